From an optimization exercise on the open Yosys and OpenROAD flow, aimed at small area, a short achievable clock period and few clock cycles per item; shortcuts taken in it are not production practice.
The RTL was checked by simulation tests, not by an equivalence proof against the original design.
Order is by start time. A run may have started before the one above it ended, and the first run may already hold edits.
Not every run is shown, and edits may drop behaviour that the tests do not exercise.

<file path="flow/design.v">
module fp32_mul (
    input  wire [31:0] a,
    input  wire [31:0] b,
    output reg  [31:0] y
);
    wire        sa = a[31], sb = b[31];
    wire [7:0]  ea = a[30:23], eb = b[30:23];
    wire [22:0] fa = a[22:0], fb = b[22:0];
    wire        sy = sa ^ sb;
    wire a_nan  = (ea == 8'hFF) && (fa != 0);
    wire b_nan  = (eb == 8'hFF) && (fb != 0);
    wire a_inf  = (ea == 8'hFF) && (fa == 0);
    wire b_inf  = (eb == 8'hFF) && (fb == 0);
    wire a_zero = (ea == 8'h00) && (fa == 0);
    wire b_zero = (eb == 8'h00) && (fb == 0);
    wire [23:0] ma = {ea != 0, fa};
    wire [23:0] mb = {eb != 0, fb};
    wire signed [10:0] xa = (ea == 0) ? 11'sd1 : $signed({3'b000, ea});
    wire signed [10:0] xb = (eb == 0) ? 11'sd1 : $signed({3'b000, eb});
    wire [47:0] prod = ma * mb;
    reg [5:0] lz;
    integer i;
    always @* begin
        lz = 6'd48;
        for (i = 0; i < 48; i = i + 1)
            if (prod[i]) lz = 6'd47 - i[5:0];
    end
    wire signed [10:0] er = xa + xb - 11'sd126 - $signed({5'b0, lz});
    wire [47:0] pn = prod << lz;
    wire signed [10:0] shs = 11'sd1 - er;
    wire [5:0] sh = (er >= 11'sd1) ? 6'd0 : ((shs > 11'sd49) ? 6'd49 : shs[5:0]);
    wire [47:0] ps = pn >> sh;
    wire [47:0] lost_mask = ~(48'hFFFF_FFFF_FFFF << sh);
    wire        lost = |(pn & lost_mask);
    wire [7:0]  efield = (er >= 11'sd1) ? er[7:0] : 8'd0;
    wire [30:0] mag    = {efield, ps[46:24]};
    wire        guard  = ps[23];
    wire        sticky = (|ps[22:0]) | lost;
    wire        rup    = guard & (sticky | ps[24]);
    wire [30:0] magr   = mag + {30'd0, rup};
    always @* begin
        if (a_nan || b_nan || (a_inf && b_zero) || (b_inf && a_zero))
            y = 32'h7FC0_0000;
        else if (a_inf || b_inf)
            y = {sy, 8'hFF, 23'd0};
        else if (a_zero || b_zero)
            y = {sy, 31'd0};
        else if (er >= 11'sd255)
            y = {sy, 8'hFF, 23'd0};
        else
            y = {sy, magr};
    end
endmodule
module fp32_add (
    input  wire [31:0] a,
    input  wire [31:0] b,
    input  wire        sub,
    output reg  [31:0] y
);
    wire [31:0] bb = {b[31] ^ sub, b[30:0]};
    wire a_nan = (a[30:23] == 8'hFF) && (a[22:0] != 0);
    wire b_nan = (bb[30:23] == 8'hFF) && (bb[22:0] != 0);
    wire a_inf = (a[30:23] == 8'hFF) && (a[22:0] == 0);
    wire b_inf = (bb[30:23] == 8'hFF) && (bb[22:0] == 0);
    wire        swap = bb[30:0] > a[30:0];
    wire [31:0] p = swap ? bb : a;
    wire [31:0] q = swap ? a : bb;
    wire [7:0]  xp = (p[30:23] == 0) ? 8'd1 : p[30:23];
    wire [7:0]  xq = (q[30:23] == 0) ? 8'd1 : q[30:23];
    wire [23:0] mp = {p[30:23] != 0, p[22:0]};
    wire [23:0] mq = {q[30:23] != 0, q[22:0]};
    wire [7:0]  d  = xp - xq;
    wire [4:0]  ds = (d > 8'd27) ? 5'd27 : d[4:0];
    wire [26:0] ap  = {mp, 3'b000};
    wire [26:0] aq0 = {mq, 3'b000};
    wire [26:0] aqs = aq0 >> ds;
    wire        qst = |(aq0 & ~(27'h7FF_FFFF << ds));
    wire [26:0] aq  = {aqs[26:1], aqs[0] | qst};
    wire        same = (p[31] == q[31]);
    wire [27:0] s = same ? ({1'b0, ap} + {1'b0, aq}) : ({1'b0, ap} - {1'b0, aq});
    reg [4:0] lz;
    integer i;
    always @* begin
        lz = 5'd27;
        for (i = 0; i < 27; i = i + 1)
            if (s[i]) lz = 5'd26 - i[4:0];
    end
    wire [4:0]  lmax = (xp - 8'd1 > 8'd27) ? 5'd27 : (xp[4:0] - 5'd1);
    wire [4:0]  lsh  = (lz < lmax) ? lz : lmax;
    wire [26:0] sl   = s[26:0] << lsh;
    wire [26:0] sr   = {s[27:2], s[1] | s[0]};
    wire [26:0] sn   = s[27] ? sr : sl;
    wire [8:0]  en   = s[27] ? ({1'b0, xp} + 9'd1) : ({1'b0, xp} - {4'd0, lsh});
    wire [7:0]  efield = sn[26] ? en[7:0] : 8'd0;
    wire [30:0] mag  = {efield, sn[25:3]};
    wire        rup  = sn[2] & (sn[1] | sn[0] | sn[3]);
    wire [30:0] magr = mag + {30'd0, rup};
    always @* begin
        if (a_nan || b_nan || (a_inf && b_inf && (a[31] != bb[31])))
            y = 32'h7FC0_0000;
        else if (a_inf)
            y = a;
        else if (b_inf)
            y = bb;
        else if (s == 0)
            y = {a[31] & bb[31], 31'd0};
        else if (en >= 9'd255)
            y = {p[31], 8'hFF, 23'd0};
        else
            y = {p[31], magr};
    end
endmodule
module fp32_div (
    input  wire        clk,
    input  wire        rst,
    input  wire        start,
    input  wire [31:0] a,
    input  wire [31:0] b,
    output reg         done,
    output wire [31:0] q
);
    reg [4:0] lza, lzb;
    integer i;
    always @* begin
        lza = 5'd0;
        lzb = 5'd0;
        for (i = 0; i < 23; i = i + 1) begin
            if (a[i]) lza = 5'd23 - i[4:0];
            if (b[i]) lzb = 5'd23 - i[4:0];
        end
    end
    wire [23:0] na = (a[30:23] == 0) ? ({1'b0, a[22:0]} << lza) : {1'b1, a[22:0]};
    wire [23:0] nb = (b[30:23] == 0) ? ({1'b0, b[22:0]} << lzb) : {1'b1, b[22:0]};
    wire signed [10:0] xa = (a[30:23] == 0) ? (11'sd1 - $signed({6'd0, lza})) : $signed({3'd0, a[30:23]});
    wire signed [10:0] xb = (b[30:23] == 0) ? (11'sd1 - $signed({6'd0, lzb})) : $signed({3'd0, b[30:23]});
    wire               alt = na < nb;
    wire signed [10:0] e0  = xa - xb + 11'sd127 - (alt ? 11'sd1 : 11'sd0);
    wire [24:0]        r0  = alt ? {na, 1'b0} : {1'b0, na};
    reg        busy, zero;
    reg [4:0]  cnt;
    reg [24:0] rem;
    reg [23:0] dv;
    reg [25:0] qb;
    reg signed [10:0] e;
    wire [25:0] diff = {1'b0, rem} - {2'b0, dv};
    wire        ge   = !diff[25];
    wire signed [10:0] shs = 11'sd1 - e;
    wire [4:0]  sh  = (e >= 11'sd1) ? 5'd0 : ((shs > 11'sd27) ? 5'd27 : shs[4:0]);
    wire [25:0] qs  = qb >> sh;
    wire        lost = |(qb & ~(26'h3FF_FFFF << sh));
    wire [7:0]  efield = (e >= 11'sd1) ? e[7:0] : 8'd0;
    wire [30:0] mag = {efield, qs[24:2]};
    wire        stk = qs[0] | lost | (rem != 0);
    wire        rup = qs[1] & (stk | qs[2]);
    wire [30:0] magr = mag + {30'd0, rup};
    assign q = zero ? 32'd0 : ((e >= 11'sd255) ? 32'h7F80_0000 : {1'b0, magr});
    always @(posedge clk) begin
        if (rst) begin
            busy <= 1'b0;
            done <= 1'b0;
        end else begin
            done <= 1'b0;
            if (!busy) begin
                if (start) begin
                    busy <= 1'b1;
                    zero <= (a[30:0] == 0);
                    cnt  <= 5'd25;
                    rem  <= r0;
                    dv   <= nb;
                    qb   <= 26'd0;
                    e    <= e0;
                end
            end else begin
                qb  <= {qb[24:0], ge};
                rem <= ge ? {diff[23:0], 1'b0} : {rem[23:0], 1'b0};
                if (cnt == 5'd0) begin
                    busy <= 1'b0;
                    done <= 1'b1;
                end
                cnt <= cnt - 5'd1;
            end
        end
    end
endmodule
module env_gen (
    input  wire        clk,
    input  wire        rst,
    input  wire        cmd_valid,
    output wire        cmd_ready,
    input  wire [1:0]  cmd_op,
    input  wire [95:0] cmd_data,
    output wire        g_valid,
    input  wire        g_ready,
    output wire [31:0] gain
);
    localparam [31:0] ONE     = 32'h3F80_0000;
    localparam [31:0] SUSTAIN = 32'h3F33_3333;    
    localparam [3:0] ST_IDLE  = 4'd0;
    localparam [3:0] ST_HELD  = 4'd1;    
    localparam [3:0] ST_DIV1  = 4'd2;    
    localparam [3:0] ST_SUB   = 4'd3;    
    localparam [3:0] ST_MUL1  = 4'd4;    
    localparam [3:0] ST_ADD1  = 4'd5;    
    localparam [3:0] ST_DIV2  = 4'd6;    
    localparam [3:0] ST_FADE  = 4'd7;    
    localparam [3:0] ST_MUL2  = 4'd8;    
    localparam [3:0] ST_OUT   = 4'd9;
    reg [3:0]  state;
    reg [31:0] ca, cr, cds;           
    reg [31:0] held, off;
    reg [31:0] attack, rel, t, fade, gr;
    reg        div_started;
    assign cmd_ready = (state == ST_IDLE);
    assign g_valid   = (state == ST_OUT);
    assign gain      = gr;
    function automatic flt(input [31:0] a, input [31:0] b);
        reg an, bn;
        begin
            an = (a[30:23] == 8'hFF) && (a[22:0] != 0);
            bn = (b[30:23] == 8'hFF) && (b[22:0] != 0);
            if (an || bn)                          flt = 1'b0;
            else if (a[30:0] == 0 && b[30:0] == 0) flt = 1'b0;
            else if (a[31] != b[31])               flt = a[31];
            else if (!a[31])                       flt = a[30:0] < b[30:0];
            else                                   flt = a[30:0] > b[30:0];
        end
    endfunction
    function automatic [31:0] fmax(input [31:0] a, input [31:0] b);
        fmax = flt(a, b) ? b : a;
    endfunction
    function automatic [31:0] fmin(input [31:0] a, input [31:0] b);
        fmin = flt(b, a) ? b : a;
    endfunction
    reg [5:0]  olz;
    integer i;
    always @* begin
        olz = 6'd32;
        for (i = 0; i < 32; i = i + 1)
            if (off[i]) olz = 6'd31 - i[5:0];
    end
    wire [31:0] offn  = off << olz[4:0];
    wire [30:0] offm  = {8'd158 - {2'b00, olz}, offn[30:8]};
    wire        offr  = offn[7] & ((|offn[6:0]) | offn[8]);
    wire [31:0] off_f = (off == 0) ? 32'd0 : {1'b0, offm + {30'd0, offr}};
    reg [31:0] ma, mb, aa, ab, da, db;
    reg        asub;
    always @* begin
        ma = cds; mb = t; aa = held; ab = ONE; asub = 1'b0; da = held; db = ca;
        case (state)
            ST_HELD: begin aa = (off != 0) ? 32'd0 : held; ab = ONE; end
            ST_SUB:  begin aa = ca; ab = held; asub = 1'b1; end
            ST_MUL1: begin ma = cds; mb = t; end
            ST_ADD1: begin aa = t; ab = ONE; end
            ST_DIV2: begin da = off_f; db = cr; end
            ST_FADE: begin aa = ONE; ab = t; asub = 1'b1; end
            ST_MUL2: begin ma = fmin(attack, rel); mb = fade; end
            default: ;
        endcase
    end
    wire [31:0] mres, ares, dres;
    wire        ddone;
    wire        dstart = (state == ST_DIV1 || state == ST_DIV2) && !div_started;
    fp32_mul u_mul (.a(ma), .b(mb), .y(mres));
    fp32_add u_add (.a(aa), .b(ab), .sub(asub), .y(ares));
    fp32_div u_div (.clk(clk), .rst(rst), .start(dstart), .a(da), .b(db), .done(ddone), .q(dres));
    always @(posedge clk) begin
        if (rst) begin
            state <= ST_IDLE;
            ca  <= 32'h4596_0000;           
            cr  <= 32'h46BB_8000;           
            cds <= 32'h3883_126F;           
            held <= 32'd0;
            off  <= 32'd0;
            gr   <= 32'd0;
            div_started <= 1'b0;
        end else begin
            case (state)
                ST_IDLE: if (cmd_valid) begin
                    case (cmd_op)
                        2'd0: begin
                            state <= (cmd_data[31:0] != 0) ? ST_HELD : ST_DIV1;
                            if (cmd_data[31:0] == 0 && off != 32'hFFFF_FFFF)
                                off <= off + 32'd1;
                        end
                        2'd1: begin
                            ca <= cmd_data[31:0]; cr <= cmd_data[63:32]; cds <= cmd_data[95:64];
                            held <= 32'd0; off <= 32'd0;
                        end
                        2'd2: begin
                            held <= cmd_data[31:0]; off <= cmd_data[63:32];
                        end
                        default: begin
                            held <= 32'd0; off <= 32'd0;
                        end
                    endcase
                end
                ST_HELD: begin
                    held  <= ares;
                    off   <= 32'd0;
                    state <= ST_DIV1;
                end
                ST_DIV1, ST_DIV2: begin
                    div_started <= 1'b1;
                    if (ddone) begin
                        div_started <= 1'b0;
                        if (state == ST_DIV1) begin
                            attack <= dres;
                            state  <= ST_SUB;
                        end else begin
                            t     <= dres;
                            state <= ST_FADE;
                        end
                    end
                end
                ST_SUB:  begin t <= ares; state <= ST_MUL1; end
                ST_MUL1: begin t <= mres; state <= ST_ADD1; end
                ST_ADD1: begin rel <= fmax(ares, SUSTAIN); state <= ST_DIV2; end
                ST_FADE: begin fade <= fmax(ares, 32'd0); state <= ST_MUL2; end
                ST_MUL2: begin gr <= fmax(mres, 32'd0); state <= ST_OUT; end
                ST_OUT:  if (g_ready) state <= ST_IDLE;
                default: state <= ST_IDLE;
            endcase
        end
    end
endmodule
</file>
<file path="flow/config.mk">
export PLATFORM = sky130hd
export DESIGN_NAME = env_gen
export DESIGN_NICKNAME = env_gen
export VERILOG_FILES = /design/flow/design.v
export SDC_FILE = /design/flow/constraint.sdc
export NUM_CORES = 4
export LEC_CHECK = 0
export CAP_MARGIN = 20
export CORE_MARGIN = 2
export CORE_UTILIZATION = 40
export SLEW_MARGIN = 20
</file>
<file path="flow/run.sh">
#!/bin/bash
# synth_recipe.tcl (not shown) runs the flow's synth.tcl, then flattens the netlist and writes it again
# the make line also repeats each setting of config.mk as NAME=value (left out here)
make -C /OpenROAD-flow-scripts/flow DESIGN_CONFIG=/design/flow/config.mk WORK_HOME=/design/flow/orfs CLKGATE_MAP_FILE= SYNTH_SCRIPT=/design/flow/synth_recipe.tcl finish
</file>
<file path="flow/constraint.sdc">
create_clock -name core_clock -period 18.5 [get_ports {clk}]
set_input_delay 3.7000 -clock core_clock [delete_from_list [all_inputs] [get_ports {clk}]]
set_output_delay 3.7000 -clock core_clock [all_outputs]
set_load 0.01 [all_outputs]
</file>
==> impl_metrics.json, run 1 <==
{
  "start_util_pct": 40.21,
  "ys_types": 131,
  "dp_hpwl_um": 281700,
  "grt_antenna_before_repair": 14,
  "end_kind": "register",
  "ctsLongestPathBuffers": 3,
  "nets": 11780,
  "synth_edf_count": 219,
  "track_usage_pct": 36.36,
  "syn_to_final_growth_pct": 25.30,
  "cp-start-kind": "register",
  "tightest_slew_ns": 1.127,
  "reg2reg_from": "rel[12]$_SDFFCE_PP1P_",
  "tns_ns": 0,
  "fmax_ghz": 0.05564,
  "ys_seq_area_share_pct": 14.71,
  "die_x_um": 427.3,
  "crit_type": "reg2reg",
  "clock_skew_ns": 0.08659,
  "grt_pass1_wl_um": 506200,
  "arrival_ns": 18.48,
  "place_area_sq_um": 86020,
  "core_area_sq_um": 178200,
  "netlist_area_sq_um": 71660,
  "drt_wl_total_um": 342100,
  "crit_top_cell": "buf_4",
  "setup_viol": 0,
  "path_max_fanout": 18,
  "rows": 155,
  "final_layout_size_suffix_gt1_share_pct": 20.69,
  "gp_congestion": 1.031,
  "clk_latency_ns": 0.68,
  "wl_per_cell_um": 25.97,
  "drtAntennaViolNets": 0,
  "cts_sinks": 417,
  "fin_area_sq_um": 89790,
  "whs_path_depth": 2,
  "io_pins": 136,
  "worstRegToRegCells": 76,
  "path_clk_slew_ns": 0.06,
  "cts_buffers": 50,
  "holdWs_ns": 0.4407,
  "async_reset_ff_share_pct": 0,
  "r2r_end": "gr[12]$_SDFFE_PP0N_",
  "htree_levels": 2,
  "drv_cap": 0,
  "slowest_stage": "or4b_2",
  "rsz0062_at_grt": "yes",
  "critPathRequiredTime_ns": 19.01,
  "port_buffers": 135,
  "finalHoldViolCount": 0,
  "via_per_inst": 6.100,
  "die_h_um": 427.3,
  "cts_tree": "done",
  "vias": 80360,
  "worst_hold_path_type": "reg2reg",
  "min-delay-start": "gr[29]$_SDFFE_PP0N_",
  "final_util_pct": 50.38,
  "whs_endpoint": "gr[29]$_SDFFE_PP0N_",
  "period_minus_slack_ns": 17.97,
  "grt_max_degree": 90,
  "grt-ovfl-total": 0,
  "synth_cells": 9576,
  "drc": 0,
  "synthFlopType": "edfxtp_1",
  "report.final.slew_viol_count": 0,
  "fin_crit_sh_pct": 97.15,
  "slowest_delay_ns": 0.68,
  "outcome": "finished clean",
  "ys_ff_latch": 417,
  "reg2reg_slack_ns": 0.53,
  "dr.pass1.iters": 8,
  "clock-root-buffer": "clkbuf_16",
  "dieArea_sq_um": 182600,
  "avgSynthCellArea_sq_um": 7.483,
  "grt_pass1_vias": 78660,
  "drtIter0Drc": 8745,
  "slew_headroom_pct": 24.04,
  "yosysWarnings": 4
}
-- routing by layer --
metal | GRT usage [%] | wire length, um | share of wire [%]
met5 | 0 | 86 | 0.025
met4 | 19.55 | 21990 | 6.4
met3 | 4.254 | 24940 | 7.3
met2 | 58.92 | 155100 | 45
met1 | 47.25 | 140000 | 41
-- placed cells by master (no fill, tap or decap), drive strengths merged, types with 259 or more instances in the layout --
cell type / netlist / routed
fa: 496 / 496
o21ai: 504 / 504
nand2: 958 / 958
buf: 115 / 1593
ha: 412 / 412
mux2i: 347 / 347
nor3: 259 / 259
a21oi: 577 / 577
nand3: 266 / 266
nor2: 1257 / 1257
inv: 849 / 857
-- repair_timing --
item                       in CTS  in global routing
hold buffers                    0                  0
hold endpoints to repair        0                  0
setup endpoints to repair      93                111
resized for setup              58                262
pin swaps                      20                105
setup buffers                  12                 50
gates cloned                    0                  4
-- stage by stage --
step	std cells	setup slack, ns
floorplan	9576	0.0005240
global placement	13010	-0.4447
detailed placement	13010	-0.6874
CTS	13110	0.003851
global route	13170	-0.1991
finish	13170	0.5277
-- worst max-delay path by stage --
stage	start	to	slack, ns	cells past startpoint
2_1_floorplan	rel[28]$_SDFFCE_PP1P_	gr[0]$_SDFFE_PP0N_	0.0005	75
3_3_place_gp	attack[28]$_DFFE_PP_	gr[12]$_SDFFE_PP0N_	-0.44	76
3_5_place_dp	rel[30]$_SDFFCE_PP0P_	gr[4]$_SDFFE_PP0N_	-0.69	73
4_1_cts	attack[20]$_DFFE_PP_	gr[4]$_SDFFE_PP0N_	0.004	85
5_1_grt	rel[25]$_SDFFCE_PP1P_	gr[12]$_SDFFE_PP0N_	-0.20	83
6_report	rel[12]$_SDFFCE_PP1P_	gr[12]$_SDFFE_PP0N_	0.53	76
-- synth_stat cells, drive strengths merged, types with 71 or more instances --
| library cell | count | share of area [%] |
|---|---|---|
| mux2 | 74 | 1.2 |
| o22ai | 89 | 0.78 |
| edfxtp | 219 | 9.2 |
| dfxtp | 198 | 5.5 |
| nand3 | 266 | 1.9 |
| o211ai | 162 | 1.7 |
| o21ai | 504 | 3.5 |
| a31oi | 111 | 0.97 |
| ha | 412 | 7.2 |
| a22oi | 102 | 1.1 |
| nor4 | 122 | 1.1 |
| a21o | 141 | 1.5 |
| buf | 115 | 0.97 |
| and3 | 71 | 0.62 |
| nand4 | 110 | 0.98 |
| clkbuf | 473 | 2.5 |
| nand2b | 116 | 1.0 |
| xnor2 | 130 | 1.6 |
| fa | 496 | 14 |
| nor3 | 259 | 1.8 |
| a21oi | 577 | 4.1 |
| and2 | 106 | 0.93 |
| nand2 | 958 | 5.0 |
| inv | 849 | 4.4 |
| nor2 | 1257 | 6.7 |
| or2 | 79 | 0.69 |
| a211oi | 108 | 1.2 |
| mux2i | 347 | 4.9 |
-- worst max-delay path, delay by kind of cell (launching register included) --
kind            cells  cell delay, ns
xor+xnor            2            0.42
compound gates     25            5.30
flops               1            0.48
simple gates       14            3.22
fa+ha+maj          14            5.64
buf+inv            20            2.59
mux                 1            0.16
-- cell families after synthesis --
kind of cell,Yosys count,share of synthesized area (%)
AO/OA/AOI/OAI,2530,23.80
XOR/XNOR,200,2.499
adder cells (fa/ha/maj),910,21.08
buffers and inverters,1441,7.918
flip-flops,417,14.71
multiplexers,421,6.060
AND/OR/NAND/NOR,3657,23.94
-- flip-flops by register name, summed over array words and instances (netlist names), 4 cells and up --
| register | count |
|---|---|
| ca | 32 |
| cds | 32 |
| fade | 32 |
| gr | 32 |
| held | 32 |
| off | 32 |
| rel | 32 |
| t | 32 |
| attack | 31 |
| cr | 31 |
| u_div.qb | 26 |
| u_div.rem | 25 |
| u_div.dv | 24 |
| u_div.e | 11 |
| u_div.cnt | 5 |
| state | 4 |
-- layout make-up --
cell class / instances / area (sq um)
inverter: 853 / 3202
clock inverter: 30 / 360.3
antenna: 6 / 15.01
timing repair buffer: 1728 / 13980
clock buffer: 64 / 1364
tap: 2355 / 2947
sequential: 417 / 10540
fill: 17550 / 88440
multi-input combinational: 7720 / 57380
Testbench counts, summed over its fixed seeds: cycles 130,246, items 2,048.
Power of run 1 is not shown: default switching activity piles up to over one toggle a cycle in this logic, so the estimate is an artifact.
==> run 2: changes to the inputs <==
==> flow/design.v (replaced) <==
module fp32_mul_s1 (
    input  wire [31:0] a,
    input  wire [31:0] b,
    output wire [61:0] o
);
    wire [7:0]  ea = a[30:23], eb = b[30:23];
    wire [22:0] fa = a[22:0], fb = b[22:0];
    wire        sy = a[31] ^ b[31];
    wire a_nan  = (ea == 8'hFF) && (fa != 0);
    wire b_nan  = (eb == 8'hFF) && (fb != 0);
    wire a_inf  = (ea == 8'hFF) && (fa == 0);
    wire b_inf  = (eb == 8'hFF) && (fb == 0);
    wire a_zero = (ea == 8'h00) && (fa == 0);
    wire b_zero = (eb == 8'h00) && (fb == 0);
    wire sp = a_nan | b_nan | a_inf | b_inf;                        
    wire sn = a_nan | b_nan | (a_inf & b_zero) | (b_inf & a_zero);  
    wire zr = a_zero | b_zero;
    wire [23:0] ma = {ea != 0, fa};
    wire [23:0] mb = {eb != 0, fb};
    wire [9:0]  er0 = {2'b00, (ea == 0) ? 8'd1 : ea} + {2'b00, (eb == 0) ? 8'd1 : eb};
    wire [47:0] prod = ma * mb;
    assign o = {sp, sn, sy, zr, er0, prod};
endmodule
module fp32_mul_s2 (
    input  wire [61:0] i,
    output reg  [31:0] y
);
    wire        sp = i[61], sn = i[60], sy = i[59], zr = i[58];
    wire [9:0]  er0 = i[57:48];
    wire [47:0] prod = i[47:0];
    reg [5:0] lz;
    integer k;
    always @* begin
        lz = 6'd48;
        for (k = 0; k < 48; k = k + 1)
            if (prod[k]) lz = 6'd47 - k[5:0];
    end
    wire signed [10:0] er = $signed({1'b0, er0}) - 11'sd126 - $signed({5'b0, lz});
    wire [47:0] pn = prod << lz;
    wire signed [10:0] shs = 11'sd1 - er;
    wire [5:0]  sh = (er >= 11'sd1) ? 6'd0 : ((shs > 11'sd49) ? 6'd49 : shs[5:0]);
    wire [47:0] ps = pn >> sh;
    wire        lost = |(pn & ~(48'hFFFF_FFFF_FFFF << sh));
    wire [7:0]  efield = (er >= 11'sd1) ? er[7:0] : 8'd0;
    wire [30:0] mag    = {efield, ps[46:24]};
    wire        rup    = ps[23] & ((|ps[22:0]) | lost | ps[24]);
    wire [30:0] magr   = mag + {30'd0, rup};
    always @* begin
        if (sp)
            y = sn ? 32'h7FC0_0000 : {sy, 8'hFF, 23'd0};
        else if (zr)
            y = {sy, 31'd0};
        else if (er >= 11'sd255)
            y = {sy, 8'hFF, 23'd0};
        else
            y = {sy, magr};
    end
endmodule
module fp32_add_s1 (
    input  wire [31:0] a,
    input  wire [31:0] b,
    output wire [40:0] o
);
    wire a_nan = (a[30:23] == 8'hFF) && (a[22:0] != 0);
    wire b_nan = (b[30:23] == 8'hFF) && (b[22:0] != 0);
    wire a_inf = (a[30:23] == 8'hFF) && (a[22:0] == 0);
    wire b_inf = (b[30:23] == 8'hFF) && (b[22:0] == 0);
    wire sp = a_nan | b_nan | a_inf | b_inf;
    wire sn = a_nan | b_nan | (a_inf & b_inf & (a[31] != b[31]));
    wire ss = a_inf ? a[31] : b[31];
    wire zs = a[31] & b[31];              
    wire        swap = b[30:0] > a[30:0];
    wire [31:0] p = swap ? b : a;
    wire [31:0] q = swap ? a : b;
    wire [7:0]  xp = (p[30:23] == 0) ? 8'd1 : p[30:23];
    wire [7:0]  xq = (q[30:23] == 0) ? 8'd1 : q[30:23];
    wire [23:0] mp = {p[30:23] != 0, p[22:0]};
    wire [23:0] mq = {q[30:23] != 0, q[22:0]};
    wire [7:0]  d  = xp - xq;
    wire [4:0]  ds = (d > 8'd27) ? 5'd27 : d[4:0];
    wire [26:0] ap  = {mp, 3'b000};
    wire [26:0] aq0 = {mq, 3'b000};
    wire [26:0] aqs = aq0 >> ds;
    wire        qst = |(aq0 & ~(27'h7FF_FFFF << ds));
    wire [26:0] aq  = {aqs[26:1], aqs[0] | qst};
    wire        same = (p[31] == q[31]);
    wire [27:0] s = same ? ({1'b0, ap} + {1'b0, aq}) : ({1'b0, ap} - {1'b0, aq});
    assign o = {sp, sn, ss, zs, p[31], xp, s};
endmodule
module fp32_add_s2 (
    input  wire [40:0] i,
    output reg  [31:0] y
);
    wire        sp = i[40], sn = i[39], ss = i[38], zs = i[37], sg = i[36];
    wire [7:0]  xp = i[35:28];
    wire [27:0] s  = i[27:0];
    reg [4:0] lz;
    integer k;
    always @* begin
        lz = 5'd27;
        for (k = 0; k < 27; k = k + 1)
            if (s[k]) lz = 5'd26 - k[4:0];
    end
    wire [4:0]  lmax = (xp - 8'd1 > 8'd27) ? 5'd27 : (xp[4:0] - 5'd1);
    wire [4:0]  lsh  = (lz < lmax) ? lz : lmax;
    wire [26:0] sl   = s[26:0] << lsh;
    wire [26:0] sr   = {s[27:2], s[1] | s[0]};
    wire [26:0] sn_  = s[27] ? sr : sl;
    wire [8:0]  en   = s[27] ? ({1'b0, xp} + 9'd1) : ({1'b0, xp} - {4'd0, lsh});
    wire [7:0]  efield = sn_[26] ? en[7:0] : 8'd0;
    wire [30:0] mag  = {efield, sn_[25:3]};
    wire        rup  = sn_[2] & (sn_[1] | sn_[0] | sn_[3]);
    wire [30:0] magr = mag + {30'd0, rup};
    always @* begin
        if (sp)
            y = sn ? 32'h7FC0_0000 : {ss, 8'hFF, 23'd0};
        else if (s == 0)
            y = {zs, 31'd0};
        else if (en >= 9'd255)
            y = {sg, 8'hFF, 23'd0};
        else
            y = {sg, magr};
    end
endmodule
module fp32_div_rows #(
    parameter integer K = 3
) (
    input  wire [23:0] d,
    input  wire [23:0] ri,
    input  wire [23:0] qi,
    output reg  [23:0] ro,
    output reg  [23:0] qo
);
    reg [24:0] r2;
    reg [25:0] df;
    integer k;
    always @* begin
        ro = ri;
        qo = qi;
        for (k = 0; k < K; k = k + 1) begin
            r2 = {ro, 1'b0};
            df = {1'b0, r2} - {2'b00, d};
            qo = {qo[22:0], ~df[25]};
            ro = df[25] ? r2[23:0] : df[23:0];
        end
    end
endmodule
module env_gen (
    input  wire        clk,
    input  wire        rst,
    input  wire        cmd_valid,
    output wire        cmd_ready,
    input  wire [1:0]  cmd_op,
    input  wire [95:0] cmd_data,
    output wire        g_valid,
    input  wire        g_ready,
    output wire [31:0] gain
);
    localparam [31:0] ONE     = 32'h3F80_0000;
    localparam [31:0] SUSTAIN = 32'h3F33_3333;    
    localparam [1:0] T_ON = 2'd0, T_OFF = 2'd1, T_MOP = 2'd2;
    localparam integer K  = 3;             
    localparam integer ND = 24 / K;        
    localparam integer S_I   = 0;
    localparam integer S_0   = 1;
    localparam integer S_1   = 2;
    localparam integer S_D0  = 3;
    localparam integer S_T1  = S_D0 + ND;
    localparam integer S_T2A = S_T1 + 1;
    localparam integer S_T2B = S_T1 + 2;
    localparam integer S_T3  = S_T1 + 3;
    localparam integer S_T4  = S_T1 + 4;
    localparam integer S_T5A = S_T1 + 5;
    localparam integer S_T5B = S_T1 + 6;
    localparam integer NS    = S_T5B + 1;
    function automatic flt(input [31:0] a, input [31:0] b);
        reg an, bn;
        begin
            an = (a[30:23] == 8'hFF) && (a[22:0] != 0);
            bn = (b[30:23] == 8'hFF) && (b[22:0] != 0);
            if (an || bn)                          flt = 1'b0;
            else if (a[30:0] == 0 && b[30:0] == 0) flt = 1'b0;
            else if (a[31] != b[31])               flt = a[31];
            else if (!a[31])                       flt = a[30:0] < b[30:0];
            else                                   flt = a[30:0] > b[30:0];
        end
    endfunction
    function automatic [31:0] fmax(input [31:0] a, input [31:0] b);
        fmax = flt(a, b) ? b : a;
    endfunction
    function automatic [31:0] fmin(input [31:0] a, input [31:0] b);
        fmin = flt(b, a) ? b : a;
    endfunction
    function automatic [31:0] inc1(input [31:0] h);
        reg [7:0]  e, ee;
        reg [4:0]  d;
        reg [47:0] ext;
        reg        g, st, rup;
        reg [25:0] s;
        reg [4:0]  k;
        begin
            e  = h[30:23];
            ee = (e == 8'd0) ? 8'd1 : e;
            if (e < 8'd127) begin
                d   = (8'd127 - ee > 8'd26) ? 5'd26 : (5'd31 & (8'd127 - ee));
                ext = {e != 8'd0, h[22:0], 24'd0} >> d;
                g   = ext[23];
                st  = |ext[22:0];
                rup = g & (st | ext[24]);
                inc1 = {1'b0, 8'd127, ext[46:24]} + {31'd0, rup};
            end else if (e > 8'd151) begin
                inc1 = h;
            end else begin
                k = 5'd31 & (8'd151 - e);        
                s = {2'b01, h[22:0], 1'b0} + (26'd1 << k);
                if (s[25]) begin
                    rup  = s[1] & (s[0] | s[2]);
                    inc1 = {1'b0, e + 8'd1, s[24:2]} + {31'd0, rup};
                end else begin
                    rup  = s[0] & s[1];
                    inc1 = {1'b0, e, s[23:1]} + {31'd0, rup};
                end
            end
        end
    endfunction
    function automatic [32:0] normc(input [31:0] x);
        reg [4:0]  lz;
        reg [23:0] m;
        integer i;
        begin
            lz = 5'd0;
            for (i = 0; i < 23; i = i + 1)
                if (x[i]) lz = 5'd23 - i[4:0];
            if (x[30:23] != 0)
                normc = {2'b00, x[30:23], x[22:0]};
            else begin
                m = {1'b0, x[22:0]} << lz;
                normc = {10'd1 - {5'd0, lz}, m[22:0]};
            end
        end
    endfunction
    reg [31:0] cA, cDS;
    reg [22:0] nAs, nRs;              
    reg [9:0]  nAe, nRe;              
    reg [31:0] held, off, held_t, m;
    reg        bv;
    reg [1:0]  bop;
    reg [95:0] bd;
    reg        rdy;
    assign cmd_ready = rdy;
    reg [NS-1:0] v;
    reg [1:0]    ty [0:NS-1];
    reg          rf [0:S_T1];
    reg          run;
    wire off_nz = (off != 32'd0);
    wire bgate  = (bd[31:0] != 32'd0);
    wire bstep  = (bop == 2'd0);
    reg hz;
    integer j;
    always @* begin
        hz = 1'b0;
        for (j = S_T3; j < NS; j = j + 1)
            if (v[j] && ty[j] != T_OFF) hz = 1'b1;
        hz = hz & v[S_T2B] & (ty[S_T2B] == T_OFF);
    end
    wire fen     = run & ~hz;
    wire empty   = ~(|v);
    wire consume = bv & fen & (bstep | empty);
    wire issue   = consume & (bop == 2'd0 || bop == 2'd2);
    wire [1:0] ity = (bop == 2'd2) ? T_MOP : (bgate ? T_ON : T_OFF);
    reg        ov, sv;
    reg [31:0] od, sd;
    assign g_valid = ov;
    assign gain    = od;
    wire [31:0] out6;                 
    wire        inc6 = run & v[S_T5B] & (ty[S_T5B] != T_MOP);
    wire        taken = ov & g_ready;
    wire        sv_n  = sv ? ~taken : (ov & ~taken & inc6);
    wire        run_n = ~sv_n;
    reg [NS-1:0] v_n;
    reg [1:0]    ty_n [0:NS-1];
    integer jj;
    always @* begin
        for (jj = 0; jj < NS; jj = jj + 1) begin
            v_n[jj]  = v[jj];
            ty_n[jj] = ty[jj];
        end
        if (fen) begin
            v_n[0]  = issue;
            ty_n[0] = ity;
            for (jj = 1; jj <= S_T2B; jj = jj + 1) begin
                v_n[jj]  = v[jj-1];
                ty_n[jj] = ty[jj-1];
            end
        end
        if (run) begin
            v_n[S_T3]  = fen & v[S_T2B];
            ty_n[S_T3] = ty[S_T2B];
            for (jj = S_T3 + 1; jj < NS; jj = jj + 1) begin
                v_n[jj]  = v[jj-1];
                ty_n[jj] = ty[jj-1];
            end
        end
    end
    reg hz_n;
    always @* begin
        hz_n = 1'b0;
        for (jj = S_T3; jj < NS; jj = jj + 1)
            if (v_n[jj] && ty_n[jj] != T_OFF) hz_n = 1'b1;
        hz_n = hz_n & v_n[S_T2B] & (ty_n[S_T2B] == T_OFF);
    end
    wire fen_n   = run_n & ~hz_n;
    wire empty_n = ~(|v_n);
    wire acc     = cmd_valid & rdy;
    wire bv_n    = acc | (bv & ~consume);
    wire bstep_n = acc ? (cmd_op == 2'd0) : bstep;
    wire rdy_n   = ~bv_n | (fen_n & (bstep_n | empty_n));
    always @(posedge clk) begin
        if (rst) begin
            bv   <= 1'b0;
            rdy  <= 1'b1;
            cA   <= 32'h4596_0000;            
            nAs  <= 23'h16_0000;
            nAe  <= 10'd139;
            nRs  <= 23'h3B_8000;              
            nRe  <= 10'd141;
            cDS  <= 32'h3883_126F;            
            held <= 32'd0;
            off  <= 32'd0;
        end else begin
            rdy <= rdy_n;
            bv  <= bv_n;
            if (rdy) begin
                bop <= cmd_op;
                bd  <= cmd_data;
            end
            if (consume) begin
                case (bop)
                    2'd0: if (bgate) begin
                        held <= off_nz ? ONE : inc1(held);
                        off  <= 32'd0;
                    end else if (off != 32'hFFFF_FFFF)
                        off <= off + 32'd1;
                    2'd1: begin
                        cA  <= bd[31:0];
                        {nAe, nAs} <= normc(bd[31:0]);
                        {nRe, nRs} <= normc(bd[63:32]);
                        cDS <= bd[95:64];
                        held <= 32'd0; off <= 32'd0;
                    end
                    2'd2: begin
                        held <= bd[31:0]; off <= bd[63:32];
                    end
                    default: begin
                        held <= 32'd0; off <= 32'd0;
                    end
                endcase
            end
        end
    end
    integer q;
    always @(posedge clk) begin
        if (rst) begin
            v <= {NS{1'b0}};
        end else begin
            v <= v_n;
        end
        for (q = 0; q < NS; q = q + 1) ty[q] <= ty_n[q];
        if (fen) begin
            rf[0] <= off_nz;
            for (q = 1; q <= S_T1; q = q + 1) rf[q] <= rf[q-1];
        end
    end
    wire [31:0] w0 = (ty[S_I] == T_OFF) ? off : {held[30:23] != 0, held[22:0], 8'd0};
    reg  [4:0]  lz0;
    integer i0;
    always @* begin
        lz0 = 5'd0;
        for (i0 = 0; i0 < 32; i0 = i0 + 1)
            if (w0[i0]) lz0 = 5'd31 - i0[4:0];
    end
    wire [31:0] wn0  = w0 << lz0;
    wire        rup0 = wn0[7] & ((|wn0[6:0]) | wn0[8]);
    wire [24:0] sg0  = {1'b0, wn0[31:8]} + {24'd0, rup0};
    wire [9:0]  eb0  = (ty[S_I] == T_OFF) ? 10'd158
                     : {2'b00, (held[30:23] == 0) ? 8'd1 : held[30:23]};
    wire [9:0]  en0  = eb0 - {5'd0, lz0} + {9'd0, sg0[24]};
    wire [23:0] nn0  = sg0[24] ? 24'h80_0000 : sg0[23:0];
    wire        z0   = (w0 == 32'd0);
    reg [23:0] s0_n;
    reg [9:0]  s0_e;
    reg        s0_z;
    always @(posedge clk) if (fen) begin
        s0_n <= nn0; s0_e <= en0; s0_z <= z0;
    end
    wire [23:0] d1  = (ty[S_0] == T_OFF) ? {1'b1, nRs} : {1'b1, nAs};
    wire [9:0]  ed1 = (ty[S_0] == T_OFF) ? nRe : nAe;
    wire        ge1 = s0_n >= d1;
    wire [24:0] r1a = {1'b0, s0_n} - {1'b0, d1};
    wire [24:0] r1b = {s0_n, 1'b0} - {1'b0, d1};
    wire [23:0] r1  = ge1 ? r1a[23:0] : r1b[23:0];
    wire [9:0]  eq1 = s0_e - ed1 + 10'd127 - {9'd0, ~ge1};
    reg [23:0] dr [0:ND];
    reg [23:0] dq [0:ND];
    reg [9:0]  de [0:ND];
    reg        dz [0:ND];
    always @(posedge clk) if (fen) begin
        dr[0] <= r1; dq[0] <= 24'd0; de[0] <= eq1; dz[0] <= s0_z;
    end
    genvar g;
    generate
        for (g = 0; g < ND; g = g + 1) begin : dstage
            wire [23:0] dd = (ty[S_1 + g] == T_OFF) ? {1'b1, nRs} : {1'b1, nAs};
            wire [23:0] ro, qo;
            fp32_div_rows #(.K(K)) u_rows (.d(dd), .ri(dr[g]), .qi(dq[g]), .ro(ro), .qo(qo));
            always @(posedge clk) if (fen) begin
                dr[g+1] <= ro; dq[g+1] <= qo; de[g+1] <= de[g]; dz[g+1] <= dz[g];
            end
        end
    endgenerate
    wire [23:0] qf  = dq[ND];
    wire [9:0]  eqf = de[ND];
    wire        stf = (dr[ND] != 24'd0);
    wire [24:0] qv  = {1'b1, qf};
    wire        qneg = eqf[9] | (eqf == 10'd0);
    wire [9:0]  shw  = 10'd1 - eqf;
    wire [4:0]  sht  = qneg ? ((shw > 10'd26) ? 5'd26 : shw[4:0]) : 5'd0;
    wire [24:0] qs   = qv >> sht;
    wire        lost = |(qv & ~(25'h1FF_FFFF << sht));
    wire [7:0]  efq  = qneg ? 8'd0 : eqf[7:0];
    wire        rupq = qs[0] & (stf | lost | qs[1]);
    wire [30:0] magq = {efq, qs[23:1]} + {30'd0, rupq};
    wire [31:0] qres = dz[ND] ? 32'd0
                     : ((!eqf[9] && eqf >= 10'd255) ? 32'h7F80_0000 : {1'b0, magq});
    reg [31:0] t1_q;
    always @(posedge clk) begin
        if (rst)
            held_t <= 32'd0;
        else if (consume && bop != 2'd0)
            held_t <= (bop == 2'd2) ? bd[31:0] : 32'd0;
        else if (fen && v[S_T1-1] && ty[S_T1-1] == T_ON)
            held_t <= rf[S_T1-1] ? ONE : inc1(held_t);
        if (fen) t1_q <= qres;
    end
    wire        t2off = (ty[S_T1] == T_OFF);
    wire [31:0] u1a = t2off ? ONE : cA;
    wire [31:0] u1b = t2off ? t1_q : held_t;
    wire [40:0] u1m;
    fp32_add_s1 u_add1a (.a(u1a), .b({~u1b[31], u1b[30:0]}), .o(u1m));
    reg [40:0] t2a_m;
    reg        t2a_ge1;
    reg [31:0] t2a_x, t2b_x;
    always @(posedge clk) if (fen) begin
        t2a_m   <= u1m;
        t2a_ge1 <= (t1_q[30:23] >= 8'd127);
        t2a_x   <= t1_q;
    end
    wire [31:0] u1y;
    fp32_add_s2 u_add1b (.i(t2a_m), .y(u1y));
    reg [31:0] t2b_t;
    always @(posedge clk) if (fen) begin
        t2b_t <= (ty[S_T2A] == T_OFF && t2a_ge1) ? 32'd0 : u1y;
        t2b_x <= t2a_x;
    end
    wire [31:0] mla = (ty[S_T2B] == T_OFF) ? m : cDS;
    wire [61:0] mlm;
    fp32_mul_s1 u_mula (.a(mla), .b(t2b_t), .o(mlm));
    reg [61:0] t3_m;
    reg [31:0] t3_x, t4_x, t4_p;
    always @(posedge clk) if (run) begin
        t3_m <= mlm;
        t3_x <= t2b_x;
    end
    wire [31:0] mly;
    fp32_mul_s2 u_mulb (.i(t3_m), .y(mly));
    always @(posedge clk) if (run) begin
        t4_p <= mly;
        t4_x <= t3_x;
    end
    wire [40:0] u2m;
    fp32_add_s1 u_add2a (.a(t4_p), .b(ONE), .o(u2m));
    reg [40:0] t5a_m;
    reg [31:0] t5a_x, t5b_x, t5b_r;
    always @(posedge clk) if (run) begin
        t5a_m <= u2m;
        t5a_x <= (ty[S_T4] == T_OFF) ? fmax(t4_p, 32'd0) : t4_x;
    end
    wire [31:0] u2y;
    fp32_add_s2 u_add2b (.i(t5a_m), .y(u2y));
    always @(posedge clk) if (run) begin
        t5b_r <= fmax(u2y, SUSTAIN);
        t5b_x <= t5a_x;
    end
    wire [31:0] mm6 = fmin(t5b_x, t5b_r);
    assign out6 = (ty[S_T5B] == T_OFF) ? t5b_x : fmax(mm6, 32'd0);
    always @(posedge clk) begin
        if (rst)
            m <= 32'd0;
        else if (consume && (bop == 2'd1 || bop == 2'd3))
            m <= 32'd0;
        else if (run && v[S_T5B] && ty[S_T5B] != T_OFF)
            m <= mm6;
    end
    always @(posedge clk) begin
        if (rst) begin
            ov  <= 1'b0;
            sv  <= 1'b0;
            run <= 1'b1;
        end else begin
            run <= run_n;
            sv  <= sv_n;
            if (sv) begin
                if (taken) od <= sd;
            end else if (ov && !taken) begin
                if (inc6) sd <= out6;
            end else begin
                ov <= inc6;
                if (inc6) od <= out6;
            end
        end
    end
endmodule
==> run 2 against run 1 <==
Sequential share of layout area up 12 points. Clock skew up 0.0074 ns. Register-to-register slack better by 3.2 ns. Hold slack worse by 0.043 ns. Critical path type unchanged. Die area up 110%.
==> impl_metrics.json, run 2 <==
{
  "top_register": "dr",
  "cts_buffers": 171,
  "syn_to_final_growth_pct": 8.548,
  "async_reset_ff_share_pct": 0,
  "worst_hold_path_type": "reg2reg",
  "rows": 224,
  "synthFlopType": "edfxtp_1",
  "yosysWarnings": 18,
  "synthSimpleGateAreaFrac_pct": 19.12,
  "holdWs_ns": 0.3976,
  "vias": 135500,
  "cts_tree": "done",
  "clk_latency_ns": 0.94,
  "io_pins": 136,
  "setup_viol": 0,
  "synth_cells": 17610,
  "netlist_area_sq_um": 150100,
  "end_kind": "register",
  "wl_per_cell_um": 23.89,
  "grt_pass1_wl_um": 804300,
  "clock_skew_ns": 0.09399,
  "ctsHoldBuffers": 0,
  "report.final.slew_viol_count": 0,
  "die_x_um": 616.6,
  "synth_fa_ha_area_share_pct": 15.81,
  "layout_commonest_cell": "nand2_1",
  "core_area_sq_um": 373000,
  "gp_congestion": 0.9876,
  "dieArea_sq_um": 380200,
  "track_usage_pct": 27.13,
  "tns_ns": 0,
  "port_buffers": 135,
  "post_cts_resized": 0,
  "grt-ovfl-total": 0,
  "avgSynthCellArea_sq_um": 8.523,
  "synth.most_common_cell": "nand2_1",
  "multi_input_area_sq_um": 103400,
  "top_regs": "dr (216), dq (108), bd (96)",
  "clock-root-buffer": "clkbuf_16",
  "grt_max_degree": 175,
  "critPathRequiredTime_ns": 19.13,
  "rsz0062_at_grt": "no",
  "yosysTopAreaCell": "edfxtp_1",
  "path_max_fanout": 36,
  "ys_ff_latch": 1403,
  "final_layout_size_suffix_gt1_share_pct": 8.224,
  "start_util_pct": 40.24,
  "fmax_ghz": 0.06755,
  "path_clk_slew_ns": 0.06,
  "cp-start-kind": "register",
  "yosys.area.top_type_share_pct": 22.31,
  "grt_antenna_before_repair": 19,
  "arrival_ns": 15.44,
  "synth_compound_area_share_pct": 18.90,
  "synthTopCellsByArea": "edfxtp_1, ha_1, fa_1",
  "drtAntennaViolNets": 0,
  "nets": 19010,
  "drc": 0,
  "layout_common_cells": "nand2_1, nor2_1, a21oi_1",
  "slowest_delay_ns": 0.79,
  "htree_levels": 4,
  "slew_headroom_pct": 21.18,
  "finalHoldViolCount": 0,
  "drt_wl_total_um": 536200,
  "synth_comb_area_leader": "simple AND/OR/NAND/NOR gates",
  "dr.pass1.iters": 7,
  "via_per_inst": 6.034,
  "largest_register_ffs": 216,
  "synth_xor_area_share_pct": 5.438,
  "fin_crit_sh_pct": 80.03,
  "crit_type": "reg2reg",
  "synth_edf_count": 1115,
  "die_h_um": 616.6,
  "drv_cap": 0,
  "period_minus_slack_ns": 14.80,
  "outcome": "finished clean",
  "synthMuxAreaShare_pct": 9.346,
  "seq_area_sq_um": 39250,
  "crit_top_cell": "o21ai_0",
  "cts_sinks": 1403,
  "synth_common_cells": "nand2_1, nor2_1, a21oi_1",
  "tightest_slew_ns": 1.170,
  "drtIter0Drc": 12960,
  "ys_seq_area_share_pct": 26.15,
  "post_cts_buffers": 0,
  "ctsLongestPathBuffers": 4,
  "grt_pass1_vias": 128000,
  "ys_types": 120,
  "dp_hpwl_um": 403600,
  "slowest_stage": "a2111oi_0",
  "fill_cells": 36800
}
-- run 2: cell count changes in the layout (fill, tap and decap cells not counted), moves of 526 or more --
cell	before	now
ha_1	401	1086
xnor2_1	124	650
nand2_1	948	1915
buf_4	1524	367
a21oi_1	521	1134
edfxtp_1	219	1115
-- run 2: path summary, 6_finish.rpt --
check / from / end / slack (ns) / cells after the start
setup / recovery: ty[9][0]$_DFFE_PP_ / dr[8][13]$_DFFE_PP_ / 3.70 / 50
hold reg to reg: de[3][3]$_DFFE_PP_ / de[4][3]$_DFFE_PP_ / 0.40 / 0
setup reg to reg: ty[9][0]$_DFFE_PP_ / dr[8][13]$_DFFE_PP_ / 3.70 / 50
hold / removal: de[3][3]$_DFFE_PP_ / de[4][3]$_DFFE_PP_ / 0.40 / 0
-- run 2: cells by family (layout without fill, tap and decap cells) --
| logic type | count (synthesis) | after routing |
|---|---|---|
| simple gates | 6064 | 6064 |
| compound gates | 4294 | 4294 |
| buf+inv | 2054 | 1903 |
| fa+ha+maj | 1595 | 1595 |
| flops | 1403 | 1403 |
| mux | 1268 | 1268 |
| xor+xnor | 932 | 932 |
| other cells | 1 | 17 |
-- run 2: per-stage QoR --
stage               setup WS [ns]  instance area (sq um)  instances  util, %
floorplan                   1.412                 150100      17610        -
global placement            3.656                 157100      22120    42.10
detailed placement          3.936                 157100      22120    42.10
CTS                         3.815                 162900      22430    43.66
global route                2.408                 162900      22440    43.67
finish                      3.695                 162900      22450    43.68
-- run 2: routing by layer --
metal  wire, um  track usage (%)
met1     227400            35.73
met4      29130            13.03
met5         27                0
met3      36560            3.545
met2     243100            43.98
-- run 2: layout make-up --
| class | instances | share of cell area [%] |
|---|---|---|
| repair buffers | 503 | 2.536 |
| multi-input cells | 14160 | 63.45 |
| well taps | 4972 | 3.818 |
| diodes | 15 | 0.02304 |
| clock inverters | 103 | 0.7695 |
| flip-flops and latches | 1403 | 24.09 |
| clock buffers | 211 | 2.806 |
| inverters | 1086 | 2.503 |
-- run 2: worst max-delay path: cells and delay by family, from the launching register on --
| kind | cells | cell delay, ns |
|---|---|---|
| multiplexers | 4 | 1.71 |
| AND/OR/NAND/NOR | 11 | 1.68 |
| flip-flops | 1 | 0.40 |
| AO/OA/AOI/OAI | 28 | 7.82 |
| adder cells (fa/ha/maj) | 3 | 1.00 |
| buffers and inverters | 4 | 1.81 |
Testbench counts for the RTL of run 2, summed over its fixed seeds: cycles 2,272, items 2,048.
Power of run 2 is left out for the same reason.
==> run 3: changes to the inputs <==
==> flow/design.v (replaced) <==
module fp32_mul_a (
    input  wire [36:0]  a,
    input  wire [36:0]  b,
    output wire [110:0] o
);
    wire a_z = a[36], a_i = a[35], b_z = b[36], b_i = b[35];
    wire sp = a_i | b_i;
    wire sn = (a_i & b_z) | (b_i & a_z);
    wire sy = a[34] ^ b[34];
    wire zr = a_z | b_z;
    wire [10:0] er0 = {a[33], a[33:24]} + {b[33], b[33:24]} - 11'd126;
    wire [31:0] p2 = a[23:0] * b[23:16];
    wire [31:0] p1 = a[23:0] * b[15:8];
    wire [31:0] p0 = a[23:0] * b[7:0];
    assign o = {sp, sn, sy, zr, er0, p2, p1, p0};
endmodule
module fp32_mul_b (
    input  wire [110:0] i,
    output wire [40:0]  o
);
    wire [3:0]  hdr = i[110:107];
    wire [10:0] er0 = i[106:96];
    wire [31:0] p2 = i[95:64];
    wire [31:0] p1 = i[63:32];
    wire [31:0] p0 = i[31:0];
    wire [47:0] p = {p2, 16'd0} + {8'd0, p1, 8'd0} + {16'd0, p0};
    wire [24:0] sg = p[47] ? p[47:23] : p[46:22];
    wire        st = p[47] ? (|p[22:0]) : (|p[21:0]);
    wire [10:0] er = p[47] ? er0 : (er0 - 11'd1);
    assign o = {hdr, er, sg, st};
endmodule
module fp32_mul_c (
    input  wire [40:0] i,
    output reg  [31:0] y
);
    wire sp = i[40], sn = i[39], sy = i[38], zr = i[37];
    wire signed [10:0] er = i[36:26];
    wire [24:0] sg = i[25:1];
    wire        st = i[0];
    wire        neg = (er < 11'sd1);
    wire signed [10:0] shs = 11'sd1 - er;
    wire [4:0]  sh  = neg ? ((shs > 11'sd26) ? 5'd26 : shs[4:0]) : 5'd0;
    wire [24:0] ss  = sg >> sh;
    wire        lost = |(sg & ~(25'h1FF_FFFF << sh));
    wire [7:0]  efield = neg ? 8'd0 : er[7:0];
    wire        rup = ss[0] & (st | lost | ss[1]);
    wire [30:0] magr = {efield, ss[23:1]} + {30'd0, rup};
    always @* begin
        if (sp)
            y = sn ? 32'h7FC0_0000 : {sy, 8'hFF, 23'd0};
        else if (zr)
            y = {sy, 31'd0};
        else if (er >= 11'sd255)
            y = {sy, 8'hFF, 23'd0};
        else
            y = {sy, magr};
    end
endmodule
module fp32_add_a (
    input  wire [31:0] a,
    input  wire [31:0] b,
    output wire [66:0] o
);
    wire a_nan = (a[30:23] == 8'hFF) && (a[22:0] != 0);
    wire b_nan = (b[30:23] == 8'hFF) && (b[22:0] != 0);
    wire a_inf = (a[30:23] == 8'hFF) && (a[22:0] == 0);
    wire b_inf = (b[30:23] == 8'hFF) && (b[22:0] == 0);
    wire sp = a_nan | b_nan | a_inf | b_inf;
    wire sn = a_nan | b_nan | (a_inf & b_inf & (a[31] != b[31]));
    wire ss = a_inf ? a[31] : b[31];
    wire zs = a[31] & b[31];
    wire [7:0] xa = (a[30:23] == 0) ? 8'd1 : a[30:23];
    wire [7:0] xb = (b[30:23] == 0) ? 8'd1 : b[30:23];
    wire [8:0] dab = {1'b0, xa} - {1'b0, xb};
    wire [8:0] dba = {1'b0, xb} - {1'b0, xa};
    wire        swap = b[30:0] > a[30:0];
    wire [8:0]  d  = swap ? dba : dab;
    wire [4:0]  ds = (d[7:0] > 8'd27) ? 5'd27 : d[4:0];
    wire [7:0]  xp = swap ? xb : xa;
    wire [23:0] ma = {a[30:23] != 0, a[22:0]};
    wire [23:0] mb = {b[30:23] != 0, b[22:0]};
    wire [23:0] mp = swap ? mb : ma;
    wire [23:0] mq = swap ? ma : mb;
    wire        sg = swap ? b[31] : a[31];
    wire        same = (a[31] == b[31]);
    assign o = {sp, sn, ss, zs, sg, same, xp, ds, mp, mq};
endmodule
module fp32_add_b (
    input  wire [66:0] i,
    output wire [40:0] o
);
    wire [4:0]  hdr = i[66:62];
    wire        same = i[61];
    wire [7:0]  xp = i[60:53];
    wire [4:0]  ds = i[52:48];
    wire [23:0] mp = i[47:24];
    wire [23:0] mq = i[23:0];
    wire [26:0] ap  = {mp, 3'b000};
    wire [26:0] aq0 = {mq, 3'b000};
    wire [26:0] aqs = aq0 >> ds;
    wire        qst = |(aq0 & ~(27'h7FF_FFFF << ds));
    wire [26:0] aq  = {aqs[26:1], aqs[0] | qst};
    wire [27:0] s = same ? ({1'b0, ap} + {1'b0, aq}) : ({1'b0, ap} - {1'b0, aq});
    assign o = {hdr, xp, s};
endmodule
module fp32_add_c1p (
    input  wire [40:0] i,
    output wire [41:0] o       
);
    wire [4:0]  hdr = i[40:36];
    wire [7:0]  xp = i[35:28];
    wire [27:0] s  = i[27:0];
    reg [4:0] lz;
    integer k;
    always @* begin
        lz = 5'd27;
        for (k = 0; k < 27; k = k + 1)
            if (s[k]) lz = 5'd26 - k[4:0];
    end
    wire [4:0]  lmax = (xp - 8'd1 > 8'd27) ? 5'd27 : (xp[4:0] - 5'd1);
    wire [4:0]  lsh  = (lz < lmax) ? lz : lmax;
    wire [26:0] sl   = s[26:0] << lsh;
    wire [26:0] sr   = {s[27:2], s[1] | s[0]};
    wire [26:0] sn_  = s[27] ? sr : sl;
    wire [8:0]  en   = s[27] ? ({1'b0, xp} + 9'd1) : ({1'b0, xp} - {4'd0, lsh});
    assign o = {hdr, s == 28'd0, en, sn_};
endmodule
module fp32_add_c2p (
    input  wire [41:0] i,
    output reg  [31:0] y
);
    wire        sp = i[41], sn = i[40], ss = i[39], zs = i[38], sg = i[37], sz = i[36];
    wire [8:0]  en  = i[35:27];
    wire [26:0] sn_ = i[26:0];
    wire [7:0]  efield = sn_[26] ? en[7:0] : 8'd0;
    wire [30:0] mag  = {efield, sn_[25:3]};
    wire        rup  = sn_[2] & (sn_[1] | sn_[0] | sn_[3]);
    wire [30:0] magr = mag + {30'd0, rup};
    always @* begin
        if (sp)
            y = sn ? 32'h7FC0_0000 : {ss, 8'hFF, 23'd0};
        else if (sz)
            y = {zs, 31'd0};
        else if (en >= 9'd255)
            y = {sg, 8'hFF, 23'd0};
        else
            y = {sg, magr};
    end
endmodule
module fp32_add_c1u (
    input  wire [40:0] i,
    output wire [38:0] o       
);
    wire        zs = i[37], sg = i[36];
    wire [7:0]  xp = i[35:28];
    wire [27:0] s  = i[27:0];
    reg [4:0] lz;
    integer k;
    always @* begin
        lz = 5'd27;
        for (k = 0; k < 27; k = k + 1)
            if (s[k]) lz = 5'd26 - k[4:0];
    end
    wire [26:0] sr = {s[27:2], s[1] | s[0]};
    wire [26:0] fl = s[26:0] << lz;
    wire [26:0] fn = s[27] ? sr : fl;
    wire [9:0]  fe = s[27] ? ({2'b00, xp} + 10'd1) : ({2'b00, xp} - {5'd0, lz});
    wire        z  = (s == 28'd0);
    assign o = {z, z ? zs : sg, fe, fn};
endmodule
module fp32_add_c2u (
    input  wire [38:0] i,
    output wire        un_z,
    output wire        un_s,
    output wire [9:0]  un_e,
    output wire [23:0] un_f
);
    wire [9:0]  fe = i[36:27];
    wire [26:0] fn = i[26:0];
    wire        fru = fn[2] & (fn[1] | fn[0] | fn[3]);
    wire [24:0] fm  = {1'b0, fn[26:3]} + {24'd0, fru};
    assign un_z = i[38];
    assign un_s = i[37];
    assign un_e = fe + {9'd0, fm[24]};
    assign un_f = fm[24] ? 24'h80_0000 : fm[23:0];
endmodule
module div_norm (
    input  wire        is_off,
    input  wire [31:0] held,
    input  wire [31:0] off,
    output wire [36:0] o
);
    wire [31:0] w0 = is_off ? off : {held[30:23] != 0, held[22:0], 8'd0};
    reg  [4:0]  lz;
    integer i;
    always @* begin
        lz = 5'd0;
        for (i = 0; i < 32; i = i + 1)
            if (w0[i]) lz = 5'd31 - i[4:0];
    end
    wire [31:0] wn = w0 << lz;
    wire [9:0]  eb = is_off ? 10'd158 : {2'b00, (held[30:23] == 0) ? 8'd1 : held[30:23]};
    assign o = {wn[31:7], |wn[6:0], eb - {5'd0, lz}, w0 == 32'd0};
endmodule
module div_round (
    input  wire [36:0] i,
    output wire [34:0] o
);
    wire [24:0] w  = i[36:12];
    wire        st = i[11];
    wire [9:0]  e  = i[10:1];
    wire        rup = w[0] & (st | w[1]);
    wire [24:0] sg  = {1'b0, w[24:1]} + {24'd0, rup};
    assign o = {sg[24] ? 24'h80_0000 : sg[23:0], e + {9'd0, sg[24]}, i[0]};
endmodule
module div_first (
    input  wire [34:0] i,
    input  wire        is_off,
    input  wire [22:0] nAs,
    input  wire [9:0]  nAe,
    input  wire [22:0] nRs,
    input  wire [9:0]  nRe,
    output wire [34:0] o
);
    wire [23:0] n  = i[34:11];
    wire [9:0]  en = i[10:1];
    wire [23:0] d  = is_off ? {1'b1, nRs} : {1'b1, nAs};
    wire [9:0]  ed = is_off ? nRe : nAe;
    wire        ge = n >= d;
    wire [24:0] ra = {1'b0, n} - {1'b0, d};
    wire [24:0] rb = {n, 1'b0} - {1'b0, d};
    wire [23:0] r  = ge ? ra[23:0] : rb[23:0];
    wire [9:0]  eq = en - ed + 10'd127 - {9'd0, ~ge};
    assign o = {r, eq, i[0]};
endmodule
module div_rows #(
    parameter integer K = 2
) (
    input  wire        is_off,
    input  wire [22:0] nAs,
    input  wire [22:0] nRs,
    input  wire [23:0] ri,
    input  wire [23:0] qi,
    output reg  [23:0] ro,
    output reg  [23:0] qo
);
    wire [23:0] d = is_off ? {1'b1, nRs} : {1'b1, nAs};
    reg [24:0] r2;
    reg [25:0] df;
    integer k;
    always @* begin
        ro = ri;
        qo = qi;
        for (k = 0; k < K; k = k + 1) begin
            r2 = {ro, 1'b0};
            df = {1'b0, r2} - {2'b00, d};
            qo = {qo[22:0], ~df[25]};
            ro = df[25] ? r2[23:0] : df[23:0];
        end
    end
endmodule
module div_qround (
    input  wire [23:0] qf,      
    input  wire [23:0] rem,
    input  wire [9:0]  eqf,
    input  wire        z,
    output wire [31:0] q
);
    wire        stf  = (rem != 24'd0);
    wire [24:0] qv   = {1'b1, qf};
    wire        qneg = eqf[9] | (eqf == 10'd0);
    wire [9:0]  shw  = 10'd1 - eqf;
    wire [4:0]  sht  = qneg ? ((shw > 10'd26) ? 5'd26 : shw[4:0]) : 5'd0;
    wire [24:0] qs   = qv >> sht;
    wire        lost = |(qv & ~(25'h1FF_FFFF << sht));
    wire [7:0]  efq  = qneg ? 8'd0 : eqf[7:0];
    wire        rupq = qs[0] & (stf | lost | qs[1]);
    wire [30:0] magq = {efq, qs[23:1]} + {30'd0, rupq};
    assign q = z ? 32'd0 : ((!eqf[9] && eqf >= 10'd255) ? 32'h7F80_0000 : {1'b0, magq});
endmodule
module env_gen (
    input  wire        clk,
    input  wire        rst,
    input  wire        cmd_valid,
    output wire        cmd_ready,
    input  wire [1:0]  cmd_op,
    input  wire [95:0] cmd_data,
    output wire        g_valid,
    input  wire        g_ready,
    output wire [31:0] gain
);
    localparam [31:0] ONE = 32'h3F80_0000;
    localparam [1:0] T_ON = 2'd0, T_OFF = 2'd1, T_MOP = 2'd2;
    localparam integer K  = 2;             
    localparam integer ND = 24 / K;        
    localparam integer S_I   = 0;          
    localparam integer S_P1  = 1;          
    localparam integer S_P2  = 2;          
    localparam integer S_P3  = 3;          
    localparam integer S_D0  = 4;          
    localparam integer S_T1  = S_D0 + ND;  
    localparam integer S_A1  = S_T1 + 1;   
    localparam integer S_A4  = S_T1 + 4;
    localparam integer S_M1  = S_T1 + 5;   
    localparam integer S_M2  = S_T1 + 6;
    localparam integer S_M3  = S_T1 + 7;
    localparam integer S_U1  = S_T1 + 8;   
    localparam integer S_U4  = S_T1 + 11;
    localparam integer NS    = S_U4 + 1;
    localparam integer W     = S_U4 - S_A4 + 1;
    reg [31:0] cA;
    reg [22:0] nAs, nRs;              
    reg [9:0]  nAe, nRe;              
    reg [36:0] nDS;                   
    reg [31:0] held, off;             
    reg [31:0] held_t;                
    reg [31:0] held_c, off_c;         
    reg [36:0] mu;                    
    reg        bv, bg;
    reg [1:0]  bop;
    reg [95:0] bd;
    reg [31:0] gq;
    reg [4:0]  wp, ip, cp;
    reg [NS-1:0] v;
    reg [1:0]    ty [0:NS-1];
    reg          rf [0:S_T1];
    reg [3:0]    cnt;                 
    reg          df;                  
    reg          cpend, cpon;         
    wire [4:0] inq    = wp - cp;
    wire       replay = (ip != wp);
    wire       rgate  = gq[ip];
    wire       cnt_ok = (cnt >= W - 1);
    wire       empty  = ~(|v) & ~replay & ~cpend;
    wire       r_issue = ~df & replay & (rgate | cnt_ok);
    wire       can_b  = ~df & ~replay &
                        ((bop == 2'd0) ? ((bg | cnt_ok) & (inq < 5'd30)) : empty);
    wire       consume = bv & can_b;
    wire       b_issue = consume & ~bop[0];                
    wire       issue   = r_issue | b_issue;
    wire       igate   = r_issue ? rgate : bg;
    wire       istep   = r_issue | (consume & (bop == 2'd0));
    wire [1:0] ity     = (b_issue & bop[1]) ? T_MOP : (igate ? T_ON : T_OFF);
    assign cmd_ready = ~bv | can_b;
    wire off_nz = (off != 32'd0);
    reg        ov;
    reg [31:0] od;
    assign g_valid = ov;
    assign gain    = od;
    wire [31:0] out6;
    wire [36:0] m6;
    wire        arr    = v[NS-1] & ~df;
    wire        arr_g  = arr & (ty[NS-1] != T_MOP);
    wire        commit = arr_g & (~ov | g_ready);
    wire        drop   = arr_g & ov & ~g_ready;
    always @(posedge clk) begin
        if (rst) begin
            ov    <= 1'b0;
            df    <= 1'b0;
            cpend <= 1'b0;
        end else begin
            df    <= drop;
            cpend <= commit;
            cpon  <= (ty[NS-1] == T_ON);
            if (commit) begin
                ov <= 1'b1;
                od <= out6;
            end else if (g_ready)
                ov <= 1'b0;
        end
    end
    wire [36:0] uA, uR, uD;
    fp_unpk u_unA (.x(bd[31:0]),  .u(uA));
    fp_unpk u_unR (.x(bd[63:32]), .u(uR));
    fp_unpk u_unD (.x(bd[95:64]), .u(uD));
    wire [31:0] held_inc, held_t_inc, held_c_inc;
    fp_inc1 u_inc0 (.h(held),   .y(held_inc));
    fp_inc1 u_inc1 (.h(held_t), .y(held_t_inc));
    fp_inc1 u_inc2 (.h(held_c), .y(held_c_inc));
    always @(posedge clk) begin
        if (rst) begin
            bv   <= 1'b0;
            cA   <= 32'h4596_0000;            
            nAs  <= 23'h16_0000;
            nAe  <= 10'd139;
            nRs  <= 23'h3B_8000;              
            nRe  <= 10'd141;
            nDS  <= {3'b000, 10'd113, 24'h83_126F};    
            held <= 32'd0;
            off  <= 32'd0;
            held_c <= 32'd0;
            off_c  <= 32'd0;
            wp <= 5'd0; ip <= 5'd0; cp <= 5'd0;
            cnt <= W - 1;
        end else begin
            bv <= (cmd_valid & cmd_ready) | (bv & ~consume);
            if (cmd_ready) begin
                bop <= cmd_op;
                bd  <= cmd_data;
                bg  <= (cmd_data[31:0] != 32'd0);
            end
            if (cpend) begin
                cp <= cp + 5'd1;
                if (cpon) begin
                    held_c <= (off_c != 32'd0) ? ONE : held_c_inc;
                    off_c  <= 32'd0;
                end else if (off_c != 32'hFFFF_FFFF)
                    off_c <= off_c + 32'd1;
            end
            if (df) begin
                held <= held_c;
                off  <= off_c;
                ip   <= cp;
                cnt  <= W - 1;
            end else begin
                if (issue && ity != T_OFF) cnt <= 4'd0;
                else if (!cnt_ok)          cnt <= cnt + 4'd1;
                if (istep) begin
                    ip <= ip + 5'd1;
                    if (igate) begin
                        held <= off_nz ? ONE : held_inc;
                        off  <= 32'd0;
                    end else if (off != 32'hFFFF_FFFF)
                        off <= off + 32'd1;
                end
                if (consume && bop == 2'd0) begin
                    gq[wp] <= bg;
                    wp <= wp + 5'd1;
                end
                if (consume && bop != 2'd0) begin
                    case (bop)
                        2'd1: begin
                            cA  <= bd[31:0];
                            nAe <= uA[33:24]; nAs <= uA[22:0];
                            nRe <= uR[33:24]; nRs <= uR[22:0];
                            nDS <= uD;
                            held <= 32'd0; off <= 32'd0;
                            held_c <= 32'd0; off_c <= 32'd0;
                        end
                        2'd2: begin
                            held <= bd[31:0]; off <= bd[63:32];
                            held_c <= bd[31:0]; off_c <= bd[63:32];
                        end
                        default: begin
                            held <= 32'd0; off <= 32'd0;
                            held_c <= 32'd0; off_c <= 32'd0;
                        end
                    endcase
                end
            end
        end
    end
    integer q;
    always @(posedge clk) begin
        if (rst || df)
            v <= {NS{1'b0}};
        else
            v <= {v[NS-2:0], issue};
        ty[0] <= ity;
        for (q = 1; q < NS; q = q + 1) ty[q] <= ty[q-1];
        rf[0] <= off_nz;
        for (q = 1; q <= S_T1; q = q + 1) rf[q] <= rf[q-1];
    end
    wire [36:0] p1_n;
    div_norm u_dn (.is_off(ty[S_I] == T_OFF), .held(held), .off(off), .o(p1_n));
    reg  [36:0] p1;
    always @(posedge clk) p1 <= p1_n;
    wire [34:0] p2_n;
    div_round u_dr (.i(p1), .o(p2_n));
    reg  [34:0] p2;
    always @(posedge clk) p2 <= p2_n;
    wire [34:0] p3_n;
    div_first u_df (.i(p2), .is_off(ty[S_P2] == T_OFF), .nAs(nAs), .nAe(nAe),
                    .nRs(nRs), .nRe(nRe), .o(p3_n));
    reg [23:0] dr [0:ND];
    reg [9:0]  de [0:ND];
    reg        dz [0:ND];
    always @(posedge clk) begin
        dr[0] <= p3_n[34:11]; de[0] <= p3_n[10:1]; dz[0] <= p3_n[0];
    end
    genvar g;
    generate
        for (g = 0; g < ND; g = g + 1) begin : dstage
            localparam integer QW = K * (g + 1);
            reg  [QW-1:0] qr;
            wire [23:0] qin;
            if (g == 0) begin : q0
                assign qin = 24'd0;
            end else begin : qn
                assign qin = {{(24 - K * g){1'b0}}, dstage[g-1].qr};
            end
            wire [23:0] ro, qo;
            div_rows #(.K(K)) u_rows (.is_off(ty[S_P3 + g] == T_OFF), .nAs(nAs), .nRs(nRs),
                                      .ri(dr[g]), .qi(qin), .ro(ro), .qo(qo));
            always @(posedge clk) begin
                dr[g+1] <= ro; qr <= qo[QW-1:0]; de[g+1] <= de[g]; dz[g+1] <= dz[g];
            end
        end
    endgenerate
    wire [31:0] qres;
    div_qround u_qr (.qf(dstage[ND-1].qr), .rem(dr[ND]), .eqf(de[ND]), .z(dz[ND]), .q(qres));
    reg [31:0] t1_q;
    always @(posedge clk) t1_q <= qres;
    always @(posedge clk) begin
        if (rst)
            held_t <= 32'd0;
        else if (df)
            held_t <= held_c;
        else if (consume && bop != 2'd0)
            held_t <= (bop == 2'd2) ? bd[31:0] : 32'd0;
        else if (v[S_T1-1] && ty[S_T1-1] == T_ON)
            held_t <= rf[S_T1-1] ? ONE : held_t_inc;
    end
    wire        aoff = (ty[S_T1] == T_OFF);
    wire [31:0] u1a = aoff ? ONE : cA;
    wire [31:0] u1b = aoff ? t1_q : held_t;
    wire [66:0] a1_n;
    fp32_add_a u_a1 (.a(u1a), .b({~u1b[31], u1b[30:0]}), .o(a1_n));
    reg [66:0] a1;
    reg        a1_ge, a2_ge, a3_ge;
    reg [31:0] a1_x, a2_x, a3_x, a4_x;
    always @(posedge clk) begin
        a1 <= a1_n; a1_ge <= aoff & (t1_q[30:23] >= 8'd127); a1_x <= t1_q;
    end
    wire [40:0] a2_n;
    fp32_add_b u_a2 (.i(a1), .o(a2_n));
    reg [40:0] a2;
    always @(posedge clk) begin
        a2 <= a2_n; a2_ge <= a1_ge; a2_x <= a1_x;
    end
    wire [38:0] a3_n;
    fp32_add_c1u u_a3 (.i(a2), .o(a3_n));
    reg [38:0] a3;
    always @(posedge clk) begin
        a3 <= a3_n; a3_ge <= a2_ge; a3_x <= a2_x;
    end
    wire        a4z, a4s;
    wire [9:0]  a4e;
    wire [23:0] a4f;
    fp32_add_c2u u_a4 (.i(a3), .un_z(a4z), .un_s(a4s), .un_e(a4e), .un_f(a4f));
    reg [36:0] a4;
    always @(posedge clk) begin
        a4 <= {a4z | a3_ge, 1'b0, a4s & ~a3_ge, a4e, a4f}; a4_x <= a3_x;
    end
    wire [36:0]  mla = (ty[S_A4] == T_OFF) ? mu : nDS;
    wire [110:0] m1_n;
    fp32_mul_a u_m1 (.a(mla), .b(a4), .o(m1_n));
    reg [110:0] m1;
    reg [31:0]  m1_x, m2_x, m3_x, m3_p;
    always @(posedge clk) begin
        m1 <= m1_n; m1_x <= a4_x;
    end
    wire [40:0] m2_n;
    fp32_mul_b u_m2 (.i(m1), .o(m2_n));
    reg [40:0] m2;
    always @(posedge clk) begin
        m2 <= m2_n; m2_x <= m1_x;
    end
    wire [31:0] m3_n;
    fp32_mul_c u_m3 (.i(m2), .y(m3_n));
    always @(posedge clk) begin
        m3_p <= m3_n;
        m3_x <= (ty[S_M2] != T_OFF) ? m2_x
              : ((m3_n[31] && m3_n[30:0] != 31'd0 && !(m3_n[30:23] == 8'hFF && m3_n[22:0] != 23'd0)) ? 32'd0 : m3_n);
    end
    wire [66:0] u1_n;
    fp32_add_a u_u1 (.a(m3_p), .b(ONE), .o(u1_n));
    reg [66:0] u1;
    reg [31:0] u1_x, u2_x, u3_x, u4_x, u4_r;
    always @(posedge clk) begin
        u1 <= u1_n; u1_x <= m3_x;
    end
    wire [40:0] u2_n;
    fp32_add_b u_u2 (.i(u1), .o(u2_n));
    reg [40:0] u2;
    always @(posedge clk) begin
        u2 <= u2_n; u2_x <= u1_x;
    end
    wire [41:0] u3_n;
    fp32_add_c1p u_u3 (.i(u2), .o(u3_n));
    reg [41:0] u3;
    always @(posedge clk) begin
        u3 <= u3_n; u3_x <= u2_x;
    end
    wire [31:0] u4_n;
    fp32_add_c2p u_u4 (.i(u3), .y(u4_n));
    always @(posedge clk) begin
        u4_r <= u4_n; u4_x <= u3_x;
    end
    env_t6 u_t6 (.r(u4_r), .x(u4_x), .is_off(ty[NS-1] == T_OFF), .y(out6), .m(m6));
    always @(posedge clk) begin
        if (rst)
            mu <= {1'b1, 36'd0};
        else if (consume && bop[0])       
            mu <= {1'b1, 36'd0};
        else if (arr && ty[NS-1] != T_OFF)
            mu <= m6;
    end
endmodule
module fp_inc1 (
    input  wire [31:0] h,
    output reg  [31:0] y
);
    reg [7:0]  e, ee;
    reg [4:0]  d;
    reg [47:0] ext;
    reg        g, st, rup;
    reg [25:0] s;
    reg [4:0]  k;
    always @* begin
        e  = h[30:23];
        ee = (e == 8'd0) ? 8'd1 : e;
        d   = (8'd127 - ee > 8'd26) ? 5'd26 : (5'd31 & (8'd127 - ee));
        ext = {e != 8'd0, h[22:0], 24'd0} >> d;
        k = 5'd31 & (8'd151 - e);             
        s = {2'b01, h[22:0], 1'b0} + (26'd1 << k);
        g = 1'b0; st = 1'b0; rup = 1'b0;
        if (e < 8'd127) begin
            g   = ext[23];
            st  = |ext[22:0];
            rup = g & (st | ext[24]);
            y = {1'b0, 8'd127, ext[46:24]} + {31'd0, rup};
        end else if (e > 8'd151) begin
            y = h;
        end else if (s[25]) begin
            rup = s[1] & (s[0] | s[2]);
            y = {1'b0, e + 8'd1, s[24:2]} + {31'd0, rup};
        end else begin
            rup = s[0] & s[1];
            y = {1'b0, e, s[23:1]} + {31'd0, rup};
        end
    end
endmodule
module fp_unpk (
    input  wire [31:0] x,
    output wire [36:0] u
);
    reg [4:0] lz;
    integer i;
    always @* begin
        lz = 5'd0;
        for (i = 0; i < 23; i = i + 1)
            if (x[i]) lz = 5'd23 - i[4:0];
    end
    wire [23:0] mm = {1'b0, x[22:0]} << lz;
    assign u = (x[30:23] != 0)
             ? {1'b0, x[30:23] == 8'hFF, x[31], 2'b00, x[30:23], 1'b1, x[22:0]}
             : {x[22:0] == 0, 1'b0, x[31], 10'd1 - {5'd0, lz}, mm};
endmodule
module env_t6 (
    input  wire [31:0] r,
    input  wire [31:0] x,
    input  wire        is_off,
    output wire [31:0] y,
    output wire [36:0] m
);
    localparam [31:0] SUSTAIN = 32'h3F33_3333;    
    function automatic flt(input [31:0] a, input [31:0] b);
        reg an, bn;
        begin
            an = (a[30:23] == 8'hFF) && (a[22:0] != 0);
            bn = (b[30:23] == 8'hFF) && (b[22:0] != 0);
            if (an || bn)                          flt = 1'b0;
            else if (a[30:0] == 0 && b[30:0] == 0) flt = 1'b0;
            else if (a[31] != b[31])               flt = a[31];
            else if (!a[31])                       flt = a[30:0] < b[30:0];
            else                                   flt = a[30:0] > b[30:0];
        end
    endfunction
    wire [31:0] rel  = flt(r, SUSTAIN) ? SUSTAIN : r;
    wire        crel = flt(rel, x);
    wire [36:0] ur, ux;
    fp_unpk u_ur (.x(rel), .u(ur));
    fp_unpk u_ux (.x(x),   .u(ux));
    assign y = is_off ? x : (crel ? rel : x);
    assign m = crel ? ur : ux;
endmodule
--- a/flow/config.mk
+++ b/flow/config.mk
@@ -10,2 +10,3 @@
 export CORE_UTILIZATION = 40
 export SLEW_MARGIN = 20
+export SYNTH_HIERARCHICAL = 1
==> run 3 against run 2 <==
Still clean on timing, DRC and antenna. Worst setup slack improved by 6.1 ns. Synthesized cell count increased by 27%. Utilization decreased by 0.42 points. Via count increased by 24%. Critical path type unchanged. Largest cell class unchanged.
==> impl_metrics.json, run 3 <==
{
  "outcome": "finished clean",
  "cp-start-kind": "register",
  "clock-root-buffer": "clkbuf_16",
  "netlist_area_sq_um": 185900,
  "crit_start": "m2[27]$_DFF_P_",
  "path_clk_slew_ns": 0.06,
  "track_usage_pct": 25.28,
  "arrival_ns": 9.53,
  "tns_ns": 0,
  "grt_max_degree": 72,
  "slowest_delay_ns": 0.87,
  "rsz0062_at_grt": "no",
  "die_h_um": 685.6,
  "setup_ws_ns": 9.818,
  "dp_hpwl_um": 460500,
  "path_max_fanout": 49,
  "fin_crit_sh_pct": 46.93,
  "cts_sinks": 2231,
  "setup_viol": 0,
  "reg2reg_from": "m2[27]$_DFF_P_",
  "port_buffers": 135,
  "final_layout_size_suffix_gt1_share_pct": 7.958,
  "ctsHoldBuffers": 0,
  "worst_hold_path_type": "reg2reg",
  "yosysWarnings": 26,
  "drc": 0,
  "clock_skew_ns": 0.09343,
  "r2r_end": "m3_x[18]$_DFF_P_",
  "dieArea_sq_um": 470100,
  "use_met1_pct": 33.99,
  "gr-max-usage-layer": "met2",
  "post_cts_buffers": 0,
  "finalHoldViolCount": 0,
  "grt_pass1_vias": 157800,
  "clk_latency_ns": 1.00,
  "via_per_inst": 5.980,
  "final_util_pct": 43.26,
  "die_x_um": 685.6,
  "critPathRequiredTime_ns": 19.35,
  "gp_congestion": 0.9781,
  "synth_cells": 22300,
  "layout_commonest_cell": "nand2_1",
  "cts_buffers": 266,
  "post_cts_resized": 0,
  "nets": 23530,
  "crit_path_end": "m3_x[18]$_DFF_P_",
  "holdWs_ns": 0.3002,
  "report.final.slew_viol_count": 0,
  "end_kind": "register",
  "largest_register_ffs": 312,
  "fill_cells": 46130,
  "period_minus_slack_ns": 8.682,
  "worstRegToRegCells": 26,
  "wl_per_cell_um": 22.12,
  "place_ws_ns": 9.855,
  "start_util_pct": 40.12,
  "io_pins": 136,
  "layout_common_cells": "nand2_1, dfxtp_1, a21oi_1",
  "drv_cap": 0,
  "htree_levels": 5,
  "rows": 250,
  "min-delay-start": "de[4][5]$_DFF_P_",
  "syn_to_final_growth_pct": 7.823,
  "multi_input_area_sq_um": 128800,
  "core_area_sq_um": 463300,
  "use_met3_pct": 3.760,
  "drt_wl_total_um": 623400,
  "top_register": "dr",
  "fmax_ghz": 0.1152,
  "avgSynthCellArea_sq_um": 8.336,
  "ctsLongestPathBuffers": 4,
  "vias": 168500,
  "drtAntennaViolNets": 0,
  "grt_antenna_before_repair": 20,
  "tightest_slew_ns": 1.214,
  "crit_type": "reg2reg",
  "reg2reg_slack_ns": 9.82,
  "slew_headroom_pct": 18.68,
  "grtUsageMet2_pct": 40.56,
  "grt-ovfl-total": 0,
  "cts_tree": "done",
  "drtIter0Drc": 15780,
  "dr.pass1.iters": 9,
  "seq_area_sq_um": 46310,
  "grt_pass1_wl_um": 950800,
  "slowest_stage": "dfxtp_1",
  "top_regs": "dr (312), dstage.qr (156), de (130)"
}
==> run 3: cell types whose count changed in the layout (fill, tap and decap cells not counted), sizes merged, moves of 184 or more <==
cell / delta
a21oi: +475
a21o: +275
edfxtp: -951
dfxtp: +1779
and2: +285
nand2: +227
o21ai: +384
a211oi: +184
==> run 3: per-stage QoR <==
stage          cell area, sq um  cells
6_report                 200400  28180
3_3_place_gp             191000  27680
4_1_cts                  200300  28160
2_1_floorplan            186400  22430
5_1_grt                  200400  28170
3_5_place_dp             191000  27680
==> run 3: worst min path at each step <==
stage	endpoint	slack, ns	cells after the start
detailed placement	a3_x[25]$_DFF_P_	0.31	0
floorplan	a2_ge$_DFF_P_	0.31	0
finish	de[5][5]$_DFF_P_	0.30	0
global placement	dz[12]$_DFF_P_	0.31	0
CTS	de[5][5]$_DFF_P_	0.31	0
global route	de[5][5]$_DFF_P_	0.31	0
==> run 3: critical path: cells and delay by family, from the launching register on <==
family          cells  cell delay [ns]
fa+ha+maj           2             0.68
xor+xnor            2             0.87
flops               1             0.87
simple gates        9             2.24
buf+inv             4             1.24
compound gates      9             2.64
==> run 3: per-layer routing <==
metal / up-vias / wire length (um)
met3: 1405 / 45000
met2: 6343 / 278800
met4: 4 / 28590
met5: - / 32
li1: 79790 / -
met1: 80960 / 271000
==> run 3: final cells by class <==
| cell class | count | area share, % |
|---|---|---|
| Multi-Input combinational cell | 17640 | 64.26 |
| Sequential cell | 2231 | 23.11 |
| Tap cell | 6174 | 3.855 |
| Clock buffer | 335 | 3.623 |
| Inverter | 1190 | 2.232 |
| Timing Repair Buffer | 447 | 1.857 |
| Clock inverter | 147 | 1.044 |
| Antenna cell | 13 | 0.01623 |
Testbench counts for the RTL of run 3, summed over its fixed seeds: cycles 2,394, items 2,048.
Power of run 3 is left out for the same reason.
==> run 4: changes to the inputs <==
--- a/flow/design.v
+++ b/flow/design.v
@@ -2,5 +2,5 @@
     input  wire [36:0]  a,
     input  wire [36:0]  b,
-    output wire [110:0] o
+    output wire [134:0] o
 );
     wire a_z = a[36], a_i = a[35], b_z = b[36], b_i = b[35];
@@ -10,19 +10,21 @@
     wire zr = a_z | b_z;
     wire [10:0] er0 = {a[33], a[33:24]} + {b[33], b[33:24]} - 11'd126;
-    wire [31:0] p2 = a[23:0] * b[23:16];
-    wire [31:0] p1 = a[23:0] * b[15:8];
-    wire [31:0] p0 = a[23:0] * b[7:0];
-    assign o = {sp, sn, sy, zr, er0, p2, p1, p0};
+    wire [29:0] p3 = a[23:0] * b[23:18];
+    wire [29:0] p2 = a[23:0] * b[17:12];
+    wire [29:0] p1 = a[23:0] * b[11:6];
+    wire [29:0] p0 = a[23:0] * b[5:0];
+    assign o = {sp, sn, sy, zr, er0, p3, p2, p1, p0};
 endmodule
 module fp32_mul_b (
-    input  wire [110:0] i,
+    input  wire [134:0] i,
     output wire [40:0]  o
 );
-    wire [3:0]  hdr = i[110:107];
-    wire [10:0] er0 = i[106:96];
-    wire [31:0] p2 = i[95:64];
-    wire [31:0] p1 = i[63:32];
-    wire [31:0] p0 = i[31:0];
-    wire [47:0] p = {p2, 16'd0} + {8'd0, p1, 8'd0} + {16'd0, p0};
+    wire [3:0]  hdr = i[134:131];
+    wire [10:0] er0 = i[130:120];
+    wire [29:0] p3 = i[119:90];
+    wire [29:0] p2 = i[89:60];
+    wire [29:0] p1 = i[59:30];
+    wire [29:0] p0 = i[29:0];
+    wire [47:0] p = {p3, 18'd0} + {6'd0, p2, 12'd0} + {12'd0, p1, 6'd0} + {18'd0, p0};
     wire [24:0] sg = p[47] ? p[47:23] : p[46:22];
     wire        st = p[47] ? (|p[22:0]) : (|p[21:0]);
@@ -279,4 +281,55 @@
     assign q = z ? 32'd0 : ((!eqf[9] && eqf >= 10'd255) ? 32'h7F80_0000 : {1'b0, magq});
 endmodule
+module div_srt_rows #(
+    parameter integer K = 3
+) (
+    input  wire        is_off,
+    input  wire [22:0] nAs,
+    input  wire [22:0] nRs,
+    input  wire [26:0] wsi,
+    input  wire [26:0] wci,
+    input  wire [23:0] qpi,
+    input  wire [23:0] qni,
+    output reg  [26:0] wso,
+    output reg  [26:0] wco,
+    output reg  [23:0] qpo,
+    output reg  [23:0] qno
+);
+    wire [26:0] d = {3'b000, 1'b1, is_off ? nRs : nAs};
+    reg  [26:0] a, b, c;
+    reg  [4:0]  y;
+    reg         pos, neg;
+    integer k;
+    always @* begin
+        wso = wsi; wco = wci; qpo = qpi; qno = qni;
+        for (k = 0; k < K; k = k + 1) begin
+            y   = wso[25:21] + wco[25:21];             
+            pos = ~y[4];                               
+            neg = y[4] & (y != 5'b11111);              
+            a   = {wso[25:0], 1'b0};
+            b   = {wco[25:0], pos};                    
+            c   = pos ? ~d : (neg ? d : 27'd0);
+            wso = a ^ b ^ c;
+            wco = {((a & b) | (a & c) | (b & c)), 1'b0};
+            qpo = {qpo[22:0], pos};
+            qno = {qno[22:0], neg};
+        end
+    end
+endmodule
+module div_srt_fix (
+    input  wire [23:0] d,
+    input  wire [26:0] ws,
+    input  wire [26:0] wc,
+    input  wire [23:0] qp,
+    input  wire [23:0] qn,
+    output wire [23:0] qf,
+    output wire        st
+);
+    wire [26:0] r   = ws + wc;
+    wire        rn  = r[26];
+    wire [24:0] qi  = {1'b1, qp} - {1'b0, qn} - {24'd0, rn};
+    assign qf = qi[23:0];
+    assign st = rn ? (r != (27'd0 - {3'b000, d})) : (r != 27'd0);
+endmodule
 module env_gen (
     input  wire        clk,
@@ -463,5 +516,5 @@
     end
     wire [36:0] p1_n;
-    div_norm u_dn (.is_off(ty[S_I] == T_OFF), .held(held), .off(off), .o(p1_n));
+    div_norm u_dn (.is_off(ty[S_I][0]), .held(held), .off(off), .o(p1_n));
     reg  [36:0] p1;
     always @(posedge clk) p1 <= p1_n;
@@ -471,5 +524,5 @@
     always @(posedge clk) p2 <= p2_n;
     wire [34:0] p3_n;
-    div_first u_df (.i(p2), .is_off(ty[S_P2] == T_OFF), .nAs(nAs), .nAe(nAe),
+    div_first u_df (.i(p2), .is_off(ty[S_P2][0]), .nAs(nAs), .nAe(nAe),
                     .nRs(nRs), .nRe(nRe), .o(p3_n));
     reg [23:0] dr [0:ND];
@@ -491,5 +544,5 @@
             end
             wire [23:0] ro, qo;
-            div_rows #(.K(K)) u_rows (.is_off(ty[S_P3 + g] == T_OFF), .nAs(nAs), .nRs(nRs),
+            div_rows #(.K(K)) u_rows (.is_off(ty[S_P3 + g][0]), .nAs(nAs), .nRs(nRs),
                                       .ri(dr[g]), .qi(qin), .ro(ro), .qo(qo));
             always @(posedge clk) begin
@@ -512,5 +565,5 @@
             held_t <= rf[S_T1-1] ? ONE : held_t_inc;
     end
-    wire        aoff = (ty[S_T1] == T_OFF);
+    wire        aoff = ty[S_T1][0];
     wire [31:0] u1a = aoff ? ONE : cA;
     wire [31:0] u1b = aoff ? t1_q : held_t;
@@ -543,8 +596,8 @@
         a4 <= {a4z | a3_ge, 1'b0, a4s & ~a3_ge, a4e, a4f}; a4_x <= a3_x;
     end
-    wire [36:0]  mla = (ty[S_A4] == T_OFF) ? mu : nDS;
-    wire [110:0] m1_n;
+    wire [36:0]  mla = ty[S_A4][0] ? mu : nDS;
+    wire [134:0] m1_n;
     fp32_mul_a u_m1 (.a(mla), .b(a4), .o(m1_n));
-    reg [110:0] m1;
+    reg [134:0] m1;
     reg [31:0]  m1_x, m2_x, m3_x, m3_p;
     always @(posedge clk) begin
@@ -588,5 +641,5 @@
         u4_r <= u4_n; u4_x <= u3_x;
     end
-    env_t6 u_t6 (.r(u4_r), .x(u4_x), .is_off(ty[NS-1] == T_OFF), .y(out6), .m(m6));
+    env_t6 u_t6 (.r(u4_r), .x(u4_x), .is_off(ty[NS-1][0]), .y(out6), .m(m6));
     always @(posedge clk) begin
         if (rst)
@@ -602,32 +655,27 @@
     output reg  [31:0] y
 );
-    reg [7:0]  e, ee;
-    reg [4:0]  d;
-    reg [47:0] ext;
-    reg        g, st, rup;
-    reg [25:0] s;
-    reg [4:0]  k;
+    wire [7:0]  e  = h[30:23];
+    wire [23:0] hm = {e != 8'd0, h[22:0]};
+    wire [7:0]  da = 8'd127 - ((e == 8'd0) ? 8'd1 : e);
+    wire [4:0]  d5 = (da > 8'd25) ? 5'd25 : da[4:0];
+    wire [24:0] x  = {hm, 1'b0} >> d5;
+    wire        sa = |({hm, 1'b0} & ~(25'h1FF_FFFF << d5));
+    wire        ra = x[0] & (sa | x[1]);
+    wire [23:0] xa = {1'b0, x[23:1]} + 24'd1;
+    wire [4:0]  j  = 5'd31 & (8'd150 - e);
+    wire [24:0] oh = 25'd1 << j;
+    wire [24:0] s  = {1'b0, hm} + oh;
+    wire [24:0] s2 = {1'b0, hm} + oh + 25'd2;
+    wire [30:0] hc = h[30:0] + {30'd0, h[0]};
     always @* begin
-        e  = h[30:23];
-        ee = (e == 8'd0) ? 8'd1 : e;
-        d   = (8'd127 - ee > 8'd26) ? 5'd26 : (5'd31 & (8'd127 - ee));
-        ext = {e != 8'd0, h[22:0], 24'd0} >> d;
-        k = 5'd31 & (8'd151 - e);             
-        s = {2'b01, h[22:0], 1'b0} + (26'd1 << k);
-        g = 1'b0; st = 1'b0; rup = 1'b0;
-        if (e < 8'd127) begin
-            g   = ext[23];
-            st  = |ext[22:0];
-            rup = g & (st | ext[24]);
-            y = {1'b0, 8'd127, ext[46:24]} + {31'd0, rup};
-        end else if (e > 8'd151) begin
+        if (e < 8'd127)
+            y = ra ? {1'b0, xa[23] ? 8'd128 : 8'd127, xa[22:0]} : {1'b0, 8'd127, x[23:1]};
+        else if (e <= 8'd150)
+            y = !s[24] ? {1'b0, e, s[22:0]}
+              : ((s[0] & s[1]) ? {1'b0, e + 8'd1, s2[23:1]} : {1'b0, e + 8'd1, s[23:1]});
+        else if (e == 8'd151)
+            y = {1'b0, hc};
+        else
             y = h;
-        end else if (s[25]) begin
-            rup = s[1] & (s[0] | s[2]);
-            y = {1'b0, e + 8'd1, s[24:2]} + {31'd0, rup};
-        end else begin
-            rup = s[0] & s[1];
-            y = {1'b0, e, s[23:1]} + {31'd0, rup};
-        end
     end
 endmodule
@@ -671,5 +719,5 @@
     wire        crel = flt(rel, x);
     wire [36:0] ur, ux;
-    fp_unpk u_ur (.x(rel), .u(ur));
+    assign ur = {1'b0, rel[30:23] == 8'hFF, rel[31], 2'b00, rel[30:23], 1'b1, rel[22:0]};   
     fp_unpk u_ux (.x(x),   .u(ux));
     assign y = is_off ? x : (crel ? rel : x);
==> run 4 against run 3 <==
Register-to-register slack got worse by 0.52 ns. Flip-flop and latch count is 24 higher. Via count is 1.8% lower. Maximum frequency decreased by 5.6%. Wire length grew 1.7%. Global-route usage rose by 0.59 points. Synthesized cell count decreased by 1.4%. Hold slack got worse by 0.0085 ns. Non-clock buffer count down 14. Clock skew shrank 0.041 ns. Critical path depth decreased by 3. Final area shrank 0.82%. Critical endpoint is now m3_x[30]$_DFF_P_.
==> impl_metrics.json, run 4 <==
{
  "layout_commonest_cell": "dfxtp_1",
  "tns_ns": 0,
  "worst_hold_path_type": "reg2reg",
  "seq_area_sq_um": 46800,
  "final_util_pct": 43.22,
  "gr-max-usage-layer": "met2",
  "htree_levels": 5,
  "post_cts_resized": 0,
  "synth_cells": 21980,
  "critPathRequiredTime_ns": 19.37,
  "period_minus_slack_ns": 9.199,
  "slew_headroom_pct": 16.82,
  "grt_pass1_vias": 155200,
  "core_area_sq_um": 459800,
  "start_util_pct": 40.18,
  "clk_latency_ns": 0.97,
  "fmax_ghz": 0.1087,
  "ctsHoldBuffers": 0,
  "end_kind": "register",
  "avgSynthCellArea_sq_um": 8.407,
  "cts_tree": "done",
  "arrival_ns": 10.07,
  "multi_input_area_sq_um": 126500,
  "outcome": "finished clean",
  "drtIter0Drc": 16320,
  "cp-start-kind": "register",
  "io_pins": 136,
  "final_layout_size_suffix_gt1_share_pct": 8.481,
  "via_per_inst": 5.939,
  "top_register": "dr",
  "grt-ovfl-total": 0,
  "use_met3_pct": 3.967,
  "crit_type": "reg2reg",
  "grt_antenna_before_repair": 39,
  "dr.pass1.iters": 8,
  "report.final.slew_viol_count": 0,
  "wl_per_cell_um": 22.77,
  "dp_hpwl_um": 471400,
  "grtUsageMet2_pct": 40.64,
  "netlist_area_sq_um": 184800,
  "die_h_um": 683.6,
  "drv_cap": 0,
  "yosysWarnings": 26,
  "setup_viol": 0,
  "rsz0062_at_grt": "no",
  "cts_buffers": 264,
  "layout_common_cells": "dfxtp_1, nand2_1, a21oi_1",
  "cts_sinks": 2255,
  "syn_to_final_growth_pct": 7.582,
  "finalHoldViolCount": 0,
  "grt_max_degree": 136,
  "track_usage_pct": 25.87,
  "tightest_slew_ns": 1.237,
  "vias": 165400,
  "rows": 249,
  "nets": 23250,
  "post_cts_buffers": 0,
  "largest_register_ffs": 312,
  "drtAntennaViolNets": 0,
  "clock_skew_ns": 0.05280,
  "dpl.cell_count": 27380,
  "fill_cells": 45630,
  "gp_congestion": 0.9703,
  "grt_pass1_wl_um": 958100,
  "die_x_um": 683.6,
  "top_regs": "dr (312), dstage.qr (156), m1 (135)",
  "fin_crit_sh_pct": 49.72,
  "drt_wl_total_um": 634200,
  "use_met1_pct": 35.17,
  "port_buffers": 135,
  "dieArea_sq_um": 467300,
  "clock-root-buffer": "clkbuf_16",
  "path_clk_slew_ns": 0.07,
  "drc": 0,
  "instances_no_fill": 27850,
  "ctsLongestPathBuffers": 4,
  "path_max_fanout": 49
}
-- run 4: cell count changes in the layout (fill, tap and decap cells not counted), sizes merged, moves of 30 or more --
cell / previous run / this run
a211oi: 446 / 416
a21oi: 1624 / 1713
inv: 1203 / 1335
nor4: 263 / 219
xor2: 371 / 425
and3: 268 / 209
nand2: 2144 / 2025
or3: 126 / 95
and2: 617 / 722
a22o: 98 / 67
o211ai: 291 / 244
nor3: 436 / 374
mux2i: 841 / 780
-- run 4: final cells by class --
class                           count  area share (%)
Timing Repair Buffer              433           1.826
Inverter                         1324           2.505
Clock buffer                      346           3.707
Multi-Input combinational cell  17220           63.63
Tap cell                         6149           3.871
Clock inverter                    121          0.9065
Sequential cell                  2255           23.55
Antenna cell                        9         0.01133
-- run 4: metrics by stage --
| stage | setup WS, ns | cell area [sq um] | hold WS, ns |
|---|---|---|---|
| floorplan | 11.25 | 185300 | 0.3096 |
| global placement | 9.161 | 189500 | 0.3096 |
| detailed placement | 9.604 | 189500 | 0.3120 |
| CTS | 9.573 | 198700 | 0.2873 |
| global route | 8.875 | 198700 | 0.3061 |
| finish | 9.301 | 198800 | 0.2916 |
-- run 4: final timing paths --
check                          start                       to  slack, ns  depth (start not counted)
min reg2reg  dstage[2].qr[0]$_DFF_P_  dstage[3].qr[2]$_DFF_P_       0.29                          0
max                   m2[27]$_DFF_P_         m3_x[30]$_DFF_P_       9.30                         23
min          dstage[2].qr[0]$_DFF_P_  dstage[3].qr[2]$_DFF_P_       0.29                          0
max reg2reg           m2[27]$_DFF_P_         m3_x[30]$_DFF_P_       9.30                         23
-- run 4: metal layers --
layer  part of all wire, %  wire (um)
met2                    44     278100
met5                0.0077         49
met1                    44     276900
met4                   4.8      30540
met3                   7.7      48640
-- run 4: critical path, stage by stage, from the launching register on --
cell      delay (ns)
dfxtp_1         0.87
inv_1           0.35
ha_1            0.42
xor2_2          0.69
a211oi_1        0.17
a221o_1         0.67
o31ai_4         0.32
buf_4           0.55
mux2i_1         0.34
o22ai_2         0.33
a21oi_1         0.19
nor4_4          0.37
nand4_2         0.46
nor3_2          0.80
a31oi_1         0.18
nor4_1          0.50
nor4_1          0.12
nand4_1         0.12
nor2_1          0.09
o31ai_1         0.31
a31oi_1         0.10
nor2_2          0.60
buf_4           0.35
a22o_1          0.17
Testbench counts for the RTL of run 4, summed over its fixed seeds: cycles 2,394, items 2,048.
Power of run 4 is not shown: the default activity estimate is doubtful for this run.
==> run 5: changes to the inputs <==
--- a/flow/config.mk
+++ b/flow/config.mk
@@ -6,7 +6,7 @@
 export NUM_CORES = 4
 export LEC_CHECK = 0
-export CAP_MARGIN = 20
+export CAP_MARGIN = 60
 export CORE_MARGIN = 2
-export CORE_UTILIZATION = 40
-export SLEW_MARGIN = 20
+export CORE_UTILIZATION = 50
+export SLEW_MARGIN = 60
 export SYNTH_HIERARCHICAL = 1
==> run 5 against run 4 <==
Hold slack lost 0.011 ns. First-iteration DRC count down 0.65%. Final area up 0.23%. Count of clock-buffer cells in the layout is 2 higher. Synthesized cell count is the same. Clock skew increased by 0.011 ns. Area after synthesis did not move. Critical endpoint is now m3_x[16]$_DFF_P_. Highest routed layer unchanged.
==> impl_metrics.json, run 5 <==
{
  "drc": 0,
  "yosysWarnings": 26,
  "grt_pass1_vias": 154900,
  "vias": 165500,
  "cts_buffers": 267,
  "cts_tree": "done",
  "worst_hold_path_type": "reg2reg",
  "syn_to_final_growth_pct": 7.828,
  "wl_met3_um": 49170,
  "clk_latency_ns": 0.94,
  "worstRegToRegCells": 26,
  "dr.pass1.iters": 6,
  "clock_skew_ns": 0.06411,
  "grt_max_degree": 86,
  "report.final.slew_viol_count": 0,
  "outcome": "finished clean",
  "finalHoldViolCount": 0,
  "critPathRequiredTime_ns": 19.27,
  "slew_headroom_pct": 54.97,
  "port_buffers": 135,
  "fmax_ghz": 0.1297,
  "path_clk_slew_ns": 0.06,
  "die_x_um": 611.9,
  "largest_register_ffs": 312,
  "dieArea_sq_um": 374400,
  "reg2reg_from": "m2[27]$_DFF_P_",
  "cts_sinks": 2255,
  "cp-start-kind": "register",
  "fin_crit_sh_pct": 41.69,
  "rsz0062_at_grt": "no",
  "synth_cells": 21980,
  "gp_congestion": 0.9738,
  "drtIter0Drc": 16210,
  "die_h_um": 611.9,
  "core_area_sq_um": 368300,
  "final_layout_size_suffix_gt1_share_pct": 9.962,
  "reg2reg_slack_ns": 10.79,
  "start_util_pct": 50.16,
  "arrival_ns": 8.49,
  "grt_antenna_before_repair": 23,
  "min-delay-start": "u3_x[6]$_DFF_P_",
  "grt_pass1_wl_um": 946500,
  "grt-ovfl-total": 0,
  "drtAntennaViolNets": 0,
  "tns_ns": 0,
  "drt_wl_total_um": 625200,
  "tightest_slew_ns": 0.6684,
  "post_cts_resized": 0,
  "htree_levels": 5,
  "post_cts_buffers": 0,
  "wl_met2_um": 275000,
  "io_pins": 136,
  "path_max_fanout": 29,
  "clock-root-buffer": "clkbuf_16",
  "rows": 223,
  "netlist_area_sq_um": 184800,
  "track_usage_pct": 32.06,
  "dp_hpwl_um": 464500,
  "layout_commonest_cell": "dfxtp_1",
  "setup_viol": 0,
  "period_minus_slack_ns": 7.713,
  "wl_per_cell_um": 23.47,
  "layout_common_cells": "dfxtp_1, nand2_1, a21oi_1",
  "crit_start": "m2[27]$_DFF_P_",
  "r2r_end": "m3_x[16]$_DFF_P_",
  "ctsLongestPathBuffers": 4,
  "avgSynthCellArea_sq_um": 8.407,
  "ctsHoldBuffers": 0,
  "drv_cap": 0,
  "dr.max_layer_used": "met5",
  "nets": 23340,
  "whs_path_depth": 0,
  "top_regs": "dr (312), dstage.qr (156), m1 (135)",
  "whs_endpoint": "u4_x[6]$_DFF_P_",
  "crit_type": "reg2reg",
  "top_register": "dr",
  "via_per_inst": 6.214,
  "end_kind": "register",
  "drt-met1-wl_um": 271700,
  "final_util_pct": 54.09
}
run 5: worst max-delay path by stage:
stage                        to  slack (ns)  depth (start not counted)
2_1_floorplan   bd[0]$_DFFE_PP_       11.25                          5
3_3_place_gp   m3_x[10]$_DFF_P_        9.79                         22
3_5_place_dp    m3_x[3]$_DFF_P_       10.80                         25
4_1_cts         m3_x[3]$_DFF_P_       10.79                         25
5_1_grt         m3_x[3]$_DFF_P_       10.34                         26
6_report       m3_x[16]$_DFF_P_       10.79                         26
run 5: final cells by class:
cell class | count | area (sq um)
clock buffer | 348 | 7475
antenna | 9 | 22.52
multi-input combinational | 17220 | 127500
timing repair buffer | 515 | 4534
sequential | 2255 | 46900
tap | 4837 | 6052
clock inverter | 134 | 1710
fill | 34930 | 169100
inverter | 1324 | 4987
run 5: critical path: stages, from the launching register on:
cell and delay [ns]:
dfxtp_2 0.46, inv_1 0.29, ha_1 0.53, or4b_4 0.58
o41a_1 0.60, nor3_2 0.34, a21o_2 0.36, buf_8 0.20
nand3_1 0.21, o22ai_1 0.23, a211oi_2 0.12, a2111oi_2 0.56
nand3_2 0.29, inv_1 0.12, ha_1 0.25, nand4_2 0.26
nor4_1 0.31, xor2_1 0.20, nor2_1 0.09, nor4_1 0.30
nand4_1 0.13, nor2_1 0.26, o31ai_1 0.14, a31oi_1 0.20
nor2_2 0.06, buf_4 0.25, a22o_1 0.22
run 5: per-stage QoR:
stage / instance area, sq um / cells / setup slack [ns] / hold WS, ns
final: 199200 / 26640 / 10.79 / 0.2806
after global routing: 199200 / 26630 / 10.34 / 0.2985
after CTS: 198600 / 26600 / 10.79 / 0.2857
after detailed placement: 189400 / 26120 / 10.80 / 0.3120
after global placement: 187700 / 26050 / 9.790 / 0.3096
after floorplan: 185300 / 22110 / 11.25 / 0.3096
run 5: metal layers:
| layer | GRT usage [%] | up-vias |
|---|---|---|
| li1 | - | 78290 |
| met1 | 43.46 | 78970 |
| met2 | 50.24 | 6806 |
| met3 | 5.310 | 1455 |
| met4 | 13.64 | 10 |
| met5 | 0 | - |
Power of run 5 is not shown: the default activity estimate is doubtful for this run.
==> run 6: changes to the inputs <==
--- a/flow/design.v
+++ b/flow/design.v
@@ -18,5 +18,5 @@
 module fp32_mul_b (
     input  wire [134:0] i,
-    output wire [40:0]  o
+    output wire [44:0]  o
 );
     wire [3:0]  hdr = i[134:131];
@@ -30,17 +30,21 @@
     wire        st = p[47] ? (|p[22:0]) : (|p[21:0]);
     wire [10:0] er = p[47] ? er0 : (er0 - 11'd1);
-    assign o = {hdr, er, sg, st};
+    wire signed [10:0] ers = er;
+    wire signed [10:0] shs = 11'sd1 - ers;
+    wire        neg = (ers < 11'sd1);
+    wire [4:0]  sh  = neg ? ((shs > 11'sd26) ? 5'd26 : shs[4:0]) : 5'd0;
+    wire        big = (ers >= 11'sd255);
+    assign o = {hdr, neg, big, sh, er[7:0], sg, st};
 endmodule
 module fp32_mul_c (
-    input  wire [40:0] i,
+    input  wire [44:0] i,
     output reg  [31:0] y
 );
-    wire sp = i[40], sn = i[39], sy = i[38], zr = i[37];
-    wire signed [10:0] er = i[36:26];
+    wire sp = i[44], sn = i[43], sy = i[42], zr = i[41];
+    wire        neg = i[40], big = i[39];
+    wire [4:0]  sh  = i[38:34];
+    wire [7:0]  er  = i[33:26];
     wire [24:0] sg = i[25:1];
     wire        st = i[0];
-    wire        neg = (er < 11'sd1);
-    wire signed [10:0] shs = 11'sd1 - er;
-    wire [4:0]  sh  = neg ? ((shs > 11'sd26) ? 5'd26 : shs[4:0]) : 5'd0;
     wire [24:0] ss  = sg >> sh;
     wire        lost = |(sg & ~(25'h1FF_FFFF << sh));
@@ -53,5 +57,5 @@
         else if (zr)
             y = {sy, 31'd0};
-        else if (er >= 11'sd255)
+        else if (big)
             y = {sy, 8'hFF, 23'd0};
         else
@@ -359,7 +363,7 @@
     localparam integer S_M3  = S_T1 + 7;
     localparam integer S_U1  = S_T1 + 8;   
-    localparam integer S_U4  = S_T1 + 11;
-    localparam integer NS    = S_U4 + 1;
-    localparam integer W     = S_U4 - S_A4 + 1;
+    localparam integer S_U3  = S_T1 + 10;
+    localparam integer NS    = S_U3 + 1;
+    localparam integer W     = S_U3 - S_A4 + 1;
     reg [31:0] cA;
     reg [22:0] nAs, nRs;              
@@ -429,6 +433,19 @@
     wire [31:0] held_inc, held_t_inc, held_c_inc;
     fp_inc1 u_inc0 (.h(held),   .y(held_inc));
-    fp_inc1 u_inc1 (.h(held_t), .y(held_t_inc));
-    fp_inc1 u_inc2 (.h(held_c), .y(held_c_inc));
+    fp_inc1g u_inc1 (.h(held_t), .h1(h1), .y(held_t_inc));
+    fp_inc1g u_inc2 (.h(held_c), .h1(h1), .y(held_c_inc));
+    reg [31:0] h1;
+    reg        h1cap;
+    always @(posedge clk) begin
+        if (rst) begin
+            h1 <= ONE; h1cap <= 1'b0;
+        end else begin
+            h1cap <= consume && bop == 2'd2;
+            if (h1cap)
+                h1 <= held_inc;
+            else if (consume && bop[0])
+                h1 <= ONE;
+        end
+    end
     always @(posedge clk) begin
         if (rst) begin
@@ -604,7 +621,7 @@
         m1 <= m1_n; m1_x <= a4_x;
     end
-    wire [40:0] m2_n;
+    wire [44:0] m2_n;
     fp32_mul_b u_m2 (.i(m1), .o(m2_n));
-    reg [40:0] m2;
+    reg [44:0] m2;
     always @(posedge clk) begin
         m2 <= m2_n; m2_x <= m1_x;
@@ -614,11 +631,10 @@
     always @(posedge clk) begin
         m3_p <= m3_n;
-        m3_x <= (ty[S_M2] != T_OFF) ? m2_x
-              : ((m3_n[31] && m3_n[30:0] != 31'd0 && !(m3_n[30:23] == 8'hFF && m3_n[22:0] != 23'd0)) ? 32'd0 : m3_n);
+        m3_x <= ty[S_M2][0] ? m3_n : m2_x;
     end
     wire [66:0] u1_n;
     fp32_add_a u_u1 (.a(m3_p), .b(ONE), .o(u1_n));
     reg [66:0] u1;
-    reg [31:0] u1_x, u2_x, u3_x, u4_x, u4_r;
+    reg [31:0] u1_x, u2_x, u3_x;
     always @(posedge clk) begin
         u1 <= u1_n; u1_x <= m3_x;
@@ -636,10 +652,7 @@
         u3 <= u3_n; u3_x <= u2_x;
     end
-    wire [31:0] u4_n;
-    fp32_add_c2p u_u4 (.i(u3), .y(u4_n));
-    always @(posedge clk) begin
-        u4_r <= u4_n; u4_x <= u3_x;
-    end
-    env_t6 u_t6 (.r(u4_r), .x(u4_x), .is_off(ty[NS-1][0]), .y(out6), .m(m6));
+    wire [31:0] u4_r;
+    fp32_add_c2p u_u4 (.i(u3), .y(u4_r));
+    env_t6 u_t6 (.r(u4_r), .x(u3_x), .is_off(ty[NS-1][0]), .y(out6), .m(m6));
     always @(posedge clk) begin
         if (rst)
@@ -673,4 +686,28 @@
         else if (e <= 8'd150)
             y = !s[24] ? {1'b0, e, s[22:0]}
+              : ((s[0] & s[1]) ? {1'b0, e + 8'd1, s2[23:1]} : {1'b0, e + 8'd1, s[23:1]});
+        else if (e == 8'd151)
+            y = {1'b0, hc};
+        else
+            y = h;
+    end
+endmodule
+module fp_inc1g (
+    input  wire [31:0] h,
+    input  wire [31:0] h1,
+    output reg  [31:0] y
+);
+    wire [7:0]  e  = h[30:23];
+    wire [23:0] hm = {1'b1, h[22:0]};
+    wire [4:0]  j  = 5'd31 & (8'd150 - e);
+    wire [24:0] oh = 25'd1 << j;
+    wire [24:0] s  = {1'b0, hm} + oh;
+    wire [24:0] s2 = {1'b0, hm} + oh + 25'd2;
+    wire [30:0] hc = h[30:0] + {30'd0, h[0]};
+    always @* begin
+        if (e < 8'd127)
+            y = h1;
+        else if (e <= 8'd150)
+            y = !s[24] ? {1'b0, e, s[22:0]}
               : ((s[0] & s[1]) ? {1'b0, e + 8'd1, s2[23:1]} : {1'b0, e + 8'd1, s[23:1]});
         else if (e == 8'd151)
--- a/flow/config.mk
+++ b/flow/config.mk
@@ -6,7 +6,7 @@
 export NUM_CORES = 4
 export LEC_CHECK = 0
-export CAP_MARGIN = 60
+export CAP_MARGIN = 70
 export CORE_MARGIN = 2
 export CORE_UTILIZATION = 50
-export SLEW_MARGIN = 60
+export SLEW_MARGIN = 70
 export SYNTH_HIERARCHICAL = 1
==> run 6 against run 5 <==
Still clean on timing, DRC and antenna. First-iteration DRC count shrank 11%. Critical path depth decreased by 17. Die area is 3.7% lower. Critical path type is now reg2out. Critical endpoint is now cmd_ready.
==> impl_metrics.json, run 6 <==
{
  "outcome": "finished clean",
  "clk_latency_ns": 0.93,
  "clock-root-buffer": "clkbuf_16",
  "fmax_ghz": 0.1373,
  "post_cts_buffers": 0,
  "avgSynthCellArea_sq_um": 8.433,
  "core_area_sq_um": 353200,
  "min-delay-start": "dstage[9].qr[16]$_DFF_P_",
  "largest_register_ffs": 312,
  "path_max_fanout": 18,
  "drtIter0Drc": 14360,
  "r2r_end": "dr[2][7]$_DFF_P_",
  "holdWs_ns": 0.3066,
  "syn_to_final_growth_pct": 10.50,
  "port_buffers": 135,
  "grt_pass1_vias": 147700,
  "netlist_area_sq_um": 177800,
  "grt_max_degree": 65,
  "cts_tree": "done",
  "top_register": "dr",
  "setup_viol": 0,
  "report.final.slew_viol_count": 0,
  "arrival_ns": 3.58,
  "finalHoldViolCount": 0,
  "vias": 157400,
  "dieArea_sq_um": 360400,
  "drtAntennaViolNets": 0,
  "tightest_slew_ns": 0.4730,
  "gp_congestion": 0.9807,
  "die_x_um": 600.3,
  "drv_cap": 0,
  "path_clk_slew_ns": 0.06,
  "multi_input_area_sq_um": 124800,
  "reg2reg_slack_ns": 11.60,
  "place_ws_ns": 11.71,
  "wl_met3_um": 37300,
  "start_util_pct": 50.34,
  "wl_met2_um": 259800,
  "grt_antenna_before_repair": 13,
  "whs_endpoint": "dstage[10].qr[18]$_DFF_P_",
  "whs_path_depth": 0,
  "htree_levels": 5,
  "crit_start": "wp[0]$_SDFFE_PP0P_",
  "ctsHoldBuffers": 0,
  "dr.max_layer_used": "met5",
  "ctsLongestPathBuffers": 4,
  "drt_wl_total_um": 576200,
  "worst_hold_path_type": "reg2reg",
  "grt_pass1_wl_um": 882900,
  "cts_buffers": 267,
  "layout_common_cells": "nand2_1, dfxtp_1, a21oi_1",
  "cts_sinks": 2226,
  "fill_cells": 32630,
  "rows": 218,
  "top_regs": "dr (312), dstage.qr (156), m1 (135)",
  "post_cts_resized": 0,
  "wl_per_cell_um": 22.30,
  "via_per_inst": 6.091,
  "slew_headroom_pct": 67.56,
  "dr.pass1.iters": 8,
  "critPathRequiredTime_ns": 14.80,
  "period_minus_slack_ns": 7.282,
  "reg2reg_from": "ty[4][0]$_DFF_P_",
  "fin_crit_sh_pct": 39.36,
  "seq_area_sq_um": 46430,
  "io_pins": 136,
  "end_kind": "output port",
  "die_h_um": 600.3,
  "layout_commonest_cell": "nand2_1",
  "synth_cells": 21080,
  "final_layout_size_suffix_gt1_share_pct": 11.76,
  "yosysWarnings": 27,
  "dp_hpwl_um": 435600,
  "drt-met1-wl_um": 252600,
  "rsz0062_at_grt": "no",
  "tns_ns": 0,
  "track_usage_pct": 30.58,
  "worstRegToRegCells": 24,
  "drc": 0,
  "setup_ws_ns": 11.22,
  "clock_skew_ns": 0.04412,
  "nets": 22630,
  "grt-ovfl-total": 0,
  "crit_type": "reg2out",
  "cp-start-kind": "register"
}
[run 6: cell type report]
type                    instances  share of cell area [%]
multi-input cells           16490                   63.49
clock inverters               146                  0.9221
flip-flops and latches       2226                   23.63
diodes                         10                 0.01274
repair buffers                587                   2.634
clock buffers                 337                   3.772
inverters                    1314                   2.522
well taps                    4730                   3.012
[run 6: through the flow]
stage / std cells / util [%] / area [sq um]
after floorplan: 21220 / - / 178300
after detailed placement: 25310 / 52.64 / 185900
after global routing: 25830 / 55.62 / 196500
after CTS: 25790 / 55.25 / 195200
final: 25840 / 55.63 / 196500
after global placement: 25140 / 51.35 / 181400
[run 6: metal layers]
layer | global-route usage [%] | vias to the layer above
met5 | 0 | -
met4 | 12.76 | 6
met3 | 3.785 | 1248
met2 | 48.99 | 5646
met1 | 41.51 | 75300
li1 | - | 75170
[run 6: worst max path at each step]
stage                             end  slack (ns)  depth (start not counted)
floorplan             bd[0]$_DFFE_PP_       11.41                          4
global placement    dr[8][12]$_DFF_P_       11.32                         22
detailed placement   dr[2][2]$_DFF_P_       11.71                         24
CTS                         cmd_ready       11.12                          9
global route                cmd_ready       11.05                          9
finish                      cmd_ready       11.22                          9
[run 6: worst max-delay path, cell delays in order, from the launching register on]
cell and delay, ns:
dfxtp_4 0.42, nand2b_1 0.21, fa_1 0.42, nand3_1 0.12, a21oi_1 0.06, nand4b_1 0.25
o21ba_2 0.27, o211ai_1 0.18, nand2_1 0.18, clkdlybuf4s50_1 0.53
Testbench counts for the RTL of run 6, summed over its fixed seeds: cycles 2,372, items 2,048.
Power of run 6 is not shown: the default activity estimate is doubtful for this run.
==> run 7: changes to the inputs <==
--- a/flow/config.mk
+++ b/flow/config.mk
@@ -8,5 +8,5 @@
 export CAP_MARGIN = 70
 export CORE_MARGIN = 2
-export CORE_UTILIZATION = 50
+export CORE_UTILIZATION = 60
 export SLEW_MARGIN = 70
 export SYNTH_HIERARCHICAL = 1
==> run 7 against run 6 <==
Via count rose by 1.4%. Register-to-register slack got worse by 0.09 ns. Flip-flop and latch count did not move. Utilization up 11 points. Area after synthesis stayed put. Critical path type unchanged.
==> impl_metrics.json, run 7 <==
{
  "ctsHoldBuffers": 0,
  "yosysWarnings": 27,
  "place_area_sq_um": 184800,
  "crit_chain": "nand2b_1, fa_1, nand3_1, a21oi_1, nand4b_1, o21ba_2, o211ai_1, nand2_1, clkdlybuf4s50_1",
  "layout_commonest_cell": "nand2_1",
  "rows": 199,
  "post_cts_resized": 0,
  "dpl.cell_count": 24480,
  "start_util_pct": 60.42,
  "top_register": "dr",
  "cp-start-kind": "register",
  "worst_hold_path_type": "reg2reg",
  "clock_skew_ns": 0.05317,
  "drtAntennaViolNets": 0,
  "io_pins": 136,
  "arrival_ns": 3.67,
  "fin_crit_sh_pct": 39.86,
  "via_per_inst": 6.394,
  "period_minus_slack_ns": 7.374,
  "path_clk_slew_ns": 0.06,
  "min-delay-start": "de[8][3]$_DFF_P_",
  "gp_congestion": 1.016,
  "nets": 22580,
  "end_kind": "output port",
  "finalHoldViolCount": 0,
  "cts_sinks": 2226,
  "setup_viol": 0,
  "instances_no_fill": 24960,
  "die_h_um": 548.4,
  "syn_to_final_growth_pct": 9.523,
  "reg2reg_from": "nRs[4]$_SDFFE_PP0P_",
  "crit_type": "reg2out",
  "drc": 0,
  "netlist_area_sq_um": 177800,
  "tightest_slew_ns": 0.5011,
  "grt-ovfl-total": 0,
  "dp_hpwl_um": 428600,
  "layout_common_cells": "nand2_1, dfxtp_1, a21oi_1",
  "slowest_stage": "clkdlybuf4s50_1",
  "cts_tree": "done",
  "grt_pass1_wl_um": 871100,
  "slew_headroom_pct": 65.94,
  "path_max_fanout": 18,
  "drtIter0Drc": 16660,
  "fin_area_sq_um": 194700,
  "port_buffers": 135,
  "clock-root-buffer": "clkbuf_16",
  "avgSynthCellArea_sq_um": 8.433,
  "track_usage_pct": 36.27,
  "tns_ns": 0,
  "report.final.slew_viol_count": 0,
  "rsz0062_at_grt": "no",
  "wl_per_cell_um": 22.78,
  "crit_start": "wp[0]$_SDFFE_PP0P_",
  "post_cts_buffers": 0,
  "synth_cells": 21080,
  "htree_levels": 4,
  "drv_cap": 0,
  "outcome": "finished clean",
  "die_x_um": 548.4,
  "dr.pass1.iters": 8,
  "vias": 159600,
  "grt_pass1_vias": 148700,
  "fill_cells": 25160,
  "drt_wl_total_um": 568600,
  "largest_register_ffs": 312,
  "core_area_sq_um": 294300,
  "cts_buffers": 239,
  "clk_latency_ns": 0.95,
  "top_regs": "dr (312), dstage.qr (156), m1 (135)",
  "final_util_pct": 66.17,
  "critPathRequiredTime_ns": 14.80,
  "ctsLongestPathBuffers": 4,
  "grt_max_degree": 68,
  "grt_antenna_before_repair": 19,
  "slowest_delay_ns": 0.54,
  "fmax_ghz": 0.1356,
  "final_layout_size_suffix_gt1_share_pct": 11.75,
  "dieArea_sq_um": 300700
}
run 7: changes by cell type in the layout (fill, tap and decap cells not counted), sizes merged:
cell and delta:
clkbuf -34, inv +1, clkdlybuf4s15 -2, clkdlybuf4s25 -2
buf -25, diode -8, clkinv -12, bufinv +6
clkdlybuf4s50 -1, dlymetal6s2s -1, clkinvlp +8, clkdlybuf4s18 +3
run 7: through the flow:
stage / hold slack, ns / setup slack (ns)
2_1_floorplan: 0.3096 / 11.41
3_3_place_gp: 0.3096 / 11.01
3_5_place_dp: 0.3120 / 11.64
4_1_cts: 0.2808 / 11.10
5_1_grt: 0.2831 / 10.98
6_report: 0.2806 / 11.13
run 7: final timing paths:
path,to,slack (ns),depth (start not counted)
max reg2reg,dr[12][5]$_DFF_P_,11.51,25
max,cmd_ready,11.13,9
min reg2reg,de[9][3]$_DFF_P_,0.28,0
min,de[9][3]$_DFF_P_,0.28,0
run 7: critical path: cells and delay by family (launching register included):
family / cells / cell delay [ns]
AO/OA/AOI/OAI: 3 / 0.55
adder cells (fa/ha/maj): 1 / 0.42
buffers and inverters: 1 / 0.54
flip-flops: 1 / 0.45
AND/OR/NAND/NOR: 4 / 0.83
run 7: cell type report:
type,count,area [sq um],area share [%]
diodes,2,5.005,0.002570
inverters,1314,4956,2.545
repair buffers,566,5112,2.625
flip-flops and latches,2226,46510,23.88
clock buffers,296,6640,3.410
clock inverters,149,1929,0.9907
multi-input cells,16490,124700,64.03
well taps,3919,4903,2.518
run 7: routing by layer:
layer	wire length, um	GRT usage (%)	vias to the layer above
met5	93	0	-
met4	31670	17.70	14
met3	47830	5.648	1550
met2	250200	56.83	7137
met1	238700	48.70	75820
li1	-	-	75060
Power of run 7 is not shown: the default activity estimate is doubtful for this run.

[re-timing with driven ports]
The flow's constraints put no driver on any port. The routed layouts listed below were extracted and timed again, unchanged, in two steps. Step 1, drivers: a clkbuf_16 drives clk and a buf_2 each remaining input, both assumed. Step 2 moves the port delays by t, midway between the first and last clock arrival at a register: inputs arrive t later, outputs are due t later. That takes back most of the time a late clock gives input paths. Slacks: ideal / step 1 / step 2; pairs: ideal / step 1.
run	t (ns)	setup slack, ns	latest minus earliest clock arrival (ns)	worst slew at a driven data input, ns
run 1	0.710	0.528 / 0.528 / 0.528	0.090 / 0.090	0.17
run 2	0.999	3.695 / 3.695 / 3.695	0.095 / 0.095	0.24
run 3	1.085	9.818 / 9.818 / 9.818	0.102 / 0.102	0.08
run 4	1.055	9.301 / 9.301 / 9.301	0.058 / 0.059	0.06
run 5	1.022	10.787 / 10.787 / 10.787	0.068 / 0.068	0.09
run 6	1.016	11.218 / 11.111 / 11.601	0.051 / 0.051	0.09
run 7	1.036	11.126 / 11.013 / 11.508	0.069 / 0.069	0.05
After both steps setup and hold are still met in every run listed.
